Source: an optimization exercise on an open RTL-to-GDS flow (aim: small area). Production flows keep margins and buffers that such runs may drop.
Only simulation tests tie the RTL to the original design; equivalence was not proved.
Order is by start time. A run may have started before the one above it ended, and the first run may already hold edits.
The series may have gaps, and a smaller design here may also do less where the tests do not look.
The clock port is modelled as an ideal driver; clocking choices that lean on that would not hold on a real chip.
Power is estimated from default activity; no workload was simulated.

==> flow/design.v <==
module wiegand_parity (
    input  wire [23:0] payload,
    output wire        even,
    output wire        odd
);
    assign even = ^payload[23:12];
    assign odd  = ~^payload[11:0];
endmodule
module credential_formatter (
    input  wire         en,
    input  wire [25:0]  frame,
    output reg  [207:0] bin_txt,
    output reg  [47:0]  hex_txt
);
    integer i;
    reg [3:0] nib;
    reg       lt;
    always @(*) begin
        for (i = 0; i < 26; i = i + 1)
            bin_txt[i*8 +: 8] = {2'b00, en, en, 3'b000, en & frame[25 - i]};
        for (i = 0; i < 6; i = i + 1) begin
            nib = frame[24 - 4*i -: 4];
            lt = nib[3] & (nib[2] | nib[1]);
            hex_txt[i*8 +: 8] = {1'b0, en & lt, en & !lt, en & !lt,
                                 {4{en}} & (lt ? nib - 4'd9 : nib)};
        end
    end
endmodule
module wiegand_26_parity_unit (
    input  wire         clk,
    input  wire         rst,
    input  wire         req_valid,
    output wire         req_ready,
    input  wire [28:0]  req_iw,
    input  wire [4:0]   req_txt_len,
    input  wire [247:0] req_txt,
    output wire         resp_valid,
    input  wire         resp_ready,
    output wire [2:0]   resp_status,
    output wire [25:0]  resp_res,
    output wire [1:0]   resp_warn,
    output wire [207:0] resp_bin_txt,
    output wire [47:0]  resp_hex_txt
);
    localparam OP_FROM_BIN24 = 3'd0;
    localparam OP_FROM_BIN26 = 3'd1;
    localparam OP_FROM_HEX   = 3'd2;
    localparam OP_FROM_DEC   = 3'd3;
    localparam OP_RENDER     = 3'd4;
    localparam OP_COMPUTE    = 3'd5;
    localparam OP_VALIDATE   = 3'd6;
    reg         busy;        
    reg         done;        
    reg  [2:0]  op;
    reg  [4:0]  cnt;         
    reg  [123:0] t;          
    reg  [25:0] r;
    reg         ill;         
    reg         inv;         
    reg         foor;        
    reg         covf;        
    reg         cs;          
    reg         dg;          
    wire idle = !busy && !done;
    wire [2:0]  a_op  = req_iw[28:26];
    wire [25:0] a_arg = req_iw[25:0];
    wire a_text = !a_op[2];
    wire a_ill = (a_op == 3'd7) ||
                 (a_text && (a_arg != 26'd0)) ||
                 ((a_op == OP_COMPUTE)  && (a_arg[25:24] != 2'd0)) ||
                 ((a_op == OP_VALIDATE) && (a_arg[25:4]  != 22'd0));
    function is_hex(input [7:0] c);
        is_hex = ((c[7:4] == 4'h3) && (c[3:0] <= 4'd9)) ||
                 ((c[7:4] == 4'h4 || c[7:4] == 4'h6) && (c[3:0] >= 4'd1) && (c[3:0] <= 4'd6));
    endfunction
    reg hex_ok6, hex_ok8;
    integer k;
    always @(*) begin
        hex_ok6 = 1'b1;
        hex_ok8 = (req_txt[7:0] == 8'h30) && (req_txt[15:8] == 8'h78 || req_txt[15:8] == 8'h58);
        for (k = 0; k < 6; k = k + 1) begin
            hex_ok6 = hex_ok6 & is_hex(req_txt[8*k +: 8]);
            hex_ok8 = hex_ok8 & is_hex(req_txt[8*(k+2) +: 8]);
        end
    end
    reg a_inv;
    always @(*) begin
        case (a_op)
            OP_FROM_BIN24: a_inv = (req_txt_len != 5'd24);
            OP_FROM_BIN26: a_inv = (req_txt_len != 5'd26);
            OP_FROM_HEX:   a_inv = !((req_txt_len == 5'd6 && hex_ok6) || (req_txt_len == 5'd8 && hex_ok8));
            default:       a_inv = 1'b0;
        endcase
    end
    reg [123:0] a_codes;
    reg [7:0]   c;
    reg         okc;
    always @(*) begin
        for (k = 0; k < 31; k = k + 1) begin
            c = req_txt[8*k +: 8];
            okc = (c[7:5] == 3'b001) && (c[4] ^ (c[3:0] == 4'b1100));
            if (k < 8 && a_op == OP_FROM_HEX && c[6])
                a_codes[4*k +: 4] = {1'b1, c[2:0] + 3'd1};
            else
                a_codes[4*k +: 4] = {c[3] | !okc, c[2], c[1] | !okc, c[0]};
        end
    end
    reg [4:0] a_cnt;
    always @(*) begin
        if (a_text)
            a_cnt = req_txt_len;
        else if (a_op == OP_COMPUTE)
            a_cnt = 5'd2;
        else
            a_cnt = 5'd0;
    end
    wire [3:0] h = t[3:0];
    wire h_dig = !h[3] || (h[2:1] == 2'b00);
    wire h_com = (h == 4'd12);
    wire [19:0] dec_next = {r[16:1], 3'b000} + {2'b00, r[16:1], 1'b0} + {16'd0, h};
    wire m_bin = (op == OP_FROM_BIN24) || (op == OP_FROM_BIN26);
    wire m_shl = m_bin || (op == OP_COMPUTE);
    wire m_hex = (op == OP_FROM_HEX);
    wire m_dec = (op == OP_FROM_DEC);
    wire step  = busy && (cnt != 5'd0);
    always @(posedge clk) begin
        if (rst) begin
            busy <= 1'b0;
            done <= 1'b0;
        end else if (idle) begin
            busy <= req_valid;
        end else if (busy) begin
            if (cnt == 5'd0) begin
                busy <= 1'b0;
                done <= 1'b1;
            end
        end else if (resp_ready) begin
            done <= 1'b0;
        end
        if (idle) begin
            op   <= a_op;
            cnt  <= a_cnt;
            t    <= a_codes;
            r    <= {a_arg[0], a_arg[25:1]};
            ill  <= a_ill;
            inv  <= a_inv;
            foor <= 1'b0;
            covf <= 1'b0;
            cs   <= 1'b0;
            dg   <= 1'b0;
        end else begin
            t <= {4'd0, t[123:4]};
            if (step) begin
                cnt <= cnt - 5'd1;
                if (m_shl) begin
                    r[25:2] <= r[24:1];
                    r[1]    <= (op == OP_FROM_BIN24) ? h[0] : r[0];
                    r[0]    <= (op == OP_COMPUTE) ? r[25] : h[0];
                    if (m_bin && h[3:1] != 3'd0)
                        inv <= 1'b1;
                end
                if (m_hex)
                    r[24:1] <= {r[20:1], h};
                if (m_dec) begin
                    if (h_com) begin
                        if (cs || !dg)
                            inv <= 1'b1;
                        cs   <= 1'b1;
                        dg   <= 1'b0;
                        foor <= covf || (r[16:9] != 8'd0);
                        covf <= 1'b0;
                        r[24:17] <= r[8:1];
                        r[16:1]  <= 16'd0;
                    end else if (h_dig) begin
                        dg      <= 1'b1;
                        r[16:1] <= dec_next[15:0];
                        if (dec_next[19:16] != 4'd0)
                            covf <= 1'b1;
                    end else begin
                        inv <= 1'b1;
                    end
                end
            end
        end
    end
    wire o_text = !op[2];
    wire bad    = ill || inv || foor || covf || (m_dec && !(cs && dg));
    wire ok     = done && !rst && !bad;
    wire en_t   = ok && o_text;
    wire en_r   = ok && (op == OP_RENDER);
    wire en_c   = ok && (op == OP_COMPUTE);
    wire en_v   = ok && (op == OP_VALIDATE);
    wire en_tr  = en_t || en_r;
    wire pe, po;
    wiegand_parity u_parity (
        .payload (r[24:1]),
        .even    (pe),
        .odd     (po)
    );
    wire valid = done && !rst;
    assign req_ready  = idle && !rst;
    assign resp_valid = valid;
    assign resp_status = !valid ? 3'd0 :
                         ill    ? 3'd4 :
                         (inv || (m_dec && !(cs && dg))) ? 3'd1 :
                         foor   ? 3'd2 :
                         covf   ? 3'd3 : 3'd0;
    assign resp_res[25]   = en_t & pe;
    assign resp_res[24]   = en_t & r[24];
    assign resp_res[23:4] = {20{en_tr}} & r[23:4];
    assign resp_res[3]    = (en_tr & r[3]) | (en_v & r[0]);
    assign resp_res[2]    = (en_tr & r[2]) | (en_v & r[25]);
    assign resp_res[1]    = (en_tr & r[1]) | (en_v & (r[2] ^ r[0])) | (en_c & pe);
    assign resp_res[0]    = ((en_t | en_c) & po) | (en_r & r[0]) | (en_v & (r[1] ^ r[25]));
    assign resp_warn = (en_t && op == OP_FROM_BIN26) ? {r[25] ^ pe, r[0] ^ po} : 2'b00;
    credential_formatter u_fmt (
        .en      (en_r),
        .frame   ({r[24], r[23:0], r[25]}),
        .bin_txt (resp_bin_txt),
        .hex_txt (resp_hex_txt)
    );
endmodule
==> flow/run.sh <==
#!/bin/bash
# synth_recipe.tcl (not shown) runs the flow's synth.tcl, then flattens the netlist and writes it again
# the make line also repeats each setting of config.mk as NAME=value (left out here)
make -C /OpenROAD-flow-scripts/flow DESIGN_CONFIG=/design/flow/config.mk WORK_HOME=/design/flow/orfs CLKGATE_MAP_FILE= SYNTH_SCRIPT=/design/flow/synth_recipe.tcl finish
==> flow/config.mk <==
export PLATFORM = sky130hd
export DESIGN_NAME = wiegand_26_parity_unit
export DESIGN_NICKNAME = wiegand_26_parity_unit
export VERILOG_FILES = /design/flow/design.v
export SDC_FILE = /design/flow/constraint.sdc
export NUM_CORES = 4
export LEC_CHECK = 0
export CAP_MARGIN = 20
export CORE_MARGIN = 2
export CORE_UTILIZATION = 30
export SLEW_MARGIN = 20
==> flow/constraint.sdc <==
create_clock -name core_clock -period 6.0 [get_ports {clk}]
set_input_delay 1.2000 -clock core_clock [delete_from_list [all_inputs] [get_ports {clk}]]
set_output_delay 1.2000 -clock core_clock [all_outputs]
set_load 0.01 [all_outputs]
==> results of run 1 <==
==> stage by stage <==
step | worst slack (ns) | power, mW
after floorplan | 1.866 | 2.870
after global placement | 0.6907 | 3.420
after detailed placement | 0.6275 | 3.440
after CTS | 0.6244 | 4.576
after global routing | 0.4602 | 4.869
final | 0.6871 | 4.535
==> state kept, by name (all words and copies together), names as in the netlist, 3 cells and up <==
name and flops:
t 124, op 3, r 26, cnt 5
==> worst max-delay path by stage <==
| stage | from | to | slack (ns) | cells after the start |
|---|---|---|---|---|
| floorplan | rst | resp_hex_txt[6] | 1.87 | 9 |
| global route | rst | resp_bin_txt[157] | 0.46 | 9 |
| global placement | rst | resp_bin_txt[196] | 0.69 | 9 |
| CTS | rst | resp_bin_txt[76] | 0.62 | 9 |
| detailed placement | rst | resp_bin_txt[76] | 0.63 | 9 |
| finish | rst | resp_bin_txt[76] | 0.69 | 9 |
==> where the power goes <==
part / internal, mW / switching (mW)
Clock: 0.592 / 0.512
Combinational: 0.844 / 1.06
Sequential: 1.35 / 0.174
Total: 2.79 / 1.75
==> cell usage in the layout, fill, tap and decap left out, types with 8 or more instances in the layout <==
cell	synthesis	layout
o32a_1	46	46
o21ai_0	73	73
buf_4	194	13
o22ai_1	8	8
nor3b_1	11	11
inv_1	77	77
a31oi_1	9	9
clkbuf_16	0	17
conb_1	1	136
and3_1	11	11
and2_1	29	29
nor3_1	10	9
xnor2_1	67	67
clkdlybuf4s50_1	0	438
ha_1	84	84
a211oi_1	34	34
nor2_1	173	173
xor2_1	27	27
a21oi_1	70	70
edfxtp_1	36	36
nor2b_1	11	11
nand3b_1	15	15
nand3_1	46	46
nand2_1	260	260
dfxtp_1	130	130
==> final cells by class <==
cell class / instances / area [um2]
clock buffer: 17 / 425.4
clock inverter: 15 / 161.4
fill: 4159 / 23810
inverter: 79 / 299.0
multi-input combinational: 1210 / 7104
sequential: 166 / 3684
tap: 532 / 665.6
timing repair buffer: 452 / 4502
==> worst reg2reg max path, delay by kind of cell (launching register included) <==
kind | cells | cell delay, ns
buf+inv | 2 | 0.33
xor+xnor | 1 | 0.16
fa+ha+maj | 2 | 1.05
compound gates | 7 | 1.48
flops | 1 | 0.62
==> cells by family after synthesis <==
family                     count (synthesis)
AOI/OAI and AO/OA                        284
xor gates and xnor gates                  94
adders and majority gates                 86
buffers and inverters                    339
DFF                                      166
muxes                                      7
other                                      1
and+or+nand+nor                          603
==> metal layers <==
metal / global-route usage / vias up / wire, um
met4: 0.06633 / 18 / 1124
met1: 0.2111 / 5203 / 16200
met2: 0.3311 / 447 / 20570
met5: 0 / - / 118
li1: - / 5713 / -
met3: 0.05030 / 65 / 3204
==> run_results.csv, run 1 <==
group,metric,value,unit
setup_path,rr_worst_depth,12,
setup_path,required,4.80,ns
sta,setup_viol_count_final,0,
setup_path,critPathKind,"in -> out",
die,die_area,42630,um2
placement,hpwlAfterDp,33880,um
global_routing,grt_use_total,0.1856,
logic_synthesis,synth-xor-area-share,0.06694,
logic_synthesis,syn-cell-area,12300,um2
logic_synthesis,synth_mux_area_frac,0.005697,
setup_path,rr_startpoint,"r[3]",
global_routing,grt_max_degree,113,
power,vdd_drop_max,0.1827,mV
power,leakage,6.961,nW
setup_path,path_max_fanout,52,
logic_synthesis,synth_compound_area_frac,0.1542,
die,boundaryPins,575,
setup_path,critPathArrivalTime,4.11,ns
logic_synthesis,synth_common_cells,"nand2_1, buf_4, nor2_1",
sta,skew,0.01309,ns
setup_path,slowest_delay,0.63,ns
finish,nNetsFinal,2298,
global_routing,overflow,0,
finish,area_delta_synth_final,36.93,%
finish,drive_above_1_share,0.03094,
hold_path,min_path_cells,2,
setup_path,crit_chain,"clkdlybuf4s50_1 > nor2b_1 > buf_4 > and3b_1 > nand2_2 > or3_1 > inv_2 > buf_4 > clkdlybuf4s50_1",
logic_synthesis,synth.top_cell.area_share,0.2116,
finish,stdcell_count,2471,
drt,drt-total-wl,41220,um
sta,max_freq,0.1882,GHz
die,die-height,206.5,um
setup_path,critPathTopFamily,"buffers and inverters",
logic_synthesis,ys_types,69,
drt,firstDrtPassIters,5,
logic_synthesis,synthSimpleGateAreaFrac,0.2199,
hold_path,hold_path_end,"t[62]",
flow_run,max_cap_violations,0,
logic_synthesis,synth_top_area_cell,"dfxtp_1",
cts,hold_buffers,0,
hold_path,min-delay-start,"t[66]",
die,initial_core_util,0.3026,
sta,worstMarginPinSlew,0.9861,ns
cts,cts_sinks,166,
logic_synthesis,async_flop_share,0,
setup_path,cpMaxStageDelayCell,"clkdlybuf4s50_1",
sta,hold_violations,0,
cts,tritoncts,"done",
drt,drt-initial-drc-count,584,
setup_path,cp-start-kind,"input port",
logic_synthesis,yosys.cell_count.top_type,"nand2_1",
finish,diodes,0,
cts,clk_path_buf_depth,2,
sta,fin_crit,5.313,ns
setup_path,reg2reg_to,"covf",
logic_synthesis,synth_comb_area_leader,"simple AND/OR/NAND/NOR gates",
logic_synthesis,synth-edff-count,36,
drt,vias_per_cell,4.632,
finish,final_util,0.4143,
die,rows,74,
logic_synthesis,ys_warn_count,2,
sta,hold_ws,0.4195,ns
logic_synthesis,synthFlopType,"dfxtp_1",
sta,finalSetupTns,0,ns
placement,io_buffers,438,
drt,via_count,11450,
placement,routabilityCongestion,0.8683,
sta,slew_headroom,0.3398,
run_status,status,"complete, no violations",
sta,period_share,0.8855,
logic_synthesis,synth_area_leaders,"dfxtp_1, buf_4, edfxtp_1",
logic_synthesis,synth-seq-area-share,0.2995,
setup_path,critPathCaptureType,"primary output",
cts,clockRootBuffer,"clkbuf_16",
placement,place_area,16250,um2
power,power_density,269.3,nW/um2
global_routing,grt_pass1_vias,10740,
logic_synthesis,synth_adder_area_share,0.08871,
global_routing,grt_pass1_wl,60000,um
setup_path,reg2reg_slack,2.25,ns
cts,clkSlewWorstSetupHoldPaths,0.07,ns
drt,ant_nets,0,
hold_path,hold_class,"reg -> reg",
cts,post-cts-setup-buffers,0,
cts,h-tree-depth,4,
die,die-width,206.5,um
cts,worstSkewPairLatency,0.43,ns
logic_synthesis,synth_cells,1580,
cts,cts_resized,0,
logic_synthesis,ys_ff_latch,166,
setup_path,cp_num_buf_inv,5,
global_routing,antenna_found_initial,10,
cts,numCtsBuffers,17,
sta,grt_setup_unrepaired,"false",
placement,numPlacedInstances,2439,
die,core_area,40650,um2
drt,wl_per_cell,16.68,um
finish,final_cell_area,16840,um2
drt,drc_errors,0,
sta,slew_violations,0,
logic_synthesis,syn_area_per_cell,7.784,um2
==> run 2, diff against run 1 <==
==> flow/flow/run.sh (new file) <==
#!/bin/bash
# Standard layout, with the port buffers made from the smallest buffer cell.
set -euo pipefail
export BUFFER_PORTS_ARGS="-buffer_cell sky130_fd_sc_hd__buf_1"
bash standard.sh > standard_flow.log 2>&1
==> flow/standard.sh (new file) <==
#!/bin/bash
# synth_recipe.tcl (not shown) runs the flow's synth.tcl, then flattens the netlist and writes it again
# the make line also repeats each setting of config.mk as NAME=value (left out here)
make -C /OpenROAD-flow-scripts/flow DESIGN_CONFIG=/design/flow/config.mk WORK_HOME=/design/flow/orfs CLKGATE_MAP_FILE= SYNTH_SCRIPT=/design/flow/synth_recipe.tcl "${@:-finish}"
removed: flow/run.sh
==> run 2 against run 1 <==
Cell area shrank 17%. Cell count about the same. Still clean on timing, DRC and antenna. Die area stayed put. Core utilization decreased by 7.0 points. Sequential cell count is the same. Non-clock buffer count fell by 5. Worst setup slack better by 0.30 ns. Critical path type unchanged. Maximum frequency rose by 5.9%. Sequential share of layout area rose by 4.5 points. Global-route usage shrank 0.42 points. First-iteration DRC count up 1.4%. Largest cell class unchanged.
==> run_results.csv, run 2 <==
group,metric,value,unit
run_status,status,"complete, no violations",
cts,numCtsBuffers,17,
logic_synthesis,ys_warn_count,2,
finish,reg_top3,"t x124, r x26, cnt x5",
placement,routabilityCongestion,0.9144,
finish,regArea,3684,um2
logic_synthesis,yosys.cell_count.top_type,"nand2_1",
power,leakage,5.774,nW
global_routing,grt_use_total,0.1814,
setup_path,slowest_delay,0.66,ns
logic_synthesis,synth_common_cells,"nand2_1, buf_4, nor2_1",
global_routing,grt_max_degree,113,
cts,worstSkewPairLatency,0.46,ns
placement,hpwlAfterDp,32430,um
sta,skew,0.02097,ns
hold_path,hold_class,"reg -> reg",
sta,worstMarginPinSlew,1.006,ns
global_routing,top_usage_layer,"met2",
setup_path,cpMaxStageDelayCell,"inv_2",
setup_path,critPathCaptureType,"primary output",
sta,period_share,0.8361,
sta,grt_setup_unrepaired,"false",
power,p_seq_frac,0.360,
drt,drc_errors,0,
drt,drt-initial-drc-count,592,
logic_synthesis,ys_types,69,
power,switching_share,0.4009,
cts,clockRootBuffer,"clkbuf_16",
die,die-height,206.5,um
power,p_int,2.590,mW
drt,via_count,11570,
power,pwr-share-clk,0.230,
setup_path,path_max_fanout,63,
power,comb_power_share,0.410,
cts,clk_path_buf_depth,2,
finish,area_delta_synth_final,13.72,%
sta,slew_headroom,0.3267,
cts,clkSlewWorstSetupHoldPaths,0.08,ns
setup_path,reg2reg_slack,2.20,ns
finish,largest_reg_flops,124,
cts,cts_resized,0,
global_routing,met2_usage,0.3187,
placement,io_buffers,438,
finish,final_cell_mix,"buf_1, nand2_1, nor2_1, conb_1, dfxtp_1",
logic_synthesis,synth-edff-count,36,
logic_synthesis,synth_area_leaders,"dfxtp_1, buf_4, edfxtp_1",
setup_path,critPathArrivalTime,3.82,ns
logic_synthesis,syn-cell-area,12300,um2
logic_synthesis,synth.top_cell.area_share,0.2116,
setup_path,startpoint,"rst",
setup_path,rr_startpoint,"r[3]",
global_routing,grt_pass1_vias,10610,
logic_synthesis,synthFlopType,"dfxtp_1",
hold_path,min-delay-start,"t[116]",
sta,fin_crit,5.017,ns
sta,slew_violations,0,
global_routing,overflow,0,
finish,drive_above_1_share,0.02535,
die,boundaryPins,575,
logic_synthesis,async_flop_share,0,
die,die-width,206.5,um
setup_path,cp-start-kind,"input port",
finish,regMostFlops,"t",
logic_synthesis,synth-seq-area-share,0.2995,
placement,numPlacedInstances,2434,
finish,nNetsFinal,2293,
logic_synthesis,synth_cells,1580,
cts,cts_sinks,166,
cts,tritoncts,"done",
finish,final_common_cell,"buf_1",
drt,vias_per_cell,4.686,
finish,fillCellCount,4367,
finish,multi_input_area,7104,um2
global_routing,grt_use_met1,0.2100,
drt,wl_per_cell,16.24,um
global_routing,antenna_found_initial,11,
drt,drt-total-wl,40120,um
power,switchingPower,1.733,mW
power,vdd_drop_max,0.1953,mV
sta,max_freq,0.1993,GHz
logic_synthesis,ys_ff_latch,166,
setup_path,crit_chain,"buf_1 > nor2b_1 > and3b_1 > nand2_2 > or3_1 > buf_4 > inv_2 > and2_1 > nor2b_1 > buf_1",
setup_path,critPathKind,"in -> out",
global_routing,grt_use_met3,0.04368,
die,core_area,40650,um2
setup_path,required,4.80,ns
die,rows,74,
flow_run,max_cap_violations,0,
sta,finalSetupTns,0,ns
drt,ant_nets,0,
sta,hold_violations,0,
die,initial_core_util,0.3026,
cts,post-cts-setup-buffers,0,
drt,firstDrtPassIters,6,
die,die_area,42630,um2
finish,stdcell_count,2470,
logic_synthesis,synth_top_area_cell,"dfxtp_1",
power,power_density,309.1,nW/um2
sta,setup_viol_count_final,0,
global_routing,grt_pass1_wl,58710,um
cts,h-tree-depth,4,
logic_synthesis,syn_area_per_cell,7.784,um2
cts,hold_buffers,0,
## run 2: critical path, delay by kind of cell
family | cells | cell delay [ns]
buffers and inverters | 4 | 1.26
AND/OR/NAND/NOR | 6 | 1.31
## run 2: final timing paths
| kind | to | depth (start not counted) |
|---|---|---|
| hold reg to reg | t[112] | 2 |
| setup reg to reg | r[16] | 12 |
| setup / recovery | resp_hex_txt[38] | 10 |
| hold / removal | t[112] | 2 |
## run 2: logic make-up after synthesis
logic type               Yosys count  synth area share
buffers and inverters            339            0.1647
XOR/XNOR                          94           0.06694
flip-flops                       166            0.2995
adder cells (fa/ha/maj)           86           0.08871
AND/OR/NAND/NOR                  603            0.2199
other                              1         0.0003049
AO/OA/AOI/OAI                    284            0.1542
multiplexers                       7          0.005697
## run 2: layout make-up
| cell class | count | area share |
|---|---|---|
| well taps | 532 | 0.04759 |
| repair buffers | 447 | 0.1233 |
| diodes | 5 | 0.0008945 |
| clock buffers | 22 | 0.03176 |
| flip-flops and latches | 166 | 0.2634 |
| multi-input cells | 1210 | 0.5079 |
| inverters | 79 | 0.02138 |
| clock inverters | 9 | 0.003846 |
## run 2: routing by layer
| metal | vias up | share of wire |
|---|---|---|
| met5 | - | 0.0020 |
| li1 | 5701 | - |
| met4 | 12 | 0.031 |
| met3 | 69 | 0.073 |
| met1 | 5296 | 0.40 |
| met2 | 496 | 0.50 |
## run 2: power by group through the flow
stage	Clock [mW]	Sequential [mW]	Combinational, mW
after CTS	1.02	1.56	1.77
after detailed placement	0	1.59	1.75
after global routing	1.06	1.58	2.00
after floorplan	0	1.46	1.41
after global placement	0	1.58	1.72
final	0.993	1.56	1.77
## run 2: per-stage QoR
step / setup slack, ns / hold WS, ns / util / total power, mW / area, um2
floorplan: 1.866 / 0.3918 / - / 2.870 / 12810
global placement: 1.031 / 0.4025 / 0.3316 / 3.306 / 13480
detailed placement: 0.9279 / 0.4054 / 0.3316 / 3.341 / 13480
CTS: 0.9284 / 0.4130 / 0.3438 / 4.356 / 13970
global route: 0.5442 / 0.4366 / 0.3440 / 4.644 / 13980
finish: 0.9835 / 0.4147 / 0.3441 / 4.323 / 13990
==> run 3, diff against run 2 <==
--- a/flow/design.v
+++ b/flow/design.v
@@ -13,16 +13,18 @@
     output reg  [47:0]  hex_txt
 );
     integer i;
-    reg [3:0] nib;
+    reg [3:0] n;
     reg       lt;
+    reg [2:0] lo;
     always @(*) begin
         for (i = 0; i < 26; i = i + 1)
             bin_txt[i*8 +: 8] = {2'b00, en, en, 3'b000, en & frame[25 - i]};
         for (i = 0; i < 6; i = i + 1) begin
-            nib = frame[24 - 4*i -: 4];
-            lt = nib[3] & (nib[2] | nib[1]);
+            n  = frame[24 - 4*i -: 4];
+            lt = n[3] & (n[2] | n[1]);           
+            lo = lt ? {n[2] ^ (!n[1] & !n[0]), !(n[1] ^ n[0]), !n[0]} : n[2:0];
             hex_txt[i*8 +: 8] = {1'b0, en & lt, en & !lt, en & !lt,
-                                 {4{en}} & (lt ? nib - 4'd9 : nib)};
+                                 en & n[3] & !lt, {3{en}} & lo};
         end
     end
 endmodule
@@ -54,6 +56,7 @@
     reg  [2:0]  op;
     reg  [4:0]  cnt;         
     reg  [123:0] t;          
+    reg  [7:0]  tl;          
     reg  [25:0] r;
     reg         ill;         
     reg         inv;         
@@ -69,40 +72,31 @@
                  (a_text && (a_arg != 26'd0)) ||
                  ((a_op == OP_COMPUTE)  && (a_arg[25:24] != 2'd0)) ||
                  ((a_op == OP_VALIDATE) && (a_arg[25:4]  != 22'd0));
-    function is_hex(input [7:0] c);
-        is_hex = ((c[7:4] == 4'h3) && (c[3:0] <= 4'd9)) ||
-                 ((c[7:4] == 4'h4 || c[7:4] == 4'h6) && (c[3:0] >= 4'd1) && (c[3:0] <= 4'd6));
-    endfunction
-    reg hex_ok6, hex_ok8;
-    integer k;
-    always @(*) begin
-        hex_ok6 = 1'b1;
-        hex_ok8 = (req_txt[7:0] == 8'h30) && (req_txt[15:8] == 8'h78 || req_txt[15:8] == 8'h58);
-        for (k = 0; k < 6; k = k + 1) begin
-            hex_ok6 = hex_ok6 & is_hex(req_txt[8*k +: 8]);
-            hex_ok8 = hex_ok8 & is_hex(req_txt[8*(k+2) +: 8]);
-        end
-    end
+    wire a_pfx = (req_txt[7:0] == 8'h30) && (req_txt[15:14] == 2'b01) &&
+                 req_txt[12] && (req_txt[11:8] == 4'h8);    
     reg a_inv;
     always @(*) begin
         case (a_op)
             OP_FROM_BIN24: a_inv = (req_txt_len != 5'd24);
             OP_FROM_BIN26: a_inv = (req_txt_len != 5'd26);
-            OP_FROM_HEX:   a_inv = !((req_txt_len == 5'd6 && hex_ok6) || (req_txt_len == 5'd8 && hex_ok8));
+            OP_FROM_HEX:   a_inv = !((req_txt_len == 5'd6) || (req_txt_len == 5'd8 && a_pfx));
             default:       a_inv = 1'b0;
         endcase
     end
     reg [123:0] a_codes;
+    reg [7:0]   a_tl;
     reg [7:0]   c;
-    reg         okc;
+    reg         keep;
+    integer k;
     always @(*) begin
         for (k = 0; k < 31; k = k + 1) begin
             c = req_txt[8*k +: 8];
-            okc = (c[7:5] == 3'b001) && (c[4] ^ (c[3:0] == 4'b1100));
-            if (k < 8 && a_op == OP_FROM_HEX && c[6])
-                a_codes[4*k +: 4] = {1'b1, c[2:0] + 3'd1};
-            else
-                a_codes[4*k +: 4] = {c[3] | !okc, c[2], c[1] | !okc, c[0]};
+            keep = (c[7:5] == 3'b001) && (c[4] ^ (c[3:0] == 4'b1100));
+            if (k < 8) begin
+                a_tl[k] = !c[7] && c[6] && !c[4];
+                keep = keep || a_tl[k];
+            end
+            a_codes[4*k +: 4] = {c[3] | !keep, c[2], c[1] | !keep, c[0]};
         end
     end
     reg [4:0] a_cnt;
@@ -114,10 +108,40 @@
         else
             a_cnt = 5'd0;
     end
-    wire [3:0] h = t[3:0];
-    wire h_dig = !h[3] || (h[2:1] == 2'b00);
-    wire h_com = (h == 4'd12);
-    wire [19:0] dec_next = {r[16:1], 3'b000} + {2'b00, r[16:1], 1'b0} + {16'd0, h};
+    wire [3:0] h  = t[3:0];
+    wire       hl = tl[0];
+    wire h_dig = !hl && (!h[3] || (h[2:1] == 2'b00));
+    wire h_com = !hl && (h == 4'd12);
+    wire h_hex_ok = hl ? ((h[3] == 1'b0) && (h[2:0] != 3'd0) && (h[2:0] != 3'd7))
+                       : (!h[3] || (h[2:1] == 2'b00));
+    wire [3:0] h_hexval = hl ? {1'b1, h[2] ^ (h[1] & h[0]), h[1] ^ h[0], !h[0]} : h;
+    wire h_pfx = cnt[3] || (cnt[2:0] == 3'b111);
+    wire [15:0] x = r[16:1];
+    wire [19:0] ds;
+    wire [20:0] dc;
+    assign ds[0] = h[0];
+    assign ds[1] = x[0] ^ h[1];
+    assign dc[2] = x[0] & h[1];
+    assign ds[2] = x[1] ^ h[2] ^ dc[2];
+    assign dc[3] = (x[1] & h[2]) | (dc[2] & (x[1] ^ h[2]));
+    wire dk3 = h[3] | dc[3];                  
+    assign ds[3] = x[0] ^ x[2] ^ dk3;
+    assign dc[4] = (x[0] & x[2]) | (dk3 & (x[0] ^ x[2]));
+    genvar gi;
+    generate
+        for (gi = 4; gi < 20; gi = gi + 1) begin : g_dec
+            wire ai, bi;
+            if (gi - 3 < 16) begin : g_a1 assign ai = x[gi-3]; end
+            else             begin : g_a0 assign ai = 1'b0;    end
+            if (gi - 1 < 16) begin : g_b1 assign bi = x[gi-1]; end
+            else             begin : g_b0 assign bi = 1'b0;    end
+            assign ds[gi]   = ai ^ bi ^ dc[gi];
+            assign dc[gi+1] = (ai & bi) | (dc[gi] & (ai ^ bi));
+        end
+    endgenerate
+    wire dec_ovf = ds[19] | ds[18] | ds[17] | ds[16];
+    wire [4:0] cnt_dec = {cnt[4] ^ (cnt[3:0] == 4'd0), cnt[3] ^ (cnt[2:0] == 3'd0),
+                          cnt[2] ^ (cnt[1:0] == 2'd0), cnt[1] ^ !cnt[0], !cnt[0]};
     wire m_bin = (op == OP_FROM_BIN24) || (op == OP_FROM_BIN26);
     wire m_shl = m_bin || (op == OP_COMPUTE);
     wire m_hex = (op == OP_FROM_HEX);
@@ -141,6 +165,7 @@
             op   <= a_op;
             cnt  <= a_cnt;
             t    <= a_codes;
+            tl   <= a_tl;
             r    <= {a_arg[0], a_arg[25:1]};
             ill  <= a_ill;
             inv  <= a_inv;
@@ -149,18 +174,22 @@
             cs   <= 1'b0;
             dg   <= 1'b0;
         end else begin
-            t <= {4'd0, t[123:4]};
+            t  <= {4'd0, t[123:4]};
+            tl <= {1'b0, tl[7:1]};
             if (step) begin
-                cnt <= cnt - 5'd1;
+                cnt <= cnt_dec;
                 if (m_shl) begin
                     r[25:2] <= r[24:1];
                     r[1]    <= (op == OP_FROM_BIN24) ? h[0] : r[0];
                     r[0]    <= (op == OP_COMPUTE) ? r[25] : h[0];
-                    if (m_bin && h[3:1] != 3'd0)
+                    if (m_bin && (hl || h[3:1] != 3'd0))
                         inv <= 1'b1;
                 end
-                if (m_hex)
-                    r[24:1] <= {r[20:1], h};
+                if (m_hex) begin
+                    r[24:1] <= {r[20:1], h_hexval};
+                    if (!h_hex_ok && !h_pfx)
+                        inv <= 1'b1;
+                end
                 if (m_dec) begin
                     if (h_com) begin
                         if (cs || !dg)
@@ -173,8 +202,8 @@
                         r[16:1]  <= 16'd0;
                     end else if (h_dig) begin
                         dg      <= 1'b1;
-                        r[16:1] <= dec_next[15:0];
-                        if (dec_next[19:16] != 4'd0)
+                        r[16:1] <= ds[15:0];
+                        if (dec_ovf)
                             covf <= 1'b1;
                     end else begin
                         inv <= 1'b1;
==> run 3 against run 2 <==
Now fails the layout checks on setup timing. Critical path type is now reg -> reg. Combinational power shrank 16%. Maximum frequency shrank 23%. Non-clock buffer count grew 17. Register-to-register slack lost 2.7 ns. Sequential power is essentially flat. Total power shrank 3.5%.
==> run_results.csv, run 3 <==
group,metric,value,unit
sta,grt_setup_unrepaired,"true",
finish,nNetsFinal,2093,
drt,dr_wl_met3,2586,um
die,rows,71,
logic_synthesis,ys_types,69,
drt,drt-initial-drc-count,749,
global_routing,grt_pass1_wl,57960,um
logic_synthesis,syn-cell-area,11520,um2
setup_path,slowest_delay,0.47,ns
sta,period_share,1.090,
cts,numCtsBuffers,17,
logic_synthesis,synth_common_cells,"nand2_1, buf_4, dfxtp_1",
finish,multi_input_area,6202,um2
finish,largest_reg_flops,124,
logic_synthesis,ys_warn_count,2,
run_status,violations,"setup timing",
die,die-height,199.9,um
placement,numPlacedInstances,2260,
setup_path,rr_startpoint,"r[1]",
sta,max_freq,0.1529,GHz
drt,vias_per_cell,4.781,
power,vdd_drop_max,0.1920,mV
drt,via_count,10980,
cts,clkSlewWorstSetupHoldPaths,0.08,ns
cts,cts_sinks,174,
drt,firstDrtPassIters,6,
setup_path,cpMostUsedCell,"fa_2",
finish,final_util,0.3549,
finish,drive_above_1_share,0.05892,
die,boundaryPins,575,
placement,routabilityCongestion,0.9285,
hold_path,min-delay-start,"t[20]",
sta,setup_viol_count_final,2,
drt,dr_wl_met2,21180,um
finish,final_common_cell,"buf_1",
hold_path,hold_class,"reg -> reg",
cts,worstSkewPairLatency,0.45,ns
logic_synthesis,synth_top_area_cell,"dfxtp_1",
flow_run,max_cap_violations,0,
setup_path,required,6.30,ns
setup_path,critPathArrivalTime,6.84,ns
power,power,4.171,mW
sta,slew_violations,0,
finish,area_delta_synth_final,16.35,%
logic_synthesis,syn_area_per_cell,8.144,um2
setup_path,startpoint,"r[1]",
global_routing,overflow,0,
drt,dr.max_layer_used,"met4",
sta,finalWorstSetupSlack,-0.5423,ns
power,leakage,5.387,nW
cts,h-tree-depth,4,
global_routing,grt_max_degree,117,
logic_synthesis,async_flop_share,0,
cts,tritoncts,"done",
cts,hold_buffers,0,
setup_path,critPathKind,"reg -> reg",
sta,hold_violations,0,
die,initial_core_util,0.3050,
finish,fillCellCount,4072,
global_routing,antenna_found_initial,2,
drt,wl_per_cell,17.57,um
setup_path,path_max_fanout,2,
finish,stdcell_count,2296,
logic_synthesis,yosys.cell_count.top_type,"nand2_1",
sta,worstMarginPinSlew,0.8318,ns
setup_path,critPathCaptureType,"flop",
die,die-width,199.9,um
drt,wl_met1,14920,um
cts,clk_path_buf_depth,2,
global_routing,grt_pass1_vias,10240,
drt,drt-total-wl,40340,um
drt,ant_nets,0,
power,power_density,311.3,nW/um2
logic_synthesis,synth_area_leaders,"dfxtp_1, buf_4, edfxtp_1",
finish,reg_top3,"t x124, r x26, tl x8",
logic_synthesis,synth.top_cell.area_share,0.2399,
finish,regArea,3844,um2
finish,final_cell_mix,"buf_1, nand2_1, dfxtp_1, conb_1, nor2_1",
logic_synthesis,synth-edff-count,36,
sta,finalSetupTns,-0.6223,ns
global_routing,grt_use_total,0.1935,
die,die_area,39970,um2
finish,regMostFlops,"t",
die,core_area,37760,um2
drt,drc_errors,0,
sta,fin_crit,6.542,ns
sta,slew_headroom,0.4455,
logic_synthesis,synthFlopType,"dfxtp_1",
setup_path,reg2reg_slack,-0.54,ns
logic_synthesis,ys_ff_latch,174,
sta,skew,0.01332,ns
placement,io_buffers,438,
logic_synthesis,synth-seq-area-share,0.3338,
setup_path,cp-start-kind,"flop",
cts,clockRootBuffer,"clkbuf_16",
placement,hpwlAfterDp,32440,um
run_status,status,"failed layout checks",
logic_synthesis,synth_cells,1414,
setup_path,cpMaxStageDelayCell,"or4_1",
==> run 3: changes by cell type after synthesis, moves of 22 or more <==
cell,before,now
ha_1,84,23
nor2_1,173,126
a21oi_1,70,28
o21ai_0,73,36
a211oi_1,34,9
xor2_1,27,2
nand3_1,46,24
o221ai_1,0,22
==> run 3: worst max-delay path: cells and delay by family, from the launching register on <==
kind                     cells  cell delay, ns
AND/OR/NAND/NOR              3            0.66
buffers and inverters        4            0.22
adder cells (fa/ha/maj)     17            5.00
AO/OA/AOI/OAI                1            0.16
flip-flops                   1            0.36
==> run 3: final cells by class <==
type,count,area share
Clock buffer,18,0.03203
Multi-Input combinational cell,1041,0.4629
Sequential cell,174,0.2869
Timing Repair Buffer,464,0.1373
Antenna cell,3,0.0005603
Clock inverter,14,0.01242
Inverter,71,0.02026
Tap cell,511,0.04772
==> run 3: where the power goes <==
group	switching [mW]	leakage, nW	total (mW)	internal, mW
combinational	0.894	3.58	1.49	0.599
clock	0.566	0.294	1.13	0.568
sequential	0.154	1.52	1.54	1.39
==> run 3: worst paths after layout <==
check / to / depth (start not counted)
worst min-delay path: t[16] / 2
worst max-delay path: covf / 25
worst min register to register: t[16] / 2
worst max register to register: covf / 25
==> run 3: stage by stage <==
stage          area [um2]  setup WS (ns)  hold slack, ns
6_report            13400        -0.5423          0.4184
5_1_grt             13400        -0.7338          0.4324
4_1_cts             13390        -0.5258          0.4254
3_5_place_dp        12780        -0.5698          0.4056
3_3_place_gp        12760        -0.5064          0.4031
2_1_floorplan       12050        -0.3801          0.3988
==> run 3: cells by family after synthesis <==
logic type / share of synthesized area
AO/OA/AOI/OAI: 0.1485
adder cells (fa/ha/maj): 0.05107
buffers and inverters: 0.1759
multiplexers: 0.01630
XOR/XNOR: 0.04509
flip-flops: 0.3338
AND/OR/NAND/NOR: 0.2290
other: 0.0003256
==> run 3: layer usage <==
metal,track usage,up-vias
met5,0,-
met4,0.09383,0
met3,0.03377,88
met2,0.3611,566
met1,0.2108,5110
li1,-,5213
==> run 3: repair_timing <==
item	4_1_cts	5_1_grt
setup endpoints to repair	2	2
resized for setup	4	0
endpoints found under the hold margin	0	0
pin swaps	1	1
setup buffers	1	0
==> run 4, diff against run 3 <==
==> flow/flow/run.sh (replaced) <==
#!/bin/bash
# Standard layout, with the port buffers made from the smallest buffer cell
# and one tie cell shared by all constant outputs.
set -euo pipefail
export BUFFER_PORTS_ARGS="-buffer_cell sky130_fd_sc_hd__buf_1"
export SKIP_REPAIR_TIE_FANOUT=1
bash standard.sh > standard_flow.log 2>&1
==> run 4 against run 3 <==
The layout still fails its checks (setup timing). Critical path type unchanged. Sequential cell count unchanged. Die area unchanged. Sequential power about the same. Synthesized cell count unchanged. Largest power group unchanged. Hold slack better by 0.0039 ns. Non-clock buffer count up 1. Global-route usage up 0.53 points. Sequential share of layout area up 1.0 points. Cell count down 5.7%. Highest routed layer unchanged. Clock skew up 0.011 ns. Register-to-register slack worse by 0.06 ns.
==> run_results.csv, run 4 <==
group,metric,value,unit
drt,via_count,10700,
cts,clkSlewWorstSetupHoldPaths,0.07,ns
global_routing,grt_pass1_wl,58950,um
placement,place_area,12280,um2
logic_synthesis,synth_comb_area_leader,"simple AND/OR/NAND/NOR gates",
hold_path,min_path_cells,2,
placement,io_buffers,438,
power,pwr-share-clk,0.279,
cts,h-tree-depth,4,
placement,routabilityCongestion,0.8971,
setup_path,critPathTopFamily,"adder cells",
drt,drt-total-wl,40880,um
setup_path,rr_worst_depth,25,
flow_run,max_cap_violations,0,
setup_path,rr_startpoint,"r[1]",
setup_path,path_max_fanout,2,
power,comb_power_share,0.357,
setup_path,cpMaxStageDelayCell,"or4_1",
cts,post-cts-setup-buffers,0,
die,boundaryPins,575,
setup_path,cp_num_buf_inv,4,
setup_path,required,6.29,ns
die,rows,71,
logic_synthesis,synthFlopType,"dfxtp_1",
drt,ant_nets,0,
finish,largest_reg_flops,124,
sta,skew,0.02424,ns
drt,firstDrtPassIters,5,
logic_synthesis,synth_mux_area_frac,0.01630,
drt,drc_errors,0,
hold_path,hold_path_end,"t[52]",
placement,hpwlAfterDp,32250,um
logic_synthesis,synth_compound_area_frac,0.1485,
logic_synthesis,synth_top_area_cell,"dfxtp_1",
power,power,4.230,mW
power,p_seq_frac,0.364,
sta,period_share,1.100,
finish,reg_top3,"t x124, r x26, tl x8",
global_routing,grt_max_degree,137,
cts,hold_buffers,0,
cts,clk_path_buf_depth,2,
logic_synthesis,synth.top_cell.area_share,0.2399,
logic_synthesis,async_flop_share,0,
power,p_int,2.634,mW
power,vdd_drop_max,0.1904,mV
cts,numCtsBuffers,17,
drt,drt-initial-drc-count,618,
logic_synthesis,ys_types,69,
hold_path,min-delay-start,"t[56]",
global_routing,grt_pass1_vias,10310,
setup_path,cpMostUsedCell,"fa_2",
cts,tritoncts,"done",
finish,final_cell_area,12930,um2
cts,worstSkewPairLatency,0.45,ns
sta,slew_violations,0,
finish,nNetsFinal,1959,
setup_path,critPathKind,"reg -> reg",
global_routing,grt_use_met1,0.2135,
sta,fin_crit,6.603,ns
power,switchingPower,1.596,mW
power,leakage,4.955,nW
logic_synthesis,syn-cell-area,11520,um2
logic_synthesis,synth-edff-count,36,
sta,setup_viol_count_final,2,
sta,finalSetupTns,-0.7211,ns
die,initial_core_util,0.3050,
logic_synthesis,synth_cells,1414,
global_routing,antenna_found_initial,5,
global_routing,met2_usage,0.3737,
die,core_area,37760,um2
logic_synthesis,synth-xor-area-share,0.04509,
sta,hold_violations,0,
logic_synthesis,synth-seq-area-share,0.3338,
setup_path,reg2reg_slack,-0.60,ns
setup_path,cp-start-kind,"flop",
sta,slew_headroom,0.3145,
sta,max_freq,0.1515,GHz
die,die-width,199.9,um
setup_path,reg2reg_to,"covf",
logic_synthesis,ys_warn_count,2,
global_routing,grt_use_met3,0.04049,
finish,regMostFlops,"t",
hold_path,hold_class,"reg -> reg",
setup_path,slowest_delay,0.49,ns
finish,final_cell_mix,"buf_1, nand2_1, dfxtp_1, nor2_1, inv_1",
logic_synthesis,synth_adder_area_share,0.05106,
power,power_density,327.1,nW/um2
setup_path,critPathArrivalTime,6.90,ns
finish,drive_above_1_share,0.06553,
logic_synthesis,syn_area_per_cell,8.144,um2
sta,grt_setup_unrepaired,"true",
global_routing,grt_use_total,0.1988,
global_routing,overflow,0,
setup_path,critPathCaptureType,"flop",
cts,cts_sinks,174,
cts,clockRootBuffer,"clkbuf_16",
sta,hold_ws,0.4223,ns
logic_synthesis,synthSimpleGateAreaFrac,0.2290,
logic_synthesis,ys_ff_latch,174,
run_status,violations,"setup timing",
logic_synthesis,synth_common_cells,"nand2_1, buf_4, dfxtp_1",
global_routing,top_usage_layer,"met2",
finish,area_delta_synth_final,12.31,%
drt,wl_per_cell,18.88,um
run_status,status,"failed layout checks",
logic_synthesis,yosys.cell_count.top_type,"nand2_1",
die,die-height,199.9,um
logic_synthesis,synth_area_leaders,"dfxtp_1, buf_4, edfxtp_1",
power,switching_share,0.3774,
sta,worstMarginPinSlew,1.028,ns
drt,vias_per_cell,4.942,
finish,final_common_cell,"buf_1",
die,die_area,39970,um2
sta,finalWorstSetupSlack,-0.6026,ns
==> run 4: power by group through the flow <==
stage / Sequential [mW] / Clock, mW / Combinational [mW]
finish: 1.54 / 1.18 / 1.51
global placement: 1.57 / 0 / 1.48
floorplan: 1.49 / 0 / 1.12
CTS: 1.54 / 1.22 / 1.51
detailed placement: 1.57 / 0 / 1.49
global route: 1.56 / 1.26 / 1.66
==> run 4: cell families (layout without fill, tap and decap cells) <==
group	Yosys count	in the layout
simple gates	570	570
buf+inv	334	568
compound gates	223	223
flops	174	174
xor+xnor	56	56
fa+ha+maj	38	38
mux	18	18
other cells	1	7
==> run 4: routing by layer <==
metal  vias up  wire length (um)
li1       5085                 -
met1      5014             15400
met2       548             21450
met3        53              2690
met4         0              1341
met5         -                 0
==> run 4: per-stage QoR <==
stage | setup slack (ns) | util | cells
3_5_place_dp | -0.6099 | 0.3253 | 2127
3_3_place_gp | -0.5654 | 0.3253 | 2127
5_1_grt | -0.7650 | 0.3425 | 2164
6_report | -0.6026 | 0.3426 | 2165
4_1_cts | -0.5910 | 0.3422 | 2159
2_1_floorplan | -0.3801 | - | 1414
==> run 4: timing repair <==
| item | 4_1_cts | 5_1_grt |
|---|---|---|
| endpoints found under the setup margin | 2 | 2 |
| pin swaps | 1 | 0 |
| resized for setup | 7 | 0 |
==> run 4: worst max path at each step <==
| stage | start | cells after the start | to |
|---|---|---|---|
| after floorplan | r[2] | 24 | covf |
| after global placement | r[1] | 25 | covf |
| after detailed placement | r[1] | 25 | covf |
| after CTS | r[1] | 25 | covf |
| after global routing | r[1] | 25 | covf |
| final | r[1] | 25 | covf |
==> run 4: cell type report <==
| class | instances | area [um2] |
|---|---|---|
| Multi-Input combinational cell | 906 | 5692 |
| Inverter | 71 | 271.5 |
| Fill cell | 4087 | 24820 |
| Tap cell | 511 | 639.4 |
| Timing Repair Buffer | 465 | 1847 |
| Antenna cell | 6 | 15.01 |
| Clock inverter | 15 | 200.2 |
| Clock buffer | 17 | 425.4 |
| Sequential cell | 174 | 3844 |
==> run 4: worst reg2reg max path, cell delays in order (launching register included) <==
cell and delay (ns):
edfxtp_1 0.35, ha_2 0.18, inv_2 0.04, fa_2 0.31, nor2b_4 0.13, fa_2 0.34
fa_2 0.36, fa_2 0.36, fa_2 0.35, fa_2 0.36, fa_2 0.35, fa_2 0.35
fa_2 0.35, fa_2 0.35, fa_2 0.34, inv_2 0.06, fa_2 0.18, inv_2 0.04
fa_2 0.32, inv_2 0.06, fa_1 0.16, fa_1 0.18, ha_1 0.22, or4_1 0.49
a31oi_1 0.16, nor3_1 0.06
==> run 5, diff against run 4 <==
--- a/flow/design.v
+++ b/flow/design.v
@@ -117,8 +117,8 @@
     wire [3:0] h_hexval = hl ? {1'b1, h[2] ^ (h[1] & h[0]), h[1] ^ h[0], !h[0]} : h;
     wire h_pfx = cnt[3] || (cnt[2:0] == 3'b111);
     wire [15:0] x = r[16:1];
-    wire [19:0] ds;
-    wire [20:0] dc;
+    wire [15:0] ds;
+    wire [9:2]  dc;
     assign ds[0] = h[0];
     assign ds[1] = x[0] ^ h[1];
     assign dc[2] = x[0] & h[1];
@@ -129,17 +129,25 @@
     assign dc[4] = (x[0] & x[2]) | (dk3 & (x[0] ^ x[2]));
     genvar gi;
     generate
-        for (gi = 4; gi < 20; gi = gi + 1) begin : g_dec
-            wire ai, bi;
-            if (gi - 3 < 16) begin : g_a1 assign ai = x[gi-3]; end
-            else             begin : g_a0 assign ai = 1'b0;    end
-            if (gi - 1 < 16) begin : g_b1 assign bi = x[gi-1]; end
-            else             begin : g_b0 assign bi = 1'b0;    end
-            assign ds[gi]   = ai ^ bi ^ dc[gi];
-            assign dc[gi+1] = (ai & bi) | (dc[gi] & (ai ^ bi));
+        for (gi = 4; gi < 9; gi = gi + 1) begin : g_lo
+            assign ds[gi]   = x[gi-3] ^ x[gi-1] ^ dc[gi];
+            assign dc[gi+1] = (x[gi-3] & x[gi-1]) | (dc[gi] & (x[gi-3] ^ x[gi-1]));
         end
     endgenerate
-    wire dec_ovf = ds[19] | ds[18] | ds[17] | ds[16];
+    wire [15:9] ds0, ds1;
+    wire [16:9] dc0, dc1;
+    assign dc0[9] = 1'b0;
+    assign dc1[9] = 1'b1;
+    generate
+        for (gi = 9; gi < 16; gi = gi + 1) begin : g_hi
+            assign ds0[gi]   = x[gi-3] ^ x[gi-1] ^ dc0[gi];
+            assign dc0[gi+1] = (x[gi-3] & x[gi-1]) | (dc0[gi] & (x[gi-3] ^ x[gi-1]));
+            assign ds1[gi]   = x[gi-3] ^ x[gi-1] ^ dc1[gi];
+            assign dc1[gi+1] = (x[gi-3] & x[gi-1]) | (dc1[gi] & (x[gi-3] ^ x[gi-1]));
+        end
+    endgenerate
+    assign ds[15:9] = dc[9] ? ds1 : ds0;
+    wire dec_ovf = (x > 16'd6553) || (x == 16'd6553 && h >= 4'd6);
     wire [4:0] cnt_dec = {cnt[4] ^ (cnt[3:0] == 4'd0), cnt[3] ^ (cnt[2:0] == 3'd0),
                           cnt[2] ^ (cnt[1:0] == 2'd0), cnt[1] ^ !cnt[0], !cnt[0]};
     wire m_bin = (op == OP_FROM_BIN24) || (op == OP_FROM_BIN26);
==> run 5 against run 4 <==
Now clean on timing, DRC and antenna. Total power rose by 11%. Via count fell by 2.3%. Sequential share of layout area is 0.43 points higher. Sequential cell count unchanged. Core utilization fell by 0.40 points. Maximum frequency is 14% higher. Largest cell class unchanged. Highest routed layer unchanged.
==> run_results.csv, run 5 <==
group,metric,value,unit
run_status,status,"complete, no violations",
cts,tritoncts,"done",
cts,clk_path_buf_depth,2,
finish,reg_top3,"t x124, r x26, tl x8",
sta,slew_violations,0,
setup_path,critPathKind,"reg -> reg",
global_routing,overflow,0,
setup_path,critPathCaptureType,"flop",
cts,h-tree-depth,4,
finish,final_cell_mix,"buf_1, nand2_1, dfxtp_1, nor2_1",
setup_path,rr_worst_depth,21,
logic_synthesis,syn-cell-area,11470,um2
hold_path,hold_class,"reg -> reg",
drt,drt-initial-drc-count,551,
drt,wl_per_cell,17.17,um
setup_path,path_max_fanout,3,
global_routing,antenna_found_initial,1,
cts,clkSlewWorstSetupHoldPaths,0.07,ns
setup_path,critPathArrivalTime,5.92,ns
drt,ant_nets,0,
power,vdd_drop_max,0.2206,mV
die,initial_core_util,0.3045,
global_routing,grt_max_degree,137,
logic_synthesis,synthFlopType,"dfxtp_1",
finish,final_util,0.3385,
logic_synthesis,synth-edff-count,36,
setup_path,reg2reg_slack,0.23,ns
die,die_area,39810,um2
die,boundaryPins,575,
drt,drc_errors,0,
finish,fillCellCount,4082,
finish,largest_reg_flops,124,
sta,hold_ws,0.4182,ns
logic_synthesis,syn_area_per_cell,8.111,um2
sta,setup_viol_count_final,0,
sta,skew,0.008009,ns
setup_path,rr_startpoint,"r[1]",
sta,hold_violations,0,
setup_path,cp-start-kind,"flop",
finish,area_delta_synth_final,11.18,%
hold_path,hold_path_end,"t[90]",
logic_synthesis,synth_common_cells,"nand2_1, buf_4, dfxtp_1",
finish,stdcell_count,2154,
hold_path,min_path_cells,2,
global_routing,grt_pass1_wl,54170,um
logic_synthesis,async_flop_share,0,
placement,routabilityCongestion,0.8781,
cts,clockRootBuffer,"clkbuf_16",
cts,numCtsBuffers,17,
finish,regMostFlops,"t",
die,die-height,199.5,um
sta,period_share,0.9615,
logic_synthesis,synth.top_cell.area_share,0.2409,
finish,final_common_cell,"buf_1",
logic_synthesis,yosys.cell_count.top_type,"nand2_1",
power,leakage,4.975,nW
finish,nNetsFinal,1963,
setup_path,reg2reg_to,"r[15]",
drt,via_count,10450,
global_routing,grt_use_total,0.1786,
sta,fin_crit,5.769,ns
finish,multi_input_area,5630,um2
logic_synthesis,ys_types,65,
logic_synthesis,synth_top_area_cell,"dfxtp_1",
die,die-width,199.5,um
placement,numPlacedInstances,2122,
drt,firstDrtPassIters,5,
logic_synthesis,synth_area_leaders,"dfxtp_1, buf_4, edfxtp_1",
logic_synthesis,ys_warn_count,2,
die,core_area,37670,um2
placement,io_buffers,438,
flow_run,max_cap_violations,0,
sta,finalSetupTns,0,ns
power,power_density,367.0,nW/um2
logic_synthesis,synth_cells,1414,
placement,hpwlAfterDp,28980,um
global_routing,grt_pass1_vias,9678,
finish,drive_above_1_share,0.04019,
setup_path,required,6.15,ns
drt,vias_per_cell,4.851,
cts,post-cts-setup-buffers,0,
sta,worstMarginPinSlew,0.9824,ns
sta,max_freq,0.1733,GHz
cts,worstSkewPairLatency,0.43,ns
hold_path,min-delay-start,"t[94]",
die,rows,71,
cts,hold_buffers,0,
drt,drt-total-wl,36990,um
sta,slew_headroom,0.3451,
sta,grt_setup_unrepaired,"false",
finish,regArea,3844,um2
logic_synthesis,synth-seq-area-share,0.3352,
cts,cts_sinks,174,
logic_synthesis,ys_ff_latch,174,
run 5: changes by cell type in the layout (fill, tap and decap cells not counted), sizes merged, moves of 9 or more:
cell / previous run / this run
o211ai: 11 / 2
o221ai: 22 / 3
mux2i: 12 / 22
nand2: 260 / 246
o21ai: 36 / 22
ha: 23 / 35
a21oi: 28 / 65
o22a: 4 / 14
a22oi: 12 / 3
run 5: cell type report:
cell class / count / area share
Clock buffer: 22 / 0.03876
Clock inverter: 9 / 0.007654
Antenna cell: 1 / 0.0001963
Sequential cell: 174 / 0.3014
Tap cell: 511 / 0.05014
Multi-Input combinational cell: 913 / 0.4416
Inverter: 67 / 0.02012
Timing Repair Buffer: 457 / 0.1401
run 5: worst max path at each step:
stage	start	end	slack, ns	cells after the start
after global routing	r[1]	r[15]	0.03	21
after global placement	r[1]	r[15]	0.16	21
after CTS	r[1]	r[15]	0.10	21
final	r[1]	r[15]	0.23	21
after detailed placement	r[1]	r[15]	0.12	21
after floorplan	r[2]	r[15]	0.28	20
run 5: critical path, cell delays in order, from the launching register on:
cell and delay (ns):
edfxtp_1 0.36, ha_1 0.14, inv_1 0.04, fa_1 0.34, nor2b_1 0.15, fa_2 0.35, fa_1 0.40, fa_2 0.36
fa_2 0.35, fa_1 0.37, inv_1 0.08, fa_2 0.23, o21ai_0 0.11, fa_1 0.40, fa_1 0.39, fa_1 0.36
inv_1 0.08, fa_1 0.18, fa_1 0.42, o21a_1 0.19, o22ai_1 0.12, a31oi_1 0.06
run 5: timing repair:
item / 4_1_cts / 5_1_grt
resized for setup: 0 / 4
endpoints found under the setup margin: 0 / 2
hold endpoints to repair: 0 / 0
run 5: per-stage QoR:
step / worst slack [ns] / instance area, um2 / power [mW]
finish: 0.2308 / 12750 / 4.679
global route: 0.03293 / 12750 / 4.990
CTS: 0.1037 / 12740 / 4.695
detailed placement: 0.1232 / 12150 / 3.557
global placement: 0.1576 / 12150 / 3.533
floorplan: 0.2767 / 11470 / 3.024
run 5: routing by layer:
layer,vias up,track usage,part of all wire
met4,0,0.04911,0.015
li1,5038,-,-
met5,-,0,0
met2,485,0.3279,0.52
met3,29,0.03494,0.075
met1,4898,0.2099,0.39
run 5: logic make-up (layout without fill, tap and decap cells):
group,after synthesis,in the layout,share of synthesized area
other,1,2,0.0003270
AND/OR/NAND/NOR,562,562,0.2252
adder cells (fa/ha/maj),47,47,0.05913
flip-flops,174,174,0.3352
XOR/XNOR,56,56,0.04277
multiplexers,22,22,0.01920
buffers and inverters,327,555,0.1753
AO/OA/AOI/OAI,225,225,0.1429
run 5: where the power goes:
| part | switching [mW] | leakage (nW) | internal (mW) | total (mW) |
|---|---|---|---|---|
| registers | 0.201 | 1.52 | 1.46 | 1.66 |
| logic | 1.16 | 3.16 | 0.736 | 1.89 |
| clock network | 0.488 | 0.294 | 0.632 | 1.12 |
| total | 1.85 | 4.97 | 2.83 | 4.68 |
==> run 6, diff against run 5 <==
==> flow/flow/run.sh (replaced) <==
#!/bin/bash
# Standard layout, with: the port buffers made from the smallest buffer cell;
# one tie cell shared by all constant outputs; a clock tree of clkbuf_8
# without dummy loads.
set -euo pipefail
export BUFFER_PORTS_ARGS="-buffer_cell sky130_fd_sc_hd__buf_1"
export SKIP_REPAIR_TIE_FANOUT=1
export CTS_ARGS="-sink_clustering_enable -repair_clock_nets -dont_use_dummy_load -buf_list sky130_fd_sc_hd__clkbuf_8 -sink_clustering_size 12"
bash standard.sh > standard_flow.log 2>&1
--- a/flow/config.mk
+++ b/flow/config.mk
@@ -7,5 +7,5 @@
 export LEC_CHECK = 0
 export CAP_MARGIN = 20
 export CORE_MARGIN = 2
-export CORE_UTILIZATION = 30
+export CORE_UTILIZATION = 55
 export SLEW_MARGIN = 20
==> run 6 against run 5 <==
The run now fails in I/O pin placement (3_2_place_iop). Synthesized cell count stayed put. Synthesized area is the same.
==> run_results.csv, run 6 <==
group,metric,value,unit
logic_synthesis,syn-cell-area,11470,um2
logic_synthesis,synthFlopType,"dfxtp_1",
logic_synthesis,ys_ff_latch,174,
die,initial_core_util,0.5632,
die,rows,52,
logic_synthesis,synth_common_cells,"nand2_1, buf_4, dfxtp_1",
logic_synthesis,synth-seq-area-share,0.3352,
logic_synthesis,synth_cells,1414,
logic_synthesis,synth_top_area_cell,"dfxtp_1",
logic_synthesis,ys_warn_count,2,
logic_synthesis,synth-edff-count,36,
logic_synthesis,async_flop_share,0,
run_status,status,"stopped before the end",
logic_synthesis,yosys.cell_count.top_type,"nand2_1",
die,die-height,148.4,um
logic_synthesis,ys_types,65,
die,die-width,148.4,um
run_status,tool.error,"[ERROR PPL-0024] Number of IO pins (575) exceeds maximum number of available positions (528). Increase the die perimeter from 593.60um to 782.00um.",
logic_synthesis,syn_area_per_cell,8.111,um2
logic_synthesis,synth_area_leaders,"dfxtp_1, buf_4, edfxtp_1",
run_status,lastStage,"I/O pin placement (3_2_place_iop)",
logic_synthesis,synth.top_cell.area_share,0.2409,
==> run 6: cell counts after synthesis <==
Identical to the previous run, type by type.
==> run 6: cells by family after synthesis <==
kind of cell / Yosys count / synth area share
fa+ha+maj: 47 / 0.05913
other cells: 1 / 0.0003270
compound gates: 225 / 0.1429
mux: 22 / 0.01920
xor+xnor: 56 / 0.04277
flops: 174 / 0.3352
simple gates: 562 / 0.2252
buf+inv: 327 / 0.1753
==> run 7, diff against run 6 <==
==> flow/flow/run.sh (replaced) <==
#!/bin/bash
# Standard layout, with: the port buffers made from the smallest buffer cell;
# tie cells shared by up to 4 constant outputs each (flow/post_floorplan.tcl);
# a clock tree of clkbuf_8 without dummy loads, where a leaf buffer with many
# flip-flops is upsized to clkbuf_16 after CTS (flow/post_cts.tcl).
set -euo pipefail
export BUFFER_PORTS_ARGS="-buffer_cell sky130_fd_sc_hd__buf_1"
export SKIP_REPAIR_TIE_FANOUT=1
export POST_FLOORPLAN_TCL="$PWD/flow/post_floorplan.tcl"
export CTS_ARGS="-sink_clustering_enable -repair_clock_nets -dont_use_dummy_load -buf_list sky130_fd_sc_hd__clkbuf_8"
export POST_CTS_TCL="$PWD/flow/post_cts.tcl"
bash standard.sh > standard_flow.log 2>&1
==> flow/flow/post_cts.tcl (new file) <==
# Upsize each clkbuf_8 of the clock tree that drives more than 16 pins to
# clkbuf_16, then legalise the placement again.
set changed 0
foreach inst [[ord::get_db_block] getInsts] {
  if { [[$inst getMaster] getName] ne "sky130_fd_sc_hd__clkbuf_8" } { continue }
  set net [[$inst findITerm X] getNet]
  if { $net eq "NULL" } { continue }
  set n [llength [$net getITerms]]
  if { $n > 17 } {
    puts "post_cts: [$inst getName] drives [expr {$n - 1}] pins: clkbuf_16"
    replace_cell [$inst getName] sky130_fd_sc_hd__clkbuf_16
    incr changed
  }
}
if { $changed } {
  detailed_placement
  check_placement -verbose
}
==> flow/flow/post_floorplan.tcl (new file) <==
foreach var {TIELO_CELL_AND_PORT TIEHI_CELL_AND_PORT} {
  set cell_name [lindex $::env($var) 0]
  set lib_name [get_name [get_property [lindex [get_lib_cell $cell_name] 0] library]]
  set pin $lib_name/$cell_name/[lindex $::env($var) 1]
  repair_tie_fanout -separation $::env(TIE_SEPARATION) -max_fanout 4 $pin
}
--- a/flow/config.mk
+++ b/flow/config.mk
@@ -7,5 +7,5 @@
 export LEC_CHECK = 0
 export CAP_MARGIN = 20
 export CORE_MARGIN = 2
-export CORE_UTILIZATION = 55
+export CORE_UTILIZATION = 40
 export SLEW_MARGIN = 20
==> run 7 against run 6 <==
The run now finishes clean. Synthesized cell count is the same. Synthesized area is the same.
==> run_results.csv, run 7 <==
group,metric,value,unit
finish,nNetsFinal,2096,
logic_synthesis,synth_compound_area_frac,0.1429,
cts,cts_sinks,174,
sta,slew_headroom,0.3155,
power,leakage,5.236,nW
logic_synthesis,synth-seq-area-share,0.3352,
finish,regMostFlops,"t",
setup_path,cp-start-kind,"flop",
global_routing,grt_max_degree,112,
finish,final_cell_mix,"buf_1, nand2_1, dfxtp_1, conb_1, nor2_1",
drt,drt-initial-drc-count,836,
cts,worstSkewPairLatency,0.46,ns
global_routing,grt_use_total,0.2416,
sta,setup_viol_count_final,0,
hold_path,hold_class,"reg -> reg",
die,boundaryPins,575,
logic_synthesis,synth_adder_area_share,0.05913,
run_status,status,"complete, no violations",
logic_synthesis,synth_comb_area_leader,"simple AND/OR/NAND/NOR gates",
sta,hold_violations,0,
power,p_seq_frac,0.402,
sta,period_share,0.9512,
drt,via_count,10730,
logic_synthesis,syn_area_per_cell,8.111,um2
sta,hold_ws,0.4104,ns
logic_synthesis,synthSimpleGateAreaFrac,0.2252,
drt,drt-total-wl,38040,um
setup_path,reg2reg_to,"r[15]",
setup_path,rr_worst_depth,21,
die,die_area,30040,um2
logic_synthesis,async_flop_share,0,
sta,fin_crit,5.707,ns
setup_path,critPathArrivalTime,5.87,ns
logic_synthesis,synth_common_cells,"nand2_1, buf_4, dfxtp_1",
power,switching_share,0.4181,
placement,routabilityCongestion,0.9069,
drt,drc_errors,0,
sta,grt_setup_unrepaired,"false",
logic_synthesis,synthFlopType,"dfxtp_1",
setup_path,required,6.16,ns
drt,vias_per_cell,5.001,
global_routing,overflow,0,
power,pwr-share-clk,0.157,
sta,finalSetupTns,0,ns
setup_path,critPathCaptureType,"flop",
setup_path,critPathKind,"reg -> reg",
die,core_area,28010,um2
die,die-width,173.3,um
drt,ant_nets,0,
finish,drive_above_1_share,0.03010,
power,comb_power_share,0.442,
logic_synthesis,ys_ff_latch,174,
die,die-height,173.3,um
finish,final_common_cell,"buf_1",
flow_run,max_cap_violations,0,
logic_synthesis,syn-cell-area,11470,um2
logic_synthesis,synth.top_cell.area_share,0.2409,
placement,hpwlAfterDp,30150,um
setup_path,path_max_fanout,3,
logic_synthesis,synth_mux_area_frac,0.01920,
logic_synthesis,yosys.cell_count.top_type,"nand2_1",
die,rows,61,
finish,area_delta_synth_final,11.15,%
logic_synthesis,synth_area_leaders,"dfxtp_1, buf_4, edfxtp_1",
power,vdd_drop_max,0.1990,mV
logic_synthesis,synth_top_area_cell,"dfxtp_1",
logic_synthesis,ys_warn_count,2,
logic_synthesis,synth_cells,1414,
global_routing,antenna_found_initial,10,
finish,largest_reg_flops,124,
drt,firstDrtPassIters,6,
hold_path,min-delay-start,"t[72]",
finish,reg_top3,"t x124, r x26, tl x8",
setup_path,rr_startpoint,"r[1]",
logic_synthesis,ys_types,65,
hold_path,min_path_cells,2,
logic_synthesis,synth-edff-count,36,
global_routing,grt_pass1_vias,10170,
power,switchingPower,1.765,mW
power,power_density,331.3,nW/um2
placement,io_buffers,438,
power,p_int,2.457,mW
cts,clkSlewWorstSetupHoldPaths,0.10,ns
global_routing,grt_pass1_wl,56610,um
logic_synthesis,synth-xor-area-share,0.04277,
sta,worstMarginPinSlew,1.027,ns
sta,slew_violations,0,
drt,wl_per_cell,17.73,um
setup_path,reg2reg_slack,0.29,ns
sta,max_freq,0.1752,GHz
sta,skew,0.03113,ns
hold_path,hold_path_end,"t[68]",
cts,tritoncts,"done",
die,initial_core_util,0.4094,
-- run 7: through the flow --
step	setup slack, ns	instances	total power [mW]	util	area (um2)
finish	0.2927	2145	4.223	0.4551	12750
global route	0.03916	2141	4.523	0.4547	12740
detailed placement	0.1325	2122	3.558	0.4453	12470
global placement	0.1509	2122	3.538	0.4453	12470
floorplan	0.2767	1414	3.024	-	11470
-- run 7: cells by family (layout without fill, tap and decap cells) --
| kind of cell | count (synthesis) | in the layout |
|---|---|---|
| flip-flops | 174 | 174 |
| other | 1 | 142 |
| AND/OR/NAND/NOR | 562 | 562 |
| AO/OA/AOI/OAI | 225 | 225 |
| adder cells (fa/ha/maj) | 47 | 47 |
| XOR/XNOR | 56 | 56 |
| buffers and inverters | 327 | 539 |
| multiplexers | 22 | 22 |
-- run 7: worst max-delay path by stage --
stage / start / end / slack (ns)
finish: r[1] / r[15] / 0.29
global route: r[1] / r[15] / 0.04
detailed placement: t[1] / r[15] / 0.13
global placement: t[1] / r[15] / 0.15
floorplan: r[2] / r[15] / 0.28
-- run 7: per-layer routing --
| layer | share of wire | GRT usage |
|---|---|---|
| met1 | 0.37 | 0.2684 |
| met3 | 0.078 | 0.06140 |
| met5 | 0.0013 | 0 |
| met4 | 0.036 | 0.09958 |
| met2 | 0.51 | 0.4378 |
-- run 7: critical path, cell delays in order, from the launching register on --
cell	delay (ns)
edfxtp_1	0.35
ha_1	0.15
inv_1	0.05
fa_1	0.36
nor2b_1	0.16
fa_2	0.36
fa_1	0.40
fa_2	0.35
fa_2	0.35
fa_1	0.36
inv_1	0.08
fa_2	0.21
o21ai_0	0.11
fa_2	0.36
fa_1	0.39
fa_1	0.37
inv_1	0.07
fa_1	0.17
fa_1	0.41
o21a_1	0.19
o22ai_1	0.12
a31oi_1	0.06
-- run 7: power by group through the flow --
stage | clock network, mW | registers, mW | logic, mW
6_report | 0.661 | 1.70 | 1.87
5_1_grt | 0.722 | 1.72 | 2.08
3_5_place_dp | 0 | 1.72 | 1.84
3_3_place_gp | 0 | 1.71 | 1.83
2_1_floorplan | 0 | 1.61 | 1.41
-- run 7: layout make-up --
type / count / area (um2)
Antenna cell: 6 / 15.01
Clock buffer: 17 / 245.2
Fill cell: 2933 / 15260
Inverter: 67 / 256.5
Multi-Input combinational cell: 1048 / 6141
Sequential cell: 174 / 3845
Tap cell: 378 / 473.0
Timing Repair Buffer: 455 / 1772
==> run 8, diff against run 7 <==
--- a/flow/flow/run.sh
+++ b/flow/flow/run.sh
@@ -1,6 +1,6 @@
 #!/bin/bash
 # Standard layout, with: the port buffers made from the smallest buffer cell;
-# tie cells shared by up to 4 constant outputs each (flow/post_floorplan.tcl);
+# tie cells shared by up to 8 constant outputs each (flow/post_floorplan.tcl);
 # a clock tree of clkbuf_8 without dummy loads, where a leaf buffer with many
 # flip-flops is upsized to clkbuf_16 after CTS (flow/post_cts.tcl).
 set -euo pipefail
==> flow/flow/post_floorplan.tcl (replaced) <==
# Tie-cell fanout repair as ORFS's floorplan step does it, but letting one
# tie cell drive up to 8 loads.
foreach var {TIELO_CELL_AND_PORT TIEHI_CELL_AND_PORT} {
  set cell_name [lindex $::env($var) 0]
  set lib_name [get_name [get_property [lindex [get_lib_cell $cell_name] 0] library]]
  set pin $lib_name/$cell_name/[lindex $::env($var) 1]
  repair_tie_fanout -separation $::env(TIE_SEPARATION) -max_fanout 8 $pin
}
==> run 8 against run 7 <==
Largest power group unchanged. Sequential share of layout area stayed put. Core utilization stayed put. Highest routed layer unchanged. Still clean. Critical path depth stayed put. Total power stayed put. Register-to-register slack hardly changed.
==> run_results.csv, run 8 <==
group,metric,value,unit
placement,routabilityCongestion,0.9069,
setup_path,cp-start-kind,"flop",
drt,drt-total-wl,38040,um
logic_synthesis,synthSimpleGateAreaFrac,0.2252,
hold_path,hold_class,"reg -> reg",
drt,via_count,10730,
drt,drt-initial-drc-count,836,
power,power,4.223,mW
power,leakage,5.236,nW
setup_path,critPathArrivalTime,5.87,ns
sta,slew_headroom,0.3155,
power,vdd_drop_max,0.1990,mV
logic_synthesis,syn_area_per_cell,8.111,um2
logic_synthesis,synthFlopType,"dfxtp_1",
sta,setup_viol_count_final,0,
sta,slew_violations,0,
logic_synthesis,synth_mux_area_frac,0.01920,
sta,period_share,0.9512,
die,die-height,173.3,um
cts,worstSkewPairLatency,0.46,ns
placement,place_area,12470,um2
sta,worstMarginPinSlew,1.027,ns
logic_synthesis,async_flop_share,0,
finish,final_cell_area,12750,um2
drt,wl_per_cell,17.73,um
sta,finalWorstSetupSlack,0.2927,ns
drt,ant_nets,0,
sta,fin_crit,5.707,ns
sta,grt_setup_unrepaired,"false",
sta,skew,0.03113,ns
global_routing,grt_pass1_vias,10170,
logic_synthesis,synth_cells,1414,
sta,finalSetupTns,0,ns
finish,largest_reg_flops,124,
logic_synthesis,synth_adder_area_share,0.05913,
setup_path,critPathKind,"reg -> reg",
drt,drc_errors,0,
logic_synthesis,ys_types,65,
logic_synthesis,synth.top_cell.area_share,0.2409,
logic_synthesis,synth_area_leaders,"dfxtp_1, buf_4, edfxtp_1",
cts,cts_sinks,174,
power,power_density,331.3,nW/um2
global_routing,grt_max_degree,112,
setup_path,cpMaxStageDelayCell,"fa_1",
run_status,status,"complete, no violations",
logic_synthesis,yosys.cell_count.top_type,"nand2_1",
flow_run,max_cap_violations,0,
placement,io_buffers,438,
global_routing,grt_use_total,0.2416,
setup_path,cp_num_buf_inv,3,
setup_path,critPathCaptureType,"flop",
global_routing,grt_pass1_wl,56610,um
sta,hold_violations,0,
finish,regMostFlops,"t",
die,die-width,173.3,um
setup_path,crit_chain,"ha_1 > inv_1 > fa_1 > nor2b_1 > fa_2 > fa_1 > fa_2 > fa_2 > fa_1 > inv_1 > fa_2 > o21ai_0 > fa_2 > fa_1 > fa_1 > inv_1 > fa_1 > fa_1 > o21a_1 > o22ai_1 > a31oi_1",
cts,clkSlewWorstSetupHoldPaths,0.10,ns
finish,final_cell_mix,"buf_1, nand2_1, dfxtp_1, conb_1, nor2_1",
global_routing,overflow,0,
die,initial_core_util,0.4094,
hold_path,min-delay-start,"t[72]",
setup_path,startpoint,"r[1]",
logic_synthesis,synth_comb_area_leader,"simple AND/OR/NAND/NOR gates",
die,boundaryPins,575,
setup_path,rr_startpoint,"r[1]",
global_routing,antenna_found_initial,10,
setup_path,path_max_fanout,3,
setup_path,cpMostUsedCell,"fa_1",
logic_synthesis,syn-cell-area,11470,um2
logic_synthesis,synth_common_cells,"nand2_1, buf_4, dfxtp_1",
logic_synthesis,synth-edff-count,36,
finish,final_common_cell,"buf_1",
die,die_area,30040,um2
placement,place_ws,0.1325,ns
sta,max_freq,0.1752,GHz
setup_path,required,6.16,ns
setup_path,slowest_delay,0.41,ns
logic_synthesis,synth_compound_area_frac,0.1429,
logic_synthesis,synth-seq-area-share,0.3352,
die,rows,61,
placement,hpwlAfterDp,30150,um
finish,reg_top3,"t x124, r x26, tl x8",
logic_synthesis,synth-xor-area-share,0.04277,
sta,hold_ws,0.4104,ns
logic_synthesis,ys_ff_latch,174,
setup_path,critPathTopFamily,"adder cells",
finish,area_delta_synth_final,11.15,%
die,core_area,28010,um2
logic_synthesis,ys_warn_count,2,
drt,vias_per_cell,5.001,
drt,firstDrtPassIters,6,
cts,tritoncts,"done",
logic_synthesis,synth_top_area_cell,"dfxtp_1",
finish,drive_above_1_share,0.03010,
finish,nNetsFinal,2096,
## run 8: kinds of logic (layout without fill, tap and decap cells)
logic type	count (synthesis)	after routing
AO/OA/AOI/OAI	225	225
XOR/XNOR	56	56
adder cells (fa/ha/maj)	47	47
buffers and inverters	327	539
flip-flops	174	174
multiplexers	22	22
other	1	142
AND/OR/NAND/NOR	562	562
## run 8: worst paths after layout
path | endpoint | slack [ns] | cells after the start
max | r[15] | 0.29 | 21
min | t[68] | 0.41 | 2
max reg2reg | r[15] | 0.29 | 21
min reg2reg | t[68] | 0.41 | 2
## run 8: worst register-to-register path, cell delays in order, from the launching register on
cell and delay [ns]:
edfxtp_1 0.35, ha_1 0.15, inv_1 0.05, fa_1 0.36
nor2b_1 0.16, fa_2 0.36, fa_1 0.40, fa_2 0.35
fa_2 0.35, fa_1 0.36, inv_1 0.08, fa_2 0.21
o21ai_0 0.11, fa_2 0.36, fa_1 0.39, fa_1 0.37
inv_1 0.08, fa_1 0.17, fa_1 0.41, o21a_1 0.19
o22ai_1 0.12, a31oi_1 0.06
## run 8: per-stage QoR
step	util	cells
global placement	0.4453	2122
detailed placement	0.4453	2122
finish	0.4551	2145
global route	0.4547	2141
floorplan	-	1414
## run 8: metal layers
layer | share of wire | vias to the layer above | global-route usage
li1 | - | 5161 | -
met2 | 0.51 | 525 | 0.4378
met4 | 0.036 | 8 | 0.09958
met3 | 0.078 | 84 | 0.06140
met1 | 0.37 | 4949 | 0.2684
met5 | 0.0013 | - | 0
## run 8: area by class of cell
| class | instances | area [um2] |
|---|---|---|
| multi-input cells | 1048 | 6141 |
| fillers | 2933 | 15260 |
| repair buffers | 455 | 1772 |
| inverters | 67 | 256.5 |
| clock buffers | 17 | 245.2 |
| well taps | 378 | 473.0 |
| diodes | 6 | 15.01 |
| flip-flops and latches | 174 | 3845 |
## run 8: report_power, final
part	internal (mW)	switching (mW)
Sequential	1.46	0.233
Clock	0.266	0.395
Combinational	0.728	1.14
==> run 9, diff against run 8 <==
==> flow/flow/run.sh (replaced) <==
#!/bin/bash
# Standard layout, with: the port buffers made from the smallest buffer cell;
# one tie cell shared by all constant outputs; a clock tree of clkbuf_8
# without dummy loads, where a leaf buffer with many flip-flops is upsized
# to clkbuf_16 after CTS (flow/post_cts.tcl).
set -euo pipefail
export BUFFER_PORTS_ARGS="-buffer_cell sky130_fd_sc_hd__buf_1"
export SKIP_REPAIR_TIE_FANOUT=1
export CTS_ARGS="-sink_clustering_enable -repair_clock_nets -dont_use_dummy_load -buf_list sky130_fd_sc_hd__clkbuf_8"
export POST_CTS_TCL="$PWD/flow/post_cts.tcl"
bash standard.sh > standard_flow.log 2>&1
--- a/flow/config.mk
+++ b/flow/config.mk
@@ -7,5 +7,5 @@
 export LEC_CHECK = 0
 export CAP_MARGIN = 20
 export CORE_MARGIN = 2
-export CORE_UTILIZATION = 40
+export CORE_UTILIZATION = 30
 export SLEW_MARGIN = 20
removed: flow/flow/post_floorplan.tcl
==> run 9 against run 8 <==
Clock power is 4.5% lower. Still clean. Register-to-register slack worse by 0.02 ns. Critical path depth is the same. Global-route usage is 6.4 points lower. Highest routed layer is now met4. Clock-buffer cell count is the same. Clock skew shrank 0.013 ns. Non-clock buffer count rose by 3. Routed wire length decreased by 3.3%.
==> run_results.csv, run 9 <==
group,metric,value,unit
finish,final_common_cell,"buf_1",
logic_synthesis,ys_warn_count,2,
logic_synthesis,synth_area_leaders,"dfxtp_1, buf_4, edfxtp_1",
sta,skew,0.01860,ns
setup_path,critPathKind,"reg -> reg",
logic_synthesis,async_flop_share,0,
placement,hpwlAfterDp,28980,um
drt,firstDrtPassIters,6,
drt,drc_errors,0,
placement,place_area,12150,um2
setup_path,reg2reg_to,"r[15]",
global_routing,grt_pass1_wl,53960,um
hold_path,min_path_cells,2,
sta,slew_violations,0,
setup_path,critPathCaptureType,"flop",
die,initial_core_util,0.3045,
setup_path,critPathArrivalTime,5.90,ns
logic_synthesis,synth-edff-count,36,
power,switching_share,0.4147,
die,die_area,39810,um2
logic_synthesis,synth-seq-area-share,0.3352,
hold_path,hold_class,"reg -> reg",
logic_synthesis,synth_cells,1414,
setup_path,cp-start-kind,"flop",
global_routing,grt_use_total,0.1779,
finish,largest_reg_flops,124,
power,pwr-share-clk,0.151,
drt,drt-initial-drc-count,596,
cts,clkSlewWorstSetupHoldPaths,0.09,ns
sta,finalSetupTns,0,ns
setup_path,rr_startpoint,"r[1]",
die,die-width,199.5,um
die,boundaryPins,575,
logic_synthesis,ys_types,65,
logic_synthesis,syn_area_per_cell,8.111,um2
logic_synthesis,synth_common_cells,"nand2_1, buf_4, dfxtp_1",
finish,reg_top3,"t x124, r x26, tl x8",
logic_synthesis,ys_ff_latch,174,
logic_synthesis,yosys.cell_count.top_type,"nand2_1",
finish,area_delta_synth_final,8.149,%
drt,ant_nets,0,
drt,wl_per_cell,17.19,um
sta,period_share,0.9543,
placement,io_buffers,438,
flow_run,max_cap_violations,0,
sta,worstMarginPinSlew,0.9930,ns
logic_synthesis,synth.top_cell.area_share,0.2409,
die,rows,71,
finish,regMostFlops,"t",
setup_path,reg2reg_slack,0.27,ns
setup_path,startpoint,"r[1]",
drt,drt-total-wl,36800,um
finish,nNetsFinal,1964,
logic_synthesis,syn-cell-area,11470,um2
sta,slew_headroom,0.3350,
drt,via_count,10430,
setup_path,required,6.18,ns
sta,grt_setup_unrepaired,"false",
power,switchingPower,1.739,mW
global_routing,overflow,0,
cts,tritoncts,"done",
drt,vias_per_cell,4.872,
logic_synthesis,synth_top_area_cell,"dfxtp_1",
global_routing,antenna_found_initial,1,
power,comb_power_share,0.453,
power,leakage,4.807,nW
hold_path,min-delay-start,"t[94]",
cts,cts_sinks,174,
sta,hold_violations,0,
global_routing,grt_pass1_vias,9671,
finish,final_cell_area,12400,um2
hold_path,hold_path_end,"t[90]",
power,vdd_drop_max,0.1757,mV
placement,routabilityCongestion,0.8781,
setup_path,rr_worst_depth,21,
sta,fin_crit,5.726,ns
finish,final_cell_mix,"buf_1, nand2_1, dfxtp_1, nor2_1",
power,p_int,2.455,mW
run_status,status,"complete, no violations",
cts,worstSkewPairLatency,0.48,ns
setup_path,path_max_fanout,3,
sta,setup_viol_count_final,0,
finish,drive_above_1_share,0.03315,
die,die-height,199.5,um
die,core_area,37670,um2
power,power_density,338.1,nW/um2
power,p_seq_frac,0.397,
sta,max_freq,0.1746,GHz
logic_synthesis,synthFlopType,"dfxtp_1",
global_routing,grt_max_degree,137,
[run 9: cell types whose count changed in the layout (fill, tap and decap cells not counted), sizes merged]
| cell | delta |
|---|---|
| conb | -135 |
| diode | -5 |
| buf | +3 |
[run 9: final cells by class]
class / instances / area, um2
Clock buffer: 17 / 234.0
Timing Repair Buffer: 458 / 1794
Fill cell: 4096 / 25260
Sequential cell: 174 / 3844
Multi-Input combinational cell: 913 / 5633
Antenna cell: 1 / 2.502
Inverter: 67 / 256.5
Tap cell: 511 / 639.4
[run 9: metrics by stage]
stage / power [mW] / util / worst slack (ns) / hold WS, ns / cells
finish: 4.194 / 0.3293 / 0.2742 / 0.4070 / 2141
detailed placement: 3.557 / 0.3225 / 0.1232 / 0.4042 / 2122
global placement: 3.533 / 0.3225 / 0.1576 / 0.4064 / 2122
floorplan: 3.024 / - / 0.2767 / 0.3960 / 1414
global route: 4.508 / 0.3293 / 0.06555 / 0.4382 / 2141
[run 9: routing by layer]
layer  vias up  global-route usage  wire, um
met5         -                   0         0
met4         0             0.05048       738
met3        46             0.03814      2775
met2       501              0.3247     18850
met1      4867              0.2080     14430
li1       5018                   -         -
[run 9: cells by family after synthesis]
kind of cell	after synthesis	share of synthesized area
compound gates	225	0.1429
xor+xnor	56	0.04277
fa+ha+maj	47	0.05913
buf+inv	327	0.1753
flops	174	0.3352
mux	22	0.01920
other cells	1	0.0003270
simple gates	562	0.2252
[run 9: worst max path at each step]
| stage | end | slack (ns) | cells past startpoint |
|---|---|---|---|
| after global routing | r[15] | 0.07 | 21 |
| after floorplan | r[15] | 0.28 | 20 |
| after global placement | r[15] | 0.16 | 21 |
| after detailed placement | r[15] | 0.12 | 21 |
| final | r[15] | 0.27 | 21 |
[run 9: power by group through the flow]
stage | Sequential (mW) | Combinational [mW] | Clock [mW]
2_1_floorplan | 1.61 | 1.41 | 0
3_3_place_gp | 1.69 | 1.85 | 0
3_5_place_dp | 1.69 | 1.87 | 0
5_1_grt | 1.69 | 2.12 | 0.700
6_report | 1.66 | 1.90 | 0.631
[run 9: worst max-delay path, stage by stage, from the launching register on]
cell	delay [ns]
edfxtp_1	0.36
ha_1	0.14
inv_1	0.04
fa_1	0.34
nor2b_1	0.15
fa_2	0.36
fa_2	0.36
fa_2	0.35
fa_2	0.35
fa_1	0.37
inv_1	0.09
fa_2	0.22
o21ai_0	0.11
fa_1	0.40
fa_1	0.39
fa_1	0.36
inv_1	0.08
fa_1	0.17
fa_1	0.42
o21a_1	0.19
o22ai_1	0.12
a31oi_1	0.06
==> run 10, diff against run 9 <==
--- a/flow/config.mk
+++ b/flow/config.mk
@@ -8,4 +8,5 @@
 export CAP_MARGIN = 20
 export CORE_MARGIN = 2
 export CORE_UTILIZATION = 30
+export GPL_TIMING_DRIVEN = 0
 export SLEW_MARGIN = 20
==> run 10 against run 9 <==
Via count rose by 9.0%. Maximum frequency fell by 1.1%. Worst setup slack got worse by 0.062 ns. Critical path type unchanged. Largest power group unchanged. Highest routed layer unchanged.
==> run_results.csv, run 10 <==
group,metric,value,unit
setup_path,startpoint,"r[1]",
finish,drive_above_1_share,0.1489,
finish,reg_top3,"t x124, r x26, tl x8",
die,boundaryPins,575,
drt,dr.max_layer_used,"met4",
placement,hpwlAfterDp,36750,um
logic_synthesis,ys_types,65,
finish,regMostFlops,"t",
setup_path,critPathArrivalTime,6.00,ns
die,rows,71,
die,initial_core_util,0.3045,
cts,clkSlewWorstSetupHoldPaths,0.11,ns
finish,largest_reg_flops,124,
run_status,status,"complete, no violations",
logic_synthesis,ys_warn_count,2,
drt,via_count,11370,
drt,wl_met1,17530,um
drt,dr_wl_met2,22670,um
setup_path,required,6.21,ns
sta,finalWorstSetupSlack,0.2122,ns
sta,worstMarginPinSlew,1.055,ns
logic_synthesis,yosys.cell_count.top_type,"nand2_1",
logic_synthesis,synth_common_cells,"nand2_1, buf_4, dfxtp_1",
global_routing,overflow,0,
drt,drc_errors,0,
setup_path,critPathKind,"reg -> reg",
global_routing,grt_max_degree,137,
logic_synthesis,synth-edff-count,36,
drt,wl_per_cell,18.99,um
sta,slew_violations,0,
finish,final_util,0.3744,
drt,drt-total-wl,45340,um
logic_synthesis,synth_cells,1414,
finish,area_delta_synth_final,22.97,%
finish,final_common_cell,"buf_1",
global_routing,antenna_found_initial,2,
die,core_area,37670,um2
logic_synthesis,synthFlopType,"dfxtp_1",
hold_path,hold_class,"reg -> reg",
logic_synthesis,synth_area_leaders,"dfxtp_1, buf_4, edfxtp_1",
setup_path,critPathCaptureType,"flop",
global_routing,grt_use_total,0.2178,
sta,hold_violations,0,
sta,fin_crit,5.788,ns
die,die_area,39810,um2
logic_synthesis,synth.top_cell.area_share,0.2409,
setup_path,path_max_fanout,3,
logic_synthesis,synth_top_area_cell,"dfxtp_1",
drt,ant_nets,0,
drt,vias_per_cell,4.763,
drt,drt-initial-drc-count,472,
logic_synthesis,syn_area_per_cell,8.111,um2
power,vdd_drop_max,0.1651,mV
setup_path,rr_startpoint,"r[1]",
die,die-height,199.5,um
setup_path,cp-start-kind,"flop",
setup_path,reg2reg_slack,0.21,ns
flow_run,max_cap_violations,0,
global_routing,grt_pass1_wl,63420,um
placement,place_ws,-0.3766,ns
sta,grt_setup_unrepaired,"false",
sta,slew_headroom,0.2904,
hold_path,min-delay-start,"t[56]",
setup_path,critPathCapture,"r[15]",
cts,worstSkewPairLatency,0.50,ns
logic_synthesis,ys_ff_latch,174,
power,leakage,5.972,nW
sta,period_share,0.9646,
cts,tritoncts,"done",
setup_path,rr_worst_depth,21,
placement,io_buffers,438,
setup_path,reg2reg_to,"r[15]",
finish,nNetsFinal,2209,
drt,dr_wl_met3,3179,um
finish,final_cell_mix,"buf_1, nand2_1, buf_4, dfxtp_1, nor2_1",
logic_synthesis,syn-cell-area,11470,um2
global_routing,grt_pass1_vias,10610,
die,die-width,199.5,um
sta,skew,0.04073,ns
power,power_density,315.4,nW/um2
placement,routabilityCongestion,0.9219,
drt,firstDrtPassIters,7,
sta,setup_viol_count_final,0,
logic_synthesis,synth-seq-area-share,0.3352,
logic_synthesis,async_flop_share,0,
finish,fillCellCount,4052,
cts,cts_sinks,174,
sta,max_freq,0.1728,GHz
==> run 10: cell counts after synthesis <==
Identical to the previous run, type by type.
==> run 10: per-layer routing <==
layer | GRT usage | vias up
li1 | - | 5514
met1 | 0.2419 | 5232
met2 | 0.3893 | 535
met3 | 0.04878 | 88
met4 | 0.1103 | 0
met5 | 0 | -
==> run 10: logic make-up (layout without fill, tap and decap cells) <==
logic type,count (synthesis),in the layout,synth area share
xor gates and xnor gates,56,56,0.04277
adders and majority gates,47,47,0.05913
other,1,3,0.0003270
DFF,174,174,0.3352
and+or+nand+nor,562,562,0.2252
buffers and inverters,327,787,0.1753
muxes,22,22,0.01920
AOI/OAI and AO/OA,225,225,0.1429
==> run 10: worst max-delay path, stage by stage (launching register included) <==
cell and delay, ns:
edfxtp_1 0.40, ha_1 0.15, inv_1 0.05, fa_1 0.36
nor2b_2 0.18, fa_2 0.43, fa_2 0.36, fa_2 0.34
fa_2 0.35, fa_2 0.34, inv_2 0.07, fa_2 0.23
o21ai_2 0.08, fa_2 0.39, fa_2 0.35, fa_2 0.33
inv_1 0.07, fa_2 0.19, fa_2 0.43, o21a_1 0.21
o22ai_1 0.14, a31oi_1 0.06
==> run 10: worst min-delay path by stage <==
| stage | end | slack (ns) | cells after the start |
|---|---|---|---|
| global route | t[52] | 0.43 | 2 |
| floorplan | tl[1] | 0.40 | 2 |
| detailed placement | t[96] | 0.41 | 2 |
| global placement | t[14] | 0.40 | 2 |
| finish | t[52] | 0.41 | 2 |
==> run 10: area by class of cell <==
| type | count | area (um2) | share of cell area |
|---|---|---|---|
| multi-input cells | 913 | 5657 | 0.4011 |
| inverters | 67 | 255.2 | 0.01810 |
| repair buffers | 443 | 1694 | 0.1201 |
| diodes | 2 | 5.005 | 0.0003549 |
| flip-flops and latches | 174 | 3846 | 0.2727 |
| clock buffers | 17 | 245.2 | 0.01739 |
| well taps | 511 | 639.4 | 0.04534 |
| plain buffers | 260 | 1760 | 0.1248 |
==> run 10: where the power goes <==
group / internal (mW) / total (mW) / switching, mW
registers: 1.46 / 1.70 / 0.233
logic: 0.829 / 2.08 / 1.25
clock network: 0.265 / 0.669 / 0.404
total: 2.56 / 4.45 / 1.89
==> run 10: per-stage QoR <==
stage                     TNS [ns]  power [mW]  cells  hold slack (ns)  instance area [um2]
final                            0       4.448   2387           0.4103                14100
after global routing             0       4.764   2387           0.4292                14100
after global placement     -0.8274       3.724   2363           0.4025                13750
after floorplan                  0       3.024   1414           0.3960                11470
after detailed placement   -0.8377       3.735   2364           0.4075                13770

==> afterwards: timing with drivers on the ports <==
In the flow no input, the clock included, has a driving cell. The finished layouts below were timed again as built, in two steps. Step 1: set_driving_cell puts a clkbuf_16 on clk and a buf_2 on each other input, an assumption about the parent block. Step 2 adds t to the input delays and takes it off the output delays; t is the mean of the earliest and latest rising clock arrival at the registers after step 1. Input paths then give back, and output paths get back, about the clock's delay inside the block. Slacks: ideal ports / drivers / drivers and shift; pairs: ideal ports / drivers.
run	t, ns	setup slack, ns	hold WS [ns]
run 1	0.476	0.687 / 0.661 / 0.661	0.419 / 0.419 / 0.419
run 2	0.496	0.983 / 0.935 / 0.935	0.415 / 0.415 / 0.415
run 3	0.488	-0.542 / -0.542 / -0.542	0.418 / 0.418 / 0.418
run 4	0.487	-0.603 / -0.603 / -0.603	0.422 / 0.422 / 0.422
run 5	0.484	0.231 / 0.231 / 0.231	0.418 / 0.418 / 0.418
run 7	0.484	0.293 / 0.293 / 0.293	0.410 / 0.410 / 0.410
run 8	0.484	0.293 / 0.293 / 0.293	0.410 / 0.410 / 0.410
run 9	0.516	0.274 / 0.274 / 0.274	0.407 / 0.407 / 0.407
run 10	0.529	0.212 / 0.212 / 0.212	0.410 / 0.410 / 0.410
The setup slack of run 2, which loses most, moves by -0.048 ns with the drivers and by -0.048 ns with both steps.
